This is an optimization exercise on Yosys and OpenROAD, whose aim is small area, a short achievable clock period and few clock cycles per item, not a production implementation.
In this exercise RTL edits were held to simulation tests only and were not proved equivalent to the original.
The runs stand in the order in which they began. Some may have run side by side, so a run need not build on the results above it, and the first need not be the original design.
Some runs may be left out. An edit can pass the tests and still lose a function that they never use.
Power and IR drop assume default switching activity.

File: flow/design.v
module ldpc_dec (
    input  wire        clk,
    input  wire        rst,
    input  wire        in_valid,
    output wire        in_ready,
    input  wire [31:0] in_llr,
    input  wire [7:0]  cfg_max_iter,
    input  wire        cfg_early_stop,
    output wire        out_valid,
    input  wire        out_ready,
    output reg  [31:0] out_msg,
    output reg  [7:0]  out_iter,
    output reg         out_pass
);
    localparam Z     = 4;
    localparam NROW  = 6;
    localparam NCOL  = 14;
    localparam DEG   = 7;
    localparam NV    = NCOL * Z;         
    localparam NE    = NROW * DEG * Z;   
    localparam K     = 8 * Z;            
    localparam NBEAT = NCOL - 2;
    function integer colof(input integer r, input integer t);
        begin
            case (r)
                0: case (t) 0: colof = 0; 1: colof = 1; 2: colof = 2; 3: colof = 3;
                            4: colof = 4; 5: colof = 6; default: colof = 8; endcase
                1: case (t) 0: colof = 0; 1: colof = 1; 2: colof = 3; 3: colof = 5;
                            4: colof = 7; 5: colof = 8; default: colof = 9; endcase
                2: case (t) 0: colof = 0; 1: colof = 2; 2: colof = 4; 3: colof = 5;
                            4: colof = 6; 5: colof = 9; default: colof = 10; endcase
                3: case (t) 0: colof = 1; 1: colof = 2; 2: colof = 3; 3: colof = 6;
                            4: colof = 7; 5: colof = 10; default: colof = 11; endcase
                4: case (t) 0: colof = 0; 1: colof = 1; 2: colof = 4; 3: colof = 5;
                            4: colof = 7; 5: colof = 11; default: colof = 12; endcase
                default: case (t) 0: colof = 0; 1: colof = 1; 2: colof = 2; 3: colof = 6;
                            4: colof = 7; 5: colof = 12; default: colof = 13; endcase
            endcase
        end
    endfunction
    function integer shof(input integer r, input integer t);
        begin
            case (r)
                0: case (t) 0: shof = 1; 1: shof = 6; 2: shof = 3; 3: shof = 0;
                            4: shof = 5; 5: shof = 2; default: shof = 0; endcase
                1: case (t) 0: shof = 4; 1: shof = 2; 2: shof = 7; 3: shof = 1;
                            4: shof = 6; default: shof = 0; endcase
                2: case (t) 0: shof = 7; 1: shof = 5; 2: shof = 2; 3: shof = 3;
                            4: shof = 0; default: shof = 0; endcase
                3: case (t) 0: shof = 3; 1: shof = 0; 2: shof = 6; 3: shof = 4;
                            4: shof = 1; default: shof = 0; endcase
                4: case (t) 0: shof = 2; 1: shof = 7; 2: shof = 1; 3: shof = 6;
                            4: shof = 5; default: shof = 0; endcase
                default: case (t) 0: shof = 6; 1: shof = 3; 2: shof = 5; 3: shof = 7;
                            4: shof = 2; default: shof = 0; endcase
            endcase
        end
    endfunction
    localparam S_LOAD = 2'd0, S_DEC = 2'd1, S_CHK = 2'd2, S_DONE = 2'd3;
    reg [1:0]  state;
    reg [3:0]  beat;
    reg [2:0]  row;
    reg [7:0]  iter;
    reg [7:0]  max_iter;
    reg        early_stop;
    reg [NV*8-1:0] lv;    
    reg [NE*8-1:0] rv;    
    assign in_ready  = (state == S_LOAD);
    assign out_valid = (state == S_DONE);
    reg [DEG*Z*8-1:0] lg;      
    reg [DEG*Z*8-1:0] rg;      
    reg [DEG*Z*8-1:0] new_l;   
    reg [DEG*Z*8-1:0] new_r;   
    integer i, t, z;
    always @* begin
        lg = {DEG*Z*8{1'b0}};
        rg = {DEG*Z*8{1'b0}};
        for (i = 0; i < NROW; i = i + 1)
            if (row == i[2:0])
                for (t = 0; t < DEG; t = t + 1)
                    for (z = 0; z < Z; z = z + 1) begin
                        lg[8*(t*Z+z) +: 8] = lv[8*(colof(i, t)*Z + (z + shof(i, t)) % Z) +: 8];
                        rg[8*(t*Z+z) +: 8] = rv[8*((i*DEG+t)*Z+z) +: 8];
                    end
    end
    reg [9*DEG-1:0]  qv;      
    reg signed [8:0] q;
    reg        [6:0] qa;
    reg signed [8:0] d;
    reg        [6:0] min1, min2, m;
    reg        [2:0] idx;
    reg              par;
    reg        [8:0] mag;
    reg signed [8:0] r9;
    always @* begin
        new_l = {DEG*Z*8{1'b0}};
        new_r = {DEG*Z*8{1'b0}};
        qv    = {9*DEG{1'b0}};
        for (z = 0; z < Z; z = z + 1) begin
            min1 = 7'd127;
            min2 = 7'd127;
            idx  = 3'd0;
            par  = 1'b0;
            for (t = 0; t < DEG; t = t + 1) begin
                d = $signed(lg[8*(t*Z+z) +: 8]) - $signed(rg[8*(t*Z+z) +: 8]);
                if (d > 9'sd127)       q = 9'sd127;
                else if (d < -9'sd127) q = -9'sd127;
                else                   q = d;
                qv[9*t +: 9] = q;
                qa  = q[8] ? -q[6:0] : q[6:0];
                par = par ^ q[8];
                if (qa < min1) begin
                    min2 = min1;
                    min1 = qa;
                    idx  = t[2:0];
                end else if (qa < min2) begin
                    min2 = qa;
                end
            end
            for (t = 0; t < DEG; t = t + 1) begin
                q   = qv[9*t +: 9];
                m   = (idx == t[2:0]) ? min2 : min1;
                mag = ({2'b00, m} + {1'b0, m, 1'b0}) >> 2;    
                r9  = (par ^ q[8]) ? -$signed(mag) : $signed(mag);
                new_r[8*(t*Z+z) +: 8] = r9[7:0];
                d = q + r9;
                if (d > 9'sd127)       new_l[8*(t*Z+z) +: 8] = 8'sd127;
                else if (d < -9'sd127) new_l[8*(t*Z+z) +: 8] = -8'sd127;
                else                   new_l[8*(t*Z+z) +: 8] = d[7:0];
            end
        end
    end
    reg [K-1:0] hd;
    reg [15:0]  crc;
    reg         crc_ok;
    integer k;
    always @* begin
        crc = 16'd0;
        for (k = 0; k < K; k = k + 1) begin
            hd[k] = lv[8*k+7];
            crc = {crc[14:0], 1'b0} ^ ((crc[15] ^ hd[k]) ? 16'h1021 : 16'h0000);
        end
        crc_ok = (crc == 16'd0);
    end
    wire [7:0] iter_next = iter + 8'd1;
    always @(posedge clk) begin
        if (rst) begin
            state <= S_LOAD;
            beat  <= 4'd0;
        end else begin
            case (state)
                S_LOAD: if (in_valid) begin
                    lv[8*(beat+2)*Z +: 8*Z] <= in_llr;
                    if (beat == 4'd0) begin
                        lv[0 +: 16*Z] <= {16*Z{1'b0}};    
                        rv <= {NE*8{1'b0}};
                        max_iter   <= cfg_max_iter;
                        early_stop <= cfg_early_stop;
                    end
                    if (beat == NBEAT - 1) begin
                        beat  <= 4'd0;
                        row   <= 3'd0;
                        iter  <= 8'd0;
                        state <= S_DEC;
                    end else begin
                        beat <= beat + 4'd1;
                    end
                end
                S_DEC: begin
                    for (i = 0; i < NROW; i = i + 1)
                        if (row == i[2:0])
                            for (t = 0; t < DEG; t = t + 1)
                                for (z = 0; z < Z; z = z + 1) begin
                                    lv[8*(colof(i, t)*Z + (z + shof(i, t)) % Z) +: 8] <= new_l[8*(t*Z+z) +: 8];
                                    rv[8*((i*DEG+t)*Z+z) +: 8] <= new_r[8*(t*Z+z) +: 8];
                                end
                    if (row == NROW - 1) begin
                        row   <= 3'd0;
                        state <= S_CHK;
                    end else begin
                        row <= row + 3'd1;
                    end
                end
                S_CHK: begin
                    iter <= iter_next;
                    if ((early_stop && crc_ok) || iter_next == max_iter) begin
                        out_msg  <= hd;
                        out_iter <= iter_next;
                        out_pass <= crc_ok;
                        state    <= S_DONE;
                    end else begin
                        state <= S_DEC;
                    end
                end
                default: if (out_ready) state <= S_LOAD;
            endcase
        end
    end
endmodule
File: flow/run.sh
#!/bin/bash
# synth_recipe.tcl (not shown) runs the flow's synth.tcl, then flattens the netlist and writes it again
# the make line also repeats each setting of config.mk as NAME=value (left out here)
make -C /OpenROAD-flow-scripts/flow DESIGN_CONFIG=/design/flow/config.mk WORK_HOME=/design/flow/orfs CLKGATE_MAP_FILE= SYNTH_SCRIPT=/design/flow/synth_recipe.tcl finish
File: flow/config.mk
export PLATFORM = sky130hd
export DESIGN_NAME = ldpc_dec
export DESIGN_NICKNAME = ldpc_dec
export VERILOG_FILES = /design/flow/design.v
export SDC_FILE = /design/flow/constraint.sdc
export NUM_CORES = 8
export LEC_CHECK = 0
export CAP_MARGIN = 40
export CORE_MARGIN = 2
export CORE_UTILIZATION = 30
export PLACE_DENSITY = 0.5
export SLEW_MARGIN = 40
File: flow/constraint.sdc
create_clock -name core_clock -period 25.0 [get_ports {clk}]
set_input_delay 5.0000 -clock core_clock [delete_from_list [all_inputs] [get_ports {clk}]]
set_output_delay 5.0000 -clock core_clock [all_outputs]
set_load 0.01 [all_outputs]
==> flow_metrics.py, run 1 <==
metrics = {
    "outcome": {
        "status": "finished clean",
    },
    "clocking": {
        "root_buffer": "clkbuf_16",
        "cts_made_buffers": 228,
        "cts_buffer_depth": 4,
        "path_clk_slew_ps": 60,
        "clock_latency_ps": 1040,
        "clock_sinks": 1859,
        "h-tree-depth": 4,
        "tritoncts": "built",
    },
    "grt": {
        "grt_pass1_vias": 132000,
        "antenna_found_initial": 96,
        "grt_max_degree": 189,
        "grt_overflow": 0,
        "grt_pass1_wl_um": 1030000,
        "grtUsageTotal_pct": 28.0,
    },
    "setup_path": {
        "rr_worst_depth": 109,
        "critPathMaxStageDelay_ps": 500,
        "end_kind": "flip-flop",
        "critPathMaxFanout": 11,
        "crit_type": "reg2reg",
        "arrival_ps": 24510,
        "crit_path_start_kind": "flip-flop",
        "crit_top_cell": "ha_1",
        "cp_slowest_cell": "a22o_1",
        "worst_ep_required_time_ps": 25680,
        "rrSetupSlack_ps": 1170,
    },
    "timing": {
        "max_freq_ghz": 0.0420,
        "fin_worst_skew_ps": 104,
        "fin_crit_ps": 23830,
        "finalWorstSetupSlack_ps": 1170,
        "tightestPinTransition_ps": 1160,
        "slew-limit-headroom_pct": 22.1,
        "hold_viol_final": 0,
        "post-route-period-util_pct": 95.3,
        "setup_viol": 0,
        "slew_violations": 0,
    },
    "min_path": {
        "min_path_cells": 2,
        "hp-class": "reg2reg",
    },
    "placement": {
        "gpl.final_weighted_congestion": 1.02,
        "port_buffers": 87,
        "hpwl_um": 552000,
        "post-place-ws_ps": -974,
    },
    "yosys": {
        "synth-simple-area-share_pct": 15.2,
        "synth_most_common_cell": "edfxtp_1",
        "syn_avg_cell_area_sq_um": 8.95,
        "yosys_warnings": 1,
        "synth-compound-area-share_pct": 26.2,
        "synth_top_area_share_pct": 36.9,
        "synth.cell_area_sq_mm": 0.151,
        "synth_fp_nets": 18000,
        "postSynthCellCount": 16900,
        "netlist_top_cells_area": "edfxtp_1 37%, ha_1 8.2%, a21oi_1 4.8%, nor2_1 4.5%, o21ai_0 4.4%",
        "synth_comb_area_leader": "compound AO/OA/AOI/OAI gates",
        "synthArstFlopShare_pct": 0,
        "synth.area.mux_share_pct": 2.68,
        "yosysSeqAreaShare_pct": 37.0,
        "synthAdderAreaFrac_pct": 9.68,
        "ys_types": 140,
        "synth_top_cell_by_area": "edfxtp_1",
        "synth_ff_type": "edfxtp_1",
        "synth_edf_count": 1853,
        "synth-xor-area-share_pct": 4.98,
        "ys_top_cells_by_count": "1853 x edfxtp_1, 1794 x nor2_1, 1573 x nand2_1",
        "synth_seq_cells": 1859,
    },
    "final_layout": {
        "fillers": 51400,
        "drive_gt1_share_pct": 11.2,
        "area_growth_syn_to_layout_pct": 15.4,
        "nNetsFinal": 18200,
        "ff_latch_area_sq_mm": 0.0558,
        "multi_input_area_sq_mm": 0.0906,
    },
    "floorplan": {
        "die_w_um": 713,
        "ioPinCount": 88,
        "core_area_sq_mm": 0.501,
        "rows": 260,
        "start_util_pct": 30.1,
        "dieArea_sq_mm": 0.508,
        "die_h_um": 713,
    },
    "flow_run": {
        "maxCapViolations": 0,
    },
    "drt": {
        "wl_per_cell_um": 31.1,
        "drtAntennaViolNets": 0,
        "drt-total-wl_um": 747000,
        "num_vias": 144000,
        "vias_per_cell": 6.03,
        "drtPass1Iterations": 9,
        "initialDrtViolationCount": 18500,
        "drc_errors": 0,
    },
}
[final timing paths]
| kind | end | from |
|---|---|---|
| worst max-delay path | lv[154] | row[2] |
| worst min-delay path | state[1] | state[1] |
| worst max register to register | lv[154] | row[2] |
| worst min register to register | state[1] | state[1] |
[timing repair]
| action | 4_1_cts | 5_1_grt |
|---|---|---|
| setup endpoints to repair | 112 | 411 |
| hold buffers | 0 | 0 |
| setup buffers | 6 | 38 |
| resized for setup | 15 | 252 |
| pin swaps | 2 | 21 |
| cloned | 0 | 1 |
[critical path, delay by kind of cell, from the launching register on]
kind | cells | cell delay [ps]
AOI/OAI and AO/OA | 46 | 9670
xor gates and xnor gates | 4 | 1090
adders and majority gates | 11 | 3300
and+or+nand+nor | 32 | 5180
DFF | 1 | 410
buffers and inverters | 11 | 2090
muxes | 5 | 1650
[final cells by class]
class                   instances  area share, %
flip-flops and latches       1859           32.0
multi-input cells           13300           52.1
diodes                         38         0.0546
inverters                     677           1.47
clock inverters               160           1.10
repair buffers               1023           5.08
clock buffers                 263           3.37
well taps                    6681           4.80
[layer usage]
metal	part of all wire (%)	global-route usage, %	wire length [um]
met5	0.063	0	474
met1	41	36.5	305000
met3	11	8.40	80100
met2	42	41.8	315000
met4	6.1	14.2	45300
[flip-flops by register name (all words and copies together), names as in the netlist]
register    flops
state           2
max_iter        8
lv            448
out_iter        8
beat            4
iter            8
row             3
out_pass        1
early_stop      1
out_msg        32
rv           1344
[stage by stage]
step | TNS (ps) | hold WS (ps) | std cells | area [sq um] | utilization (%)
2_1_floorplan | 0 | 424 | 16900 | 151000 | -
3_3_place_gp | -50580 | 529 | 23400 | 164000 | 32.7
3_5_place_dp | -36330 | 549 | 23500 | 165000 | 32.8
4_1_cts | 0 | 558 | 23900 | 172000 | 34.4
5_1_grt | -237 | 576 | 23900 | 174000 | 34.7
6_report | 0 | 559 | 24000 | 174000 | 34.7
[cells in the final DEF, fill, tap and decap left out, types with 246 or more instances in the layout]
cell type     n
ha_1        977
xnor2_1     545
o21ai_0    1225
xor2_1      253
a21oi_1    1398
inv_1       665
nor2_1     1755
a221oi_1    434
a21o_1      246
nand2_1    1548
and2_1      300
mux2i_1     316
buf_4       846
edfxtp_1   1853
o311ai_0    282
[kinds of logic (layout without fill, tap and decap cells)]
kind of cell	after synthesis	count (layout)
AOI/OAI and AO/OA	5880	5880
xor gates and xnor gates	851	851
adders and majority gates	1127	1127
buffers and inverters	1719	2123
DFF	1859	1859
muxes	395	395
other	0	38
and+or+nand+nor	5020	5020
Testbench counts, summed over its fixed seeds: cycles 12,593, codewords 384.
Power of run 1 is left out: the tool's default activity adds up to more than one toggle a clock period on the data nets, which glitch-free logic cannot reach.
==> inputs of run 2 (changes only) <==
==> flow/design.v (replaced) <==
module ldpc_dec (
    input  wire        clk,
    input  wire        rst,
    input  wire        in_valid,
    output wire        in_ready,
    input  wire [31:0] in_llr,
    input  wire [7:0]  cfg_max_iter,
    input  wire        cfg_early_stop,
    output reg         out_valid,
    input  wire        out_ready,
    output reg  [31:0] out_msg,
    output reg  [7:0]  out_iter,
    output reg         out_pass
);
    localparam Z = 4, DEG = 7;
    reg  [447:0] cq;           
    reg  [575:0] rring;        
    reg  [223:0] bufr;         
    reg  [3:0]   bcnt;         
    reg          bufful;       
    reg          active;       
    reg          first;        
    reg  [5:0]   row;          
    reg  [7:0]   iter;         
    reg  [7:0]   max_iter;
    reg          early_stop;
    wire [DEG*Z*8-1:0] qw, rw, ro, qr;
    wire [DEG*Z-1:0]   ssgn;
    wire [95:0]        rnew;
    wire [31:0]        hd;
    wire acc     = in_valid && in_ready;
    wire ld_l    = acc && bcnt >= 4'd7;                 
    wire recv    = !bufful && bcnt >= 4'd7;             
    wire rdy     = !first || !recv ||
                   (row[0] && bcnt >= 4'd7) || (row[1] && bcnt >= 4'd8) ||
                   (row[2] && bcnt >= 4'd9) || (row[3] && bcnt >= 4'd10) ||
                   (row[4] && bcnt >= 4'd11);
    wire chk     = active && row[0] && !first;          
    reg  [15:0]  crc;
    integer k;
    always @* begin
        crc = 16'd0;
        for (k = 0; k < 32; k = k + 1)
            crc = {crc[14:0], 1'b0} ^ ((crc[15] ^ hd[k]) ? 16'h1021 : 16'h0000);
    end
    wire crc_ok  = (crc == 16'd0);
    wire done    = chk && ((early_stop && crc_ok) || iter == max_iter);
    wire finish  = done && !out_valid;
    wire commit  = active && rdy && !done;
    wire start   = bufful && (!active || finish);
    assign in_ready = !bufful || !active;
    always @(posedge clk) begin
        if (rst) begin
            bcnt      <= 4'd0;
            bufful    <= 1'b0;
            active    <= 1'b0;
            out_valid <= 1'b0;
        end else begin
            if (acc) begin
                bcnt <= (bcnt == 4'd11) ? 4'd0 : bcnt + 4'd1;
                if (bcnt == 4'd6) bufful <= 1'b1;
            end
            if (start) bufful <= 1'b0;
            if (start) active <= 1'b1;
            else if (finish) active <= 1'b0;
            if (finish) out_valid <= 1'b1;
            else if (out_ready) out_valid <= 1'b0;
        end
    end
    always @(posedge clk) begin
        if (acc && bcnt == 4'd11) begin
            max_iter   <= cfg_max_iter;
            early_stop <= cfg_early_stop;
        end
        if (start) begin
            row   <= 6'b000001;
            iter  <= 8'd0;
            first <= 1'b1;
        end else if (commit) begin
            row <= {row[4:0], row[5]};
            if (row[5]) begin
                iter  <= iter + 8'd1;
                first <= 1'b0;
            end
        end
        if (commit) rring <= {rnew, rring[575:96]};
        if (finish) begin
            out_msg  <= hd;
            out_iter <= iter;
            out_pass <= crc_ok;
        end
    end
    genvar gb;
    generate
        for (gb = 0; gb < 7; gb = gb + 1) begin : g_buf
            always @(posedge clk)
                if (acc && bcnt == gb) bufr[gb*32 +: 32] <= in_llr;
        end
    endgenerate
    genvar gz;
    generate
        for (gz = 0; gz < Z; gz = gz + 1) begin : g_chk
            wire [55:0] a_qw, a_rw, a_ro, a_qr;
            wire [6:0]  a_ss;
            genvar gt;
            for (gt = 0; gt < DEG; gt = gt + 1) begin : g_s
                assign a_qw[8*gt +: 8] = qw[(gt*Z+gz)*8 +: 8];
                assign a_rw[8*gt +: 8] = rw[(gt*Z+gz)*8 +: 8];
                assign a_ro[8*gt +: 8] = ro[(gt*Z+gz)*8 +: 8];
                assign qr[(gt*Z+gz)*8 +: 8] = a_qr[8*gt +: 8];
                assign ssgn[gt*Z+gz] = a_ss[gt];
            end
            ldpc_cn u_cn (.qw(a_qw), .rw(a_rw), .ro(a_ro), .qr(a_qr), .ssgn(a_ss),
                          .rnew(rnew[24*gz +: 24]));
        end
    endgenerate
    wire [7:0] rd_0_0_0 = {rring[17], (rring[16:14] == 3'd0) ? rring[13:7] : rring[6:0]};
    wire [7:0] rd_0_0_1 = {rring[18], (rring[16:14] == 3'd1) ? rring[13:7] : rring[6:0]};
    wire [7:0] rd_0_0_2 = {rring[19], (rring[16:14] == 3'd2) ? rring[13:7] : rring[6:0]};
    wire [7:0] rd_0_0_3 = {rring[20], (rring[16:14] == 3'd3) ? rring[13:7] : rring[6:0]};
    wire [7:0] rd_0_0_4 = {rring[21], (rring[16:14] == 3'd4) ? rring[13:7] : rring[6:0]};
    wire [7:0] rd_0_0_5 = {rring[22], (rring[16:14] == 3'd5) ? rring[13:7] : rring[6:0]};
    wire [7:0] rd_0_0_6 = {rring[23], (rring[16:14] == 3'd6) ? rring[13:7] : rring[6:0]};
    wire [7:0] rd_0_1_0 = {rring[41], (rring[40:38] == 3'd0) ? rring[37:31] : rring[30:24]};
    wire [7:0] rd_0_1_1 = {rring[42], (rring[40:38] == 3'd1) ? rring[37:31] : rring[30:24]};
    wire [7:0] rd_0_1_2 = {rring[43], (rring[40:38] == 3'd2) ? rring[37:31] : rring[30:24]};
    wire [7:0] rd_0_1_3 = {rring[44], (rring[40:38] == 3'd3) ? rring[37:31] : rring[30:24]};
    wire [7:0] rd_0_1_4 = {rring[45], (rring[40:38] == 3'd4) ? rring[37:31] : rring[30:24]};
    wire [7:0] rd_0_1_5 = {rring[46], (rring[40:38] == 3'd5) ? rring[37:31] : rring[30:24]};
    wire [7:0] rd_0_1_6 = {rring[47], (rring[40:38] == 3'd6) ? rring[37:31] : rring[30:24]};
    wire [7:0] rd_0_2_0 = {rring[65], (rring[64:62] == 3'd0) ? rring[61:55] : rring[54:48]};
    wire [7:0] rd_0_2_1 = {rring[66], (rring[64:62] == 3'd1) ? rring[61:55] : rring[54:48]};
    wire [7:0] rd_0_2_2 = {rring[67], (rring[64:62] == 3'd2) ? rring[61:55] : rring[54:48]};
    wire [7:0] rd_0_2_3 = {rring[68], (rring[64:62] == 3'd3) ? rring[61:55] : rring[54:48]};
    wire [7:0] rd_0_2_4 = {rring[69], (rring[64:62] == 3'd4) ? rring[61:55] : rring[54:48]};
    wire [7:0] rd_0_2_5 = {rring[70], (rring[64:62] == 3'd5) ? rring[61:55] : rring[54:48]};
    wire [7:0] rd_0_2_6 = {rring[71], (rring[64:62] == 3'd6) ? rring[61:55] : rring[54:48]};
    wire [7:0] rd_0_3_0 = {rring[89], (rring[88:86] == 3'd0) ? rring[85:79] : rring[78:72]};
    wire [7:0] rd_0_3_1 = {rring[90], (rring[88:86] == 3'd1) ? rring[85:79] : rring[78:72]};
    wire [7:0] rd_0_3_2 = {rring[91], (rring[88:86] == 3'd2) ? rring[85:79] : rring[78:72]};
    wire [7:0] rd_0_3_3 = {rring[92], (rring[88:86] == 3'd3) ? rring[85:79] : rring[78:72]};
    wire [7:0] rd_0_3_4 = {rring[93], (rring[88:86] == 3'd4) ? rring[85:79] : rring[78:72]};
    wire [7:0] rd_0_3_5 = {rring[94], (rring[88:86] == 3'd5) ? rring[85:79] : rring[78:72]};
    wire [7:0] rd_0_3_6 = {rring[95], (rring[88:86] == 3'd6) ? rring[85:79] : rring[78:72]};
    wire [7:0] rd_1_0_3 = {rring[116], (rring[112:110] == 3'd3) ? rring[109:103] : rring[102:96]};
    wire [7:0] rd_1_0_5 = {rring[118], (rring[112:110] == 3'd5) ? rring[109:103] : rring[102:96]};
    wire [7:0] rd_1_1_3 = {rring[140], (rring[136:134] == 3'd3) ? rring[133:127] : rring[126:120]};
    wire [7:0] rd_1_1_5 = {rring[142], (rring[136:134] == 3'd5) ? rring[133:127] : rring[126:120]};
    wire [7:0] rd_1_2_3 = {rring[164], (rring[160:158] == 3'd3) ? rring[157:151] : rring[150:144]};
    wire [7:0] rd_1_2_5 = {rring[166], (rring[160:158] == 3'd5) ? rring[157:151] : rring[150:144]};
    wire [7:0] rd_1_3_3 = {rring[188], (rring[184:182] == 3'd3) ? rring[181:175] : rring[174:168]};
    wire [7:0] rd_1_3_5 = {rring[190], (rring[184:182] == 3'd5) ? rring[181:175] : rring[174:168]};
    wire [7:0] rd_3_0_1 = {rring[306], (rring[304:302] == 3'd1) ? rring[301:295] : rring[294:288]};
    wire [7:0] rd_3_1_1 = {rring[330], (rring[328:326] == 3'd1) ? rring[325:319] : rring[318:312]};
    wire [7:0] rd_3_2_1 = {rring[354], (rring[352:350] == 3'd1) ? rring[349:343] : rring[342:336]};
    wire [7:0] rd_3_3_1 = {rring[378], (rring[376:374] == 3'd1) ? rring[373:367] : rring[366:360]};
    wire [7:0] rd_4_0_0 = {rring[401], (rring[400:398] == 3'd0) ? rring[397:391] : rring[390:384]};
    wire [7:0] rd_4_0_1 = {rring[402], (rring[400:398] == 3'd1) ? rring[397:391] : rring[390:384]};
    wire [7:0] rd_4_0_4 = {rring[405], (rring[400:398] == 3'd4) ? rring[397:391] : rring[390:384]};
    wire [7:0] rd_4_0_5 = {rring[406], (rring[400:398] == 3'd5) ? rring[397:391] : rring[390:384]};
    wire [7:0] rd_4_0_6 = {rring[407], (rring[400:398] == 3'd6) ? rring[397:391] : rring[390:384]};
    wire [7:0] rd_4_1_0 = {rring[425], (rring[424:422] == 3'd0) ? rring[421:415] : rring[414:408]};
    wire [7:0] rd_4_1_1 = {rring[426], (rring[424:422] == 3'd1) ? rring[421:415] : rring[414:408]};
    wire [7:0] rd_4_1_4 = {rring[429], (rring[424:422] == 3'd4) ? rring[421:415] : rring[414:408]};
    wire [7:0] rd_4_1_5 = {rring[430], (rring[424:422] == 3'd5) ? rring[421:415] : rring[414:408]};
    wire [7:0] rd_4_1_6 = {rring[431], (rring[424:422] == 3'd6) ? rring[421:415] : rring[414:408]};
    wire [7:0] rd_4_2_0 = {rring[449], (rring[448:446] == 3'd0) ? rring[445:439] : rring[438:432]};
    wire [7:0] rd_4_2_1 = {rring[450], (rring[448:446] == 3'd1) ? rring[445:439] : rring[438:432]};
    wire [7:0] rd_4_2_4 = {rring[453], (rring[448:446] == 3'd4) ? rring[445:439] : rring[438:432]};
    wire [7:0] rd_4_2_5 = {rring[454], (rring[448:446] == 3'd5) ? rring[445:439] : rring[438:432]};
    wire [7:0] rd_4_2_6 = {rring[455], (rring[448:446] == 3'd6) ? rring[445:439] : rring[438:432]};
    wire [7:0] rd_4_3_0 = {rring[473], (rring[472:470] == 3'd0) ? rring[469:463] : rring[462:456]};
    wire [7:0] rd_4_3_1 = {rring[474], (rring[472:470] == 3'd1) ? rring[469:463] : rring[462:456]};
    wire [7:0] rd_4_3_4 = {rring[477], (rring[472:470] == 3'd4) ? rring[469:463] : rring[462:456]};
    wire [7:0] rd_4_3_5 = {rring[478], (rring[472:470] == 3'd5) ? rring[469:463] : rring[462:456]};
    wire [7:0] rd_4_3_6 = {rring[479], (rring[472:470] == 3'd6) ? rring[469:463] : rring[462:456]};
    wire [7:0] rd_5_0_0 = {rring[497], (rring[496:494] == 3'd0) ? rring[493:487] : rring[486:480]};
    wire [7:0] rd_5_0_2 = {rring[499], (rring[496:494] == 3'd2) ? rring[493:487] : rring[486:480]};
    wire [7:0] rd_5_0_3 = {rring[500], (rring[496:494] == 3'd3) ? rring[493:487] : rring[486:480]};
    wire [7:0] rd_5_0_4 = {rring[501], (rring[496:494] == 3'd4) ? rring[493:487] : rring[486:480]};
    wire [7:0] rd_5_0_5 = {rring[502], (rring[496:494] == 3'd5) ? rring[493:487] : rring[486:480]};
    wire [7:0] rd_5_0_6 = {rring[503], (rring[496:494] == 3'd6) ? rring[493:487] : rring[486:480]};
    wire [7:0] rd_5_1_0 = {rring[521], (rring[520:518] == 3'd0) ? rring[517:511] : rring[510:504]};
    wire [7:0] rd_5_1_2 = {rring[523], (rring[520:518] == 3'd2) ? rring[517:511] : rring[510:504]};
    wire [7:0] rd_5_1_3 = {rring[524], (rring[520:518] == 3'd3) ? rring[517:511] : rring[510:504]};
    wire [7:0] rd_5_1_4 = {rring[525], (rring[520:518] == 3'd4) ? rring[517:511] : rring[510:504]};
    wire [7:0] rd_5_1_5 = {rring[526], (rring[520:518] == 3'd5) ? rring[517:511] : rring[510:504]};
    wire [7:0] rd_5_1_6 = {rring[527], (rring[520:518] == 3'd6) ? rring[517:511] : rring[510:504]};
    wire [7:0] rd_5_2_0 = {rring[545], (rring[544:542] == 3'd0) ? rring[541:535] : rring[534:528]};
    wire [7:0] rd_5_2_2 = {rring[547], (rring[544:542] == 3'd2) ? rring[541:535] : rring[534:528]};
    wire [7:0] rd_5_2_3 = {rring[548], (rring[544:542] == 3'd3) ? rring[541:535] : rring[534:528]};
    wire [7:0] rd_5_2_4 = {rring[549], (rring[544:542] == 3'd4) ? rring[541:535] : rring[534:528]};
    wire [7:0] rd_5_2_5 = {rring[550], (rring[544:542] == 3'd5) ? rring[541:535] : rring[534:528]};
    wire [7:0] rd_5_2_6 = {rring[551], (rring[544:542] == 3'd6) ? rring[541:535] : rring[534:528]};
    wire [7:0] rd_5_3_0 = {rring[569], (rring[568:566] == 3'd0) ? rring[565:559] : rring[558:552]};
    wire [7:0] rd_5_3_2 = {rring[571], (rring[568:566] == 3'd2) ? rring[565:559] : rring[558:552]};
    wire [7:0] rd_5_3_3 = {rring[572], (rring[568:566] == 3'd3) ? rring[565:559] : rring[558:552]};
    wire [7:0] rd_5_3_4 = {rring[573], (rring[568:566] == 3'd4) ? rring[565:559] : rring[558:552]};
    wire [7:0] rd_5_3_5 = {rring[574], (rring[568:566] == 3'd5) ? rring[565:559] : rring[558:552]};
    wire [7:0] rd_5_3_6 = {rring[575], (rring[568:566] == 3'd6) ? rring[565:559] : rring[558:552]};
    assign qw[7:0] = ({8{row[0] | row[1] | row[2] | row[4]}} & cq[7:0])
        | ({8{row[3]}} & cq[47:40])
        | ({8{row[5]}} & cq[15:8]);
    assign qw[15:8] = ({8{row[0] | row[1] | row[2] | row[4]}} & cq[15:8])
        | ({8{row[3]}} & cq[55:48])
        | ({8{row[5]}} & cq[23:16]);
    assign qw[23:16] = ({8{row[0] | row[1] | row[2] | row[4]}} & cq[23:16])
        | ({8{row[3]}} & cq[63:56])
        | ({8{row[5]}} & cq[31:24]);
    assign qw[31:24] = ({8{row[0] | row[1] | row[2] | row[4]}} & cq[31:24])
        | ({8{row[3]}} & cq[39:32])
        | ({8{row[5]}} & cq[7:0]);
    assign qw[39:32] = ({8{row[0]}} & cq[223:216])
        | ({8{row[1] | row[3]}} & cq[111:104])
        | ({8{row[2] | row[4]}} & cq[191:184])
        | ({8{row[5]}} & cq[431:424]);
    assign qw[47:40] = ({8{row[0]}} & cq[199:192])
        | ({8{row[1] | row[3]}} & cq[119:112])
        | ({8{row[2] | row[4]}} & cq[167:160])
        | ({8{row[5]}} & cq[439:432]);
    assign qw[55:48] = ({8{row[0]}} & cq[207:200])
        | ({8{row[1] | row[3]}} & cq[127:120])
        | ({8{row[2] | row[4]}} & cq[175:168])
        | ({8{row[5]}} & cq[447:440]);
    assign qw[63:56] = ({8{row[0]}} & cq[215:208])
        | ({8{row[1] | row[3]}} & cq[103:96])
        | ({8{row[2] | row[4]}} & cq[183:176])
        | ({8{row[5]}} & cq[423:416]);
    assign qw[71:64] = ({8{row[0]}} & cq[103:96])
        | ({8{row[1]}} & cq[191:184])
        | ({8{row[2] | row[5]}} & cq[207:200])
        | ({8{row[3] | row[4]}} & cq[239:232]);
    assign qw[79:72] = ({8{row[0]}} & cq[111:104])
        | ({8{row[1]}} & cq[167:160])
        | ({8{row[2] | row[5]}} & cq[215:208])
        | ({8{row[3] | row[4]}} & cq[247:240]);
    assign qw[87:80] = ({8{row[0]}} & cq[119:112])
        | ({8{row[1]}} & cq[175:168])
        | ({8{row[2] | row[5]}} & cq[223:216])
        | ({8{row[3] | row[4]}} & cq[255:248]);
    assign qw[95:88] = ({8{row[0]}} & cq[127:120])
        | ({8{row[1]}} & cq[183:176])
        | ({8{row[2] | row[5]}} & cq[199:192])
        | ({8{row[3] | row[4]}} & cq[231:224]);
    assign qw[103:96] = ({8{row[0] | row[1]}} & cq[287:280])
        | ({8{row[2] | row[3]}} & cq[351:344])
        | ({8{row[4] | row[5]}} & cq[415:408]);
    assign qw[111:104] = ({8{row[0] | row[1]}} & cq[263:256])
        | ({8{row[2] | row[3]}} & cq[327:320])
        | ({8{row[4] | row[5]}} & cq[391:384]);
    assign qw[119:112] = ({8{row[0] | row[1]}} & cq[271:264])
        | ({8{row[2] | row[3]}} & cq[335:328])
        | ({8{row[4] | row[5]}} & cq[399:392]);
    assign qw[127:120] = ({8{row[0] | row[1]}} & cq[279:272])
        | ({8{row[2] | row[3]}} & cq[343:336])
        | ({8{row[4] | row[5]}} & cq[407:400]);
    assign qw[135:128] = ({8{row[0] | row[4]}} & cq[151:144])
        | ({8{row[1] | row[5]}} & cq[247:240])
        | ({8{row[2]}} & cq[159:152])
        | ({8{row[3]}} & cq[199:192]);
    assign qw[143:136] = ({8{row[0] | row[4]}} & cq[159:152])
        | ({8{row[1] | row[5]}} & cq[255:248])
        | ({8{row[2]}} & cq[135:128])
        | ({8{row[3]}} & cq[207:200]);
    assign qw[151:144] = ({8{row[0] | row[4]}} & cq[135:128])
        | ({8{row[1] | row[5]}} & cq[231:224])
        | ({8{row[2]}} & cq[143:136])
        | ({8{row[3]}} & cq[215:208]);
    assign qw[159:152] = ({8{row[0] | row[4]}} & cq[143:136])
        | ({8{row[1] | row[5]}} & cq[239:232])
        | ({8{row[2]}} & cq[151:144])
        | ({8{row[3]}} & cq[223:216]);
    assign qw[167:160] = ({8{row[0] | row[5]}} & cq[71:64])
        | ({8{row[1] | row[2]}} & cq[319:312])
        | ({8{row[3] | row[4]}} & cq[359:352]);
    assign qw[175:168] = ({8{row[0] | row[5]}} & cq[79:72])
        | ({8{row[1] | row[2]}} & cq[295:288])
        | ({8{row[3] | row[4]}} & cq[367:360]);
    assign qw[183:176] = ({8{row[0] | row[5]}} & cq[87:80])
        | ({8{row[1] | row[2]}} & cq[303:296])
        | ({8{row[3] | row[4]}} & cq[375:368]);
    assign qw[191:184] = ({8{row[0] | row[5]}} & cq[95:88])
        | ({8{row[1] | row[2]}} & cq[311:304])
        | ({8{row[3] | row[4]}} & cq[383:376]);
    assign qw[199:192] = ({8{row[0] | row[1] | row[4] | row[5]}} & cq[63:56])
        | ({8{row[2]}} & cq[71:64])
        | ({8{row[3]}} & cq[87:80]);
    assign qw[207:200] = ({8{row[0] | row[1] | row[4] | row[5]}} & cq[39:32])
        | ({8{row[2]}} & cq[79:72])
        | ({8{row[3]}} & cq[95:88]);
    assign qw[215:208] = ({8{row[0] | row[1] | row[4] | row[5]}} & cq[47:40])
        | ({8{row[2]}} & cq[87:80])
        | ({8{row[3]}} & cq[71:64]);
    assign qw[223:216] = ({8{row[0] | row[1] | row[4] | row[5]}} & cq[55:48])
        | ({8{row[2]}} & cq[95:88])
        | ({8{row[3]}} & cq[79:72]);
    assign rw[7:0] = ({8{(row[0] && !first) || (row[1]) || (row[2])}} & rd_5_3_0)
        | ({8{(row[3])}} & rd_4_1_6)
        | ({8{(row[4])}} & rd_4_3_0)
        | ({8{(row[5])}} & rd_5_0_0);
    assign rw[15:8] = ({8{(row[0] && !first) || (row[1]) || (row[2])}} & rd_5_0_0)
        | ({8{(row[3])}} & rd_4_2_6)
        | ({8{(row[4])}} & rd_4_0_0)
        | ({8{(row[5])}} & rd_5_1_0);
    assign rw[23:16] = ({8{(row[0] && !first) || (row[1]) || (row[2])}} & rd_5_1_0)
        | ({8{(row[3])}} & rd_4_3_6)
        | ({8{(row[4])}} & rd_4_1_0)
        | ({8{(row[5])}} & rd_5_2_0);
    assign rw[31:24] = ({8{(row[0] && !first) || (row[1]) || (row[2])}} & rd_5_2_0)
        | ({8{(row[3])}} & rd_4_0_6)
        | ({8{(row[4])}} & rd_4_2_0)
        | ({8{(row[5])}} & rd_5_3_0);
    assign rw[39:32] = ({8{(row[0] && !first) || (row[1])}} & rd_5_3_2)
        | ({8{(row[2])}} & rd_5_2_2)
        | ({8{(row[3]) || (row[4])}} & rd_4_3_1)
        | ({8{(row[5] && !first)}} & rd_0_0_1);
    assign rw[47:40] = ({8{(row[0] && !first) || (row[1])}} & rd_5_0_2)
        | ({8{(row[2])}} & rd_5_3_2)
        | ({8{(row[3]) || (row[4])}} & rd_4_0_1)
        | ({8{(row[5] && !first)}} & rd_0_1_1);
    assign rw[55:48] = ({8{(row[0] && !first) || (row[1])}} & rd_5_1_2)
        | ({8{(row[2])}} & rd_5_0_2)
        | ({8{(row[3]) || (row[4])}} & rd_4_1_1)
        | ({8{(row[5] && !first)}} & rd_0_2_1);
    assign rw[63:56] = ({8{(row[0] && !first) || (row[1])}} & rd_5_2_2)
        | ({8{(row[2])}} & rd_5_1_2)
        | ({8{(row[3]) || (row[4])}} & rd_4_2_1)
        | ({8{(row[5] && !first)}} & rd_0_3_1);
    assign rw[71:64] = ({8{(row[0] && !first)}} & rd_3_2_1)
        | ({8{(row[1] && !first)}} & rd_3_3_1)
        | ({8{(row[2])}} & rd_4_2_1)
        | ({8{(row[3]) || (row[5])}} & rd_4_3_4)
        | ({8{(row[4])}} & rd_5_0_2);
    assign rw[79:72] = ({8{(row[0] && !first)}} & rd_3_3_1)
        | ({8{(row[1] && !first)}} & rd_3_0_1)
        | ({8{(row[2])}} & rd_4_3_1)
        | ({8{(row[3]) || (row[5])}} & rd_4_0_4)
        | ({8{(row[4])}} & rd_5_1_2);
    assign rw[87:80] = ({8{(row[0] && !first)}} & rd_3_0_1)
        | ({8{(row[1] && !first)}} & rd_3_1_1)
        | ({8{(row[2])}} & rd_4_0_1)
        | ({8{(row[3]) || (row[5])}} & rd_4_1_4)
        | ({8{(row[4])}} & rd_5_2_2);
    assign rw[95:88] = ({8{(row[0] && !first)}} & rd_3_1_1)
        | ({8{(row[1] && !first)}} & rd_3_2_1)
        | ({8{(row[2])}} & rd_4_1_1)
        | ({8{(row[3]) || (row[5])}} & rd_4_2_4)
        | ({8{(row[4])}} & rd_5_3_2);
    assign rw[103:96] = ({8{(row[0] && !first) || (row[2] && !first) || (row[4] && !first)}} & rd_1_0_3)
        | ({8{(row[1]) || (row[3]) || (row[5])}} & rd_5_0_3);
    assign rw[111:104] = ({8{(row[0] && !first) || (row[2] && !first) || (row[4] && !first)}} & rd_1_1_3)
        | ({8{(row[1]) || (row[3]) || (row[5])}} & rd_5_1_3);
    assign rw[119:112] = ({8{(row[0] && !first) || (row[2] && !first) || (row[4] && !first)}} & rd_1_2_3)
        | ({8{(row[1]) || (row[3]) || (row[5])}} & rd_5_2_3);
    assign rw[127:120] = ({8{(row[0] && !first) || (row[2] && !first) || (row[4] && !first)}} & rd_1_3_3)
        | ({8{(row[1]) || (row[3]) || (row[5])}} & rd_5_3_3);
    assign rw[135:128] = ({8{(row[0] && !first) || (row[1] && !first)}} & rd_4_0_4)
        | ({8{(row[2])}} & rd_4_1_4)
        | ({8{(row[3])}} & rd_5_0_2)
        | ({8{(row[4])}} & rd_4_3_4)
        | ({8{(row[5])}} & rd_5_1_2);
    assign rw[143:136] = ({8{(row[0] && !first) || (row[1] && !first)}} & rd_4_1_4)
        | ({8{(row[2])}} & rd_4_2_4)
        | ({8{(row[3])}} & rd_5_1_2)
        | ({8{(row[4])}} & rd_4_0_4)
        | ({8{(row[5])}} & rd_5_2_2);
    assign rw[151:144] = ({8{(row[0] && !first) || (row[1] && !first)}} & rd_4_2_4)
        | ({8{(row[2])}} & rd_4_3_4)
        | ({8{(row[3])}} & rd_5_2_2)
        | ({8{(row[4])}} & rd_4_1_4)
        | ({8{(row[5])}} & rd_5_3_2);
    assign rw[159:152] = ({8{(row[0] && !first) || (row[1] && !first)}} & rd_4_3_4)
        | ({8{(row[2])}} & rd_4_0_4)
        | ({8{(row[3])}} & rd_5_3_2)
        | ({8{(row[4])}} & rd_4_2_4)
        | ({8{(row[5])}} & rd_5_0_2);
    assign rw[167:160] = ({8{(row[0] && !first)}} & rd_5_2_5)
        | ({8{(row[1] && !first) || (row[3] && !first)}} & rd_1_0_5)
        | ({8{(row[2]) || (row[4])}} & rd_5_0_5)
        | ({8{(row[5])}} & rd_4_1_6);
    assign rw[175:168] = ({8{(row[0] && !first)}} & rd_5_3_5)
        | ({8{(row[1] && !first) || (row[3] && !first)}} & rd_1_1_5)
        | ({8{(row[2]) || (row[4])}} & rd_5_1_5)
        | ({8{(row[5])}} & rd_4_2_6);
    assign rw[183:176] = ({8{(row[0] && !first)}} & rd_5_0_5)
        | ({8{(row[1] && !first) || (row[3] && !first)}} & rd_1_2_5)
        | ({8{(row[2]) || (row[4])}} & rd_5_2_5)
        | ({8{(row[5])}} & rd_4_3_6);
    assign rw[191:184] = ({8{(row[0] && !first)}} & rd_5_1_5)
        | ({8{(row[1] && !first) || (row[3] && !first)}} & rd_1_3_5)
        | ({8{(row[2]) || (row[4])}} & rd_5_3_5)
        | ({8{(row[5])}} & rd_4_0_6);
    assign rw[199:192] = ({8{(row[0] && !first) || (row[3])}} & rd_5_3_6)
        | ({8{(row[1]) || (row[5])}} & rd_5_0_6)
        | ({8{(row[2])}} & rd_4_2_5)
        | ({8{(row[4])}} & rd_5_0_0);
    assign rw[207:200] = ({8{(row[0] && !first) || (row[3])}} & rd_5_0_6)
        | ({8{(row[1]) || (row[5])}} & rd_5_1_6)
        | ({8{(row[2])}} & rd_4_3_5)
        | ({8{(row[4])}} & rd_5_1_0);
    assign rw[215:208] = ({8{(row[0] && !first) || (row[3])}} & rd_5_1_6)
        | ({8{(row[1]) || (row[5])}} & rd_5_2_6)
        | ({8{(row[2])}} & rd_4_0_5)
        | ({8{(row[4])}} & rd_5_2_0);
    assign rw[223:216] = ({8{(row[0] && !first) || (row[3])}} & rd_5_2_6)
        | ({8{(row[1]) || (row[5])}} & rd_5_3_6)
        | ({8{(row[2])}} & rd_4_1_5)
        | ({8{(row[4])}} & rd_5_3_0);
    assign ro[7:0] = {8{!first}} & rd_0_0_0;
    assign ro[15:8] = {8{!first}} & rd_0_1_0;
    assign ro[23:16] = {8{!first}} & rd_0_2_0;
    assign ro[31:24] = {8{!first}} & rd_0_3_0;
    assign ro[39:32] = {8{!first}} & rd_0_0_1;
    assign ro[47:40] = {8{!first}} & rd_0_1_1;
    assign ro[55:48] = {8{!first}} & rd_0_2_1;
    assign ro[63:56] = {8{!first}} & rd_0_3_1;
    assign ro[71:64] = {8{!first}} & rd_0_0_2;
    assign ro[79:72] = {8{!first}} & rd_0_1_2;
    assign ro[87:80] = {8{!first}} & rd_0_2_2;
    assign ro[95:88] = {8{!first}} & rd_0_3_2;
    assign ro[103:96] = {8{!first}} & rd_0_0_3;
    assign ro[111:104] = {8{!first}} & rd_0_1_3;
    assign ro[119:112] = {8{!first}} & rd_0_2_3;
    assign ro[127:120] = {8{!first}} & rd_0_3_3;
    assign ro[135:128] = {8{!first}} & rd_0_0_4;
    assign ro[143:136] = {8{!first}} & rd_0_1_4;
    assign ro[151:144] = {8{!first}} & rd_0_2_4;
    assign ro[159:152] = {8{!first}} & rd_0_3_4;
    assign ro[167:160] = {8{!first}} & rd_0_0_5;
    assign ro[175:168] = {8{!first}} & rd_0_1_5;
    assign ro[183:176] = {8{!first}} & rd_0_2_5;
    assign ro[191:184] = {8{!first}} & rd_0_3_5;
    assign ro[199:192] = {8{!first}} & rd_0_0_6;
    assign ro[207:200] = {8{!first}} & rd_0_1_6;
    assign ro[215:208] = {8{!first}} & rd_0_2_6;
    assign ro[223:216] = {8{!first}} & rd_0_3_6;
    wire [8:0] hs_20_r = rd_4_2_1[7] ? -{2'b00, rd_4_2_1[6:0]} : {2'b00, rd_4_2_1[6:0]};
    wire [8:0] hs_20 = {cq[183], cq[183:176]} + hs_20_r;
    wire [8:0] hs_21_r = rd_4_3_1[7] ? -{2'b00, rd_4_3_1[6:0]} : {2'b00, rd_4_3_1[6:0]};
    wire [8:0] hs_21 = {cq[191], cq[191:184]} + hs_21_r;
    wire [8:0] hs_22_r = rd_4_0_1[7] ? -{2'b00, rd_4_0_1[6:0]} : {2'b00, rd_4_0_1[6:0]};
    wire [8:0] hs_22 = {cq[167], cq[167:160]} + hs_22_r;
    wire [8:0] hs_23_r = rd_4_1_1[7] ? -{2'b00, rd_4_1_1[6:0]} : {2'b00, rd_4_1_1[6:0]};
    wire [8:0] hs_23 = {cq[175], cq[175:168]} + hs_23_r;
    wire [8:0] hs_28_r = rd_5_2_4[7] ? -{2'b00, rd_5_2_4[6:0]} : {2'b00, rd_5_2_4[6:0]};
    wire [8:0] hs_28 = {cq[231], cq[231:224]} + hs_28_r;
    wire [8:0] hs_29_r = rd_5_3_4[7] ? -{2'b00, rd_5_3_4[6:0]} : {2'b00, rd_5_3_4[6:0]};
    wire [8:0] hs_29 = {cq[239], cq[239:232]} + hs_29_r;
    wire [8:0] hs_30_r = rd_5_0_4[7] ? -{2'b00, rd_5_0_4[6:0]} : {2'b00, rd_5_0_4[6:0]};
    wire [8:0] hs_30 = {cq[247], cq[247:240]} + hs_30_r;
    wire [8:0] hs_31_r = rd_5_1_4[7] ? -{2'b00, rd_5_1_4[6:0]} : {2'b00, rd_5_1_4[6:0]};
    wire [8:0] hs_31 = {cq[255], cq[255:248]} + hs_31_r;
    assign hd = {hs_31[8], hs_30[8], hs_29[8], hs_28[8], ssgn[5], ssgn[4], ssgn[7], ssgn[6], hs_23[8], hs_22[8], hs_21[8], hs_20[8], ssgn[18], ssgn[17], ssgn[16], ssgn[19], ssgn[11], ssgn[10], ssgn[9], ssgn[8], ssgn[20], ssgn[23], ssgn[22], ssgn[21], ssgn[25], ssgn[24], ssgn[27], ssgn[26], ssgn[2], ssgn[1], ssgn[0], ssgn[3]};
    always @(posedge clk) begin
        if (start) cq[7:0] <= 8'd0;
        else if (commit && (row[0] || row[1] || row[2] || row[4] || row[5])) cq[7:0] <= qr[31:24];
        if (start) cq[15:8] <= 8'd0;
        else if (commit && (row[0] || row[1] || row[2] || row[4] || row[5])) cq[15:8] <= qr[7:0];
        if (start) cq[23:16] <= 8'd0;
        else if (commit && (row[0] || row[1] || row[2] || row[4] || row[5])) cq[23:16] <= qr[15:8];
        if (start) cq[31:24] <= 8'd0;
        else if (commit && (row[0] || row[1] || row[2] || row[4] || row[5])) cq[31:24] <= qr[23:16];
        if (start) cq[39:32] <= 8'd0;
        else if (commit && (row[0] || row[4])) cq[39:32] <= qr[207:200];
        else if (commit && (row[1] || row[5])) cq[39:32] <= qr[199:192];
        else if (commit && (row[3])) cq[39:32] <= qr[15:8];
        if (start) cq[47:40] <= 8'd0;
        else if (commit && (row[0] || row[4])) cq[47:40] <= qr[215:208];
        else if (commit && (row[1] || row[5])) cq[47:40] <= qr[207:200];
        else if (commit && (row[3])) cq[47:40] <= qr[23:16];
        if (start) cq[55:48] <= 8'd0;
        else if (commit && (row[0] || row[4])) cq[55:48] <= qr[223:216];
        else if (commit && (row[1] || row[5])) cq[55:48] <= qr[215:208];
        else if (commit && (row[3])) cq[55:48] <= qr[31:24];
        if (start) cq[63:56] <= 8'd0;
        else if (commit && (row[0] || row[4])) cq[63:56] <= qr[199:192];
        else if (commit && (row[1] || row[5])) cq[63:56] <= qr[223:216];
        else if (commit && (row[3])) cq[63:56] <= qr[7:0];
        if (start) cq[71:64] <= bufr[31:24];
        else if (commit && (row[0] || row[5])) cq[71:64] <= qr[183:176];
        else if (commit && (row[2] || row[3])) cq[71:64] <= qr[207:200];
        if (start) cq[79:72] <= bufr[7:0];
        else if (commit && (row[0] || row[5])) cq[79:72] <= qr[191:184];
        else if (commit && (row[2] || row[3])) cq[79:72] <= qr[215:208];
        if (start) cq[87:80] <= bufr[15:8];
        else if (commit && (row[0] || row[5])) cq[87:80] <= qr[167:160];
        else if (commit && (row[2] || row[3])) cq[87:80] <= qr[223:216];
        if (start) cq[95:88] <= bufr[23:16];
        else if (commit && (row[0] || row[5])) cq[95:88] <= qr[175:168];
        else if (commit && (row[2] || row[3])) cq[95:88] <= qr[199:192];
        if (start) cq[103:96] <= bufr[39:32];
        else if (commit && (row[0])) cq[103:96] <= qr[87:80];
        else if (commit && (row[1] || row[3])) cq[103:96] <= qr[55:48];
        if (start) cq[111:104] <= bufr[47:40];
        else if (commit && (row[0])) cq[111:104] <= qr[95:88];
        else if (commit && (row[1] || row[3])) cq[111:104] <= qr[63:56];
        if (start) cq[119:112] <= bufr[55:48];
        else if (commit && (row[0])) cq[119:112] <= qr[71:64];
        else if (commit && (row[1] || row[3])) cq[119:112] <= qr[39:32];
        if (start) cq[127:120] <= bufr[63:56];
        else if (commit && (row[0])) cq[127:120] <= qr[79:72];
        else if (commit && (row[1] || row[3])) cq[127:120] <= qr[47:40];
        if (start) cq[135:128] <= bufr[95:88];
        else if (commit && (row[0] || row[4])) cq[135:128] <= qr[151:144];
        else if (commit && (row[2])) cq[135:128] <= qr[143:136];
        if (start) cq[143:136] <= bufr[71:64];
        else if (commit && (row[0] || row[4])) cq[143:136] <= qr[159:152];
        else if (commit && (row[2])) cq[143:136] <= qr[151:144];
        if (start) cq[151:144] <= bufr[79:72];
        else if (commit && (row[0] || row[4])) cq[151:144] <= qr[135:128];
        else if (commit && (row[2])) cq[151:144] <= qr[159:152];
        if (start) cq[159:152] <= bufr[87:80];
        else if (commit && (row[0] || row[4])) cq[159:152] <= qr[143:136];
        else if (commit && (row[2])) cq[159:152] <= qr[135:128];
        if (start) cq[167:160] <= bufr[119:112];
        else if (commit && (row[1])) cq[167:160] <= qr[95:88];
        else if (commit && (row[2] || row[4])) cq[167:160] <= qr[39:32];
        if (start) cq[175:168] <= bufr[127:120];
        else if (commit && (row[1])) cq[175:168] <= qr[71:64];
        else if (commit && (row[2] || row[4])) cq[175:168] <= qr[47:40];
        if (start) cq[183:176] <= bufr[103:96];
        else if (commit && (row[1])) cq[183:176] <= qr[79:72];
        else if (commit && (row[2] || row[4])) cq[183:176] <= qr[55:48];
        if (start) cq[191:184] <= bufr[111:104];
        else if (commit && (row[1])) cq[191:184] <= qr[87:80];
        else if (commit && (row[2] || row[4])) cq[191:184] <= qr[63:56];
        if (start) cq[199:192] <= bufr[159:152];
        else if (commit && (row[0])) cq[199:192] <= qr[47:40];
        else if (commit && (row[2] || row[5])) cq[199:192] <= qr[71:64];
        else if (commit && (row[3])) cq[199:192] <= qr[151:144];
        if (start) cq[207:200] <= bufr[135:128];
        else if (commit && (row[0])) cq[207:200] <= qr[55:48];
        else if (commit && (row[2] || row[5])) cq[207:200] <= qr[79:72];
        else if (commit && (row[3])) cq[207:200] <= qr[159:152];
        if (start) cq[215:208] <= bufr[143:136];
        else if (commit && (row[0])) cq[215:208] <= qr[63:56];
        else if (commit && (row[2] || row[5])) cq[215:208] <= qr[87:80];
        else if (commit && (row[3])) cq[215:208] <= qr[135:128];
        if (start) cq[223:216] <= bufr[151:144];
        else if (commit && (row[0])) cq[223:216] <= qr[39:32];
        else if (commit && (row[2] || row[5])) cq[223:216] <= qr[95:88];
        else if (commit && (row[3])) cq[223:216] <= qr[143:136];
        if (start) cq[231:224] <= bufr[167:160];
        else if (commit && (row[1] || row[5])) cq[231:224] <= qr[151:144];
        else if (commit && (row[3] || row[4])) cq[231:224] <= qr[95:88];
        if (start) cq[239:232] <= bufr[175:168];
        else if (commit && (row[1] || row[5])) cq[239:232] <= qr[159:152];
        else if (commit && (row[3] || row[4])) cq[239:232] <= qr[71:64];
        if (start) cq[247:240] <= bufr[183:176];
        else if (commit && (row[1] || row[5])) cq[247:240] <= qr[135:128];
        else if (commit && (row[3] || row[4])) cq[247:240] <= qr[79:72];
        if (start) cq[255:248] <= bufr[191:184];
        else if (commit && (row[1] || row[5])) cq[255:248] <= qr[143:136];
        else if (commit && (row[3] || row[4])) cq[255:248] <= qr[87:80];
        if (start) cq[263:256] <= bufr[207:200];
        else if (commit && (row[0] || row[1])) cq[263:256] <= qr[111:104];
        if (start) cq[271:264] <= bufr[215:208];
        else if (commit && (row[0] || row[1])) cq[271:264] <= qr[119:112];
        if (start) cq[279:272] <= bufr[223:216];
        else if (commit && (row[0] || row[1])) cq[279:272] <= qr[127:120];
        if (start) cq[287:280] <= bufr[199:192];
        else if (commit && (row[0] || row[1])) cq[287:280] <= qr[103:96];
        if (ld_l && bcnt == 4'd7) cq[295:288] <= in_llr[15:8];
        else if (commit && (row[1] || row[2])) cq[295:288] <= qr[175:168];
        if (ld_l && bcnt == 4'd7) cq[303:296] <= in_llr[23:16];
        else if (commit && (row[1] || row[2])) cq[303:296] <= qr[183:176];
        if (ld_l && bcnt == 4'd7) cq[311:304] <= in_llr[31:24];
        else if (commit && (row[1] || row[2])) cq[311:304] <= qr[191:184];
        if (ld_l && bcnt == 4'd7) cq[319:312] <= in_llr[7:0];
        else if (commit && (row[1] || row[2])) cq[319:312] <= qr[167:160];
        if (ld_l && bcnt == 4'd8) cq[327:320] <= in_llr[15:8];
        else if (commit && (row[2] || row[3])) cq[327:320] <= qr[111:104];
        if (ld_l && bcnt == 4'd8) cq[335:328] <= in_llr[23:16];
        else if (commit && (row[2] || row[3])) cq[335:328] <= qr[119:112];
        if (ld_l && bcnt == 4'd8) cq[343:336] <= in_llr[31:24];
        else if (commit && (row[2] || row[3])) cq[343:336] <= qr[127:120];
        if (ld_l && bcnt == 4'd8) cq[351:344] <= in_llr[7:0];
        else if (commit && (row[2] || row[3])) cq[351:344] <= qr[103:96];
        if (ld_l && bcnt == 4'd9) cq[359:352] <= in_llr[7:0];
        else if (commit && (row[3] || row[4])) cq[359:352] <= qr[167:160];
        if (ld_l && bcnt == 4'd9) cq[367:360] <= in_llr[15:8];
        else if (commit && (row[3] || row[4])) cq[367:360] <= qr[175:168];
        if (ld_l && bcnt == 4'd9) cq[375:368] <= in_llr[23:16];
        else if (commit && (row[3] || row[4])) cq[375:368] <= qr[183:176];
        if (ld_l && bcnt == 4'd9) cq[383:376] <= in_llr[31:24];
        else if (commit && (row[3] || row[4])) cq[383:376] <= qr[191:184];
        if (ld_l && bcnt == 4'd10) cq[391:384] <= in_llr[15:8];
        else if (commit && (row[4] || row[5])) cq[391:384] <= qr[111:104];
        if (ld_l && bcnt == 4'd10) cq[399:392] <= in_llr[23:16];
        else if (commit && (row[4] || row[5])) cq[399:392] <= qr[119:112];
        if (ld_l && bcnt == 4'd10) cq[407:400] <= in_llr[31:24];
        else if (commit && (row[4] || row[5])) cq[407:400] <= qr[127:120];
        if (ld_l && bcnt == 4'd10) cq[415:408] <= in_llr[7:0];
        else if (commit && (row[4] || row[5])) cq[415:408] <= qr[103:96];
        if (ld_l && bcnt == 4'd11) cq[423:416] <= in_llr[31:24];
        else if (commit && (row[5])) cq[423:416] <= qr[63:56];
        if (ld_l && bcnt == 4'd11) cq[431:424] <= in_llr[7:0];
        else if (commit && (row[5])) cq[431:424] <= qr[39:32];
        if (ld_l && bcnt == 4'd11) cq[439:432] <= in_llr[15:8];
        else if (commit && (row[5])) cq[439:432] <= qr[47:40];
        if (ld_l && bcnt == 4'd11) cq[447:440] <= in_llr[23:16];
        else if (commit && (row[5])) cq[447:440] <= qr[55:48];
    end
endmodule
module ldpc_cn (
    input  wire [55:0] qw,       
    input  wire [55:0] rw,       
    input  wire [55:0] ro,       
    output wire [55:0] qr,       
    output wire [6:0]  ssgn,     
    output wire [23:0] rnew      
);
    reg  [7:0] q   [0:6];    
    reg  [7:0] key [0:6];    
    reg  [6:0] fq  [0:6];    
    reg  [6:0] s, ls;
    reg  [6:0] bt [0:6];     
    reg  [6:0] ismin, issec;
    reg  [6:0] fm1, fm2;
    reg  [6:0] sg;
    reg  [2:0] nidx;
    reg  [8:0] a, b, c, sm, f9;
    reg  [9:0] tt;
    reg  [7:0] qhi, qlo, qmid;
    integer t, u, v;
    always @* begin
        for (t = 0; t < 7; t = t + 1) begin
            a  = {qw[8*t+7], qw[8*t +: 8]};
            b  = rw[8*t+7] ? -{2'b00, rw[8*t +: 7]} : {2'b00, rw[8*t +: 7]};
            c  = ro[8*t+7] ? -{2'b00, ro[8*t +: 7]} : {2'b00, ro[8*t +: 7]};
            sm = a + b;                          
            tt = {a[8], a} + {b[8], b} - {c[8], c};
            ls[t] = sm[8];
            qhi = ro[8*t+7] ? 8'h7f : 8'h7f - {1'b0, ro[8*t +: 7]};
            qlo = ro[8*t+7] ? 8'h81 + {1'b0, ro[8*t +: 7]} : 8'h81;
            if (!tt[9] && tt[8:7] != 2'b00)                          qmid = 8'h7f;
            else if (tt[9] && (tt[8:7] != 2'b11 || tt[6:0] == 7'd0)) qmid = 8'h81;
            else                                                     qmid = tt[7:0];
            if (!sm[8] && sm[7])                            q[t] = qhi;
            else if (sm[8] && (!sm[7] || sm[6:0] == 7'd0))  q[t] = qlo;
            else                                            q[t] = qmid;
            s[t]   = q[t][7];
            key[t] = {q[t][6:0] ^ {7{s[t]}}, s[t]};
            f9     = ({2'b00, key[t][7:1]} + {1'b0, key[t][7:1], 1'b0} + {7'd0, s[t], s[t]}) >> 2;
            fq[t]  = f9[6:0];
        end
        for (u = 0; u < 7; u = u + 1)
            for (v = 0; v < 7; v = v + 1)
                if (u == v)     bt[u][v] = 1'b1;
                else if (u < v) bt[u][v] = key[u] <= key[v];
                else            bt[u][v] = !(key[v] <= key[u]);
        for (u = 0; u < 7; u = u + 1)
            ismin[u] = &bt[u];
        for (u = 0; u < 7; u = u + 1)
            issec[u] = !ismin[u] && &(bt[u] | ismin);
        fm1 = 7'd0; fm2 = 7'd0; nidx = 3'd0;
        for (u = 0; u < 7; u = u + 1) begin
            fm1  = fm1 | ({7{ismin[u]}} & fq[u]);
            fm2  = fm2 | ({7{issec[u]}} & fq[u]);
            nidx = nidx | ({3{ismin[u]}} & u[2:0]);
        end
        for (t = 0; t < 7; t = t + 1)
            sg[t] = (^s) ^ s[t];
    end
    genvar g;
    generate for (g = 0; g < 7; g = g + 1) begin : g_o
        assign qr[8*g +: 8] = q[g];
    end endgenerate
    assign ssgn = ls;
    assign rnew = {sg, nidx, fm2, fm1};
endmodule
--- a/flow/config.mk
+++ b/flow/config.mk
@@ -9,4 +9,4 @@
 export CORE_MARGIN = 2
-export CORE_UTILIZATION = 30
-export PLACE_DENSITY = 0.5
+export CORE_UTILIZATION = 50
+export PLACE_DENSITY = 0.65
 export SLEW_MARGIN = 40
==> run 2 against run 1 <==
Effect of this change:
- still clean on timing, DRC and antenna
- critical path depth is 71 lower
- clock-buffer cell count shrank 66
- die area fell by 43%
- wire length hardly changed
- maximum frequency increased by 85%
- worst hold slack worse by 230 ps
- cell count down 16%
- global-route usage up 22 points
- cell area is 10% lower
- synthesized area decreased by 5.9%
- non-clock buffer count down 396
- flip-flop and latch count down 539
- critical path type unchanged
==> flow_metrics.py, run 2 <==
metrics = {
    "floorplan": {
        "core_area_sq_mm": 0.282,
        "die_w_um": 537,
        "ioPinCount": 88,
        "start_util_pct": 50.2,
        "dieArea_sq_mm": 0.288,
        "die_h_um": 537,
        "rows": 195,
    },
    "grt": {
        "grt_max_degree": 159,
        "grt_overflow": 0,
        "grt_pass1_vias": 125000,
        "grt_pass1_wl_um": 1010000,
        "antenna_found_initial": 89,
        "grtUsageTotal_pct": 50.1,
    },
    "drt": {
        "num_vias": 140000,
        "drt-total-wl_um": 747000,
        "initialDrtViolationCount": 24500,
        "vias_per_cell": 6.90,
        "drc_errors": 0,
        "drtAntennaViolNets": 0,
        "wl_per_cell_um": 36.9,
        "drtPass1Iterations": 22,
    },
    "yosys": {
        "synth_edf_count": 1234,
        "yosys_warnings": 6,
        "synth_comb_area_leader": "compound AO/OA/AOI/OAI gates",
        "synth-compound-area-share_pct": 20.0,
        "postSynthCellCount": 16200,
        "synth_fp_nets": 18200,
        "syn_avg_cell_area_sq_um": 8.75,
        "synth-xor-area-share_pct": 7.51,
        "synth.cell_area_sq_mm": 0.142,
        "synth-simple-area-share_pct": 15.5,
        "synth_ff_type": "edfxtp_1",
        "synth_most_common_cell": "ha_1",
        "ys_top_cells_by_count": "1665 x ha_1, 1426 x nand2_1, 1362 x inv_1",
        "synth.area.mux_share_pct": 4.99,
        "netlist_top_cells_area": "edfxtp_1 26%, ha_1 15%, xnor2_1 5.1%, fa_1 4.3%, a21oi_1 4.2%",
        "synthArstFlopShare_pct": 0,
        "synth_seq_cells": 1320,
        "yosysSeqAreaShare_pct": 27.3,
        "synth_top_area_share_pct": 26.1,
        "ys_types": 116,
        "synth_top_cell_by_area": "edfxtp_1",
        "synthAdderAreaFrac_pct": 19.0,
    },
    "setup_path": {
        "crit_type": "reg2reg",
        "crit_path_start_kind": "flip-flop",
        "worst_ep_required_time_ps": 25650,
        "end_kind": "flip-flop",
        "rr_worst_depth": 38,
        "cp_slowest_cell": "buf_4",
        "critPathMaxFanout": 117,
        "timing.rr.start": "row[3]",
        "critPathMaxStageDelay_ps": 820,
        "arrival_ps": 13530,
        "rrSetupSlack_ps": 12130,
        "r2r_end": "rring[541]",
    },
    "placement": {
        "post-place-ws_ps": 12870,
        "hpwl_um": 579000,
        "port_buffers": 87,
        "gpl.final_weighted_congestion": 1.14,
        "placed_area_sq_mm": 0.150,
    },
    "timing": {
        "setup_viol": 0,
        "rsz0062_at_grt": "no",
        "setup_tns_ps": 0,
        "post-route-period-util_pct": 51.5,
        "fin_crit_ps": 12870,
        "slew-limit-headroom_pct": 27.4,
        "fin_worst_skew_ps": 114,
        "slew_violations": 0,
        "finalWorstSetupSlack_ps": 12130,
        "max_freq_ghz": 0.0777,
        "tightestPinTransition_ps": 1090,
        "hold_viol_final": 0,
    },
    "clocking": {
        "post_cts_buffers": 0,
        "clock_latency_ps": 960,
        "cts_made_buffers": 163,
        "ctsResizeCount": 0,
        "postCtsHoldBufs": 0,
        "h-tree-depth": 4,
        "root_buffer": "clkbuf_16",
        "clock_sinks": 1320,
        "path_clk_slew_ps": 60,
        "cts_buffer_depth": 4,
        "tritoncts": "built",
    },
    "final_layout": {
        "top_register": "rring",
        "final_common_cell": "ha_1",
        "drive_gt1_share_pct": 8.50,
        "top_regs": "rring x576, cq x448, bufr x224",
        "fin_util_pct": 55.3,
        "nNetsFinal": 18300,
        "fillers": 26000,
        "final_cell_mix": "1665 x ha_1, 1417 x nand2_1, 1361 x inv_1",
        "fin_area_sq_mm": 0.156,
        "largest_reg_flops": 576,
        "ff_latch_area_sq_mm": 0.0388,
        "multi_input_area_sq_mm": 0.0969,
        "area_growth_syn_to_layout_pct": 10.1,
    },
    "min_path": {
        "hp-class": "reg2reg",
        "holdCritStartpoint": "rring[266]",
        "hold_end": "rring[170]",
        "min_path_cells": 0,
    },
    "flow_run": {
        "maxCapViolations": 0,
    },
    "outcome": {
        "status": "finished clean",
    },
}
==> run 2: cell count changes after synthesis, sizes merged, moves of 361 or more <==
cell and change:
a221oi -361, clkbuf -491, edfxtp -619, ha +679, inv +696, nor2 -520
==> run 2: cell type report <==
cell class	instances	area share (%)
multi-input combinational	12800	62.0
clock buffer	197	2.81
antenna	56	0.0897
inverter	1374	3.31
clock inverter	95	0.679
sequential	1320	24.8
tap	3743	3.00
timing repair buffer	627	3.23
==> run 2: stage by stage <==
step	std cells	hold WS, ps
finish	20300	330
global route	20200	360
CTS	20200	335
detailed placement	19900	405
global placement	19800	400
floorplan	16200	400
==> run 2: kinds of logic after synthesis <==
kind of cell,after synthesis
xor+xnor,1161
mux,686
flops,1320
compound gates,4369
buf+inv,2044
fa+ha+maj,1973
simple gates,4650
==> run 2: worst max path at each step <==
stage,startpoint,endpoint,slack (ps)
4_1_cts,row[5],rring[493],12740
2_1_floorplan,row[3],cq[192],8580
5_1_grt,row[5],rring[565],11830
3_3_place_gp,first,rring[563],12260
6_report,row[3],rring[541],12130
3_5_place_dp,row[5],rring[493],12870
==> run 2: worst max-delay path: cells and delay by family, from the launching register on <==
| family | cells | cell delay (ps) |
|---|---|---|
| AOI/OAI and AO/OA | 17 | 3430 |
| DFF | 1 | 700 |
| xor gates and xnor gates | 1 | 740 |
| adders and majority gates | 4 | 1580 |
| buffers and inverters | 7 | 3330 |
| and+or+nand+nor | 9 | 2390 |
==> run 2: metal layers <==
layer / GRT usage [%] / routed length [um] / vias to the layer above
met5: 0 / 423 / -
met2: 68.9 / 290000 / 10800
met3: 19.9 / 115000 / 2663
li1: - / - / 59500
met4: 38.7 / 71500 / 60
met1: 62.4 / 270000 / 66800
Testbench counts for the RTL of run 2, summed over its fixed seeds: cycles 7,800, codewords 384.
Power of run 2 is left out for the same reason.
==> inputs of run 3 (changes only) <==
==> flow/flow/run.sh (new file) <==
#!/bin/bash
set -euo pipefail
bash standard.sh SETUP_SLACK_MARGIN=14 finish > run_standard.log 2>&1
==> flow/standard.sh (new file) <==
#!/bin/bash
# synth_recipe.tcl (not shown) runs the flow's synth.tcl, then flattens the netlist and writes it again
# the make line also repeats each setting of config.mk as NAME=value (left out here)
make -C /OpenROAD-flow-scripts/flow DESIGN_CONFIG=/design/flow/config.mk WORK_HOME=/design/flow/orfs CLKGATE_MAP_FILE= SYNTH_SCRIPT=/design/flow/synth_recipe.tcl "${@:-finish}"
removed: flow/run.sh
==> run 3 against run 2 <==
Effect of this change:
- still clean on timing, DRC and antenna
- synthesized area unchanged
- core utilization grew 1.1 points
- die area is the same
- cell area rose by 2.0%
- register-to-register slack better by 1900 ps
- worst hold slack better by 45 ps
- maximum frequency up 17%
- cell count rose by 1.0%
- global-route usage increased by 0.33 points
==> flow_metrics.py, run 3 <==
metrics = {
    "grt": {
        "grt_pass1_wl_um": 1010000,
        "grt_overflow": 0,
        "grtUsageTotal_pct": 50.5,
        "grt_max_degree": 138,
        "grt_pass1_vias": 127000,
        "antenna_found_initial": 90,
    },
    "setup_path": {
        "arrival_ps": 11590,
        "cp_top_family": "compound AO/OA/AOI/OAI gates",
        "critPathMaxStageDelay_ps": 870,
        "worst_ep_required_time_ps": 25610,
        "critPathMaxFanout": 34,
        "worst-path-buf-inv": 7,
        "end_kind": "flip-flop",
        "crit_type": "reg2reg",
        "cp_slowest_cell": "a222oi_1",
        "crit_path_start_kind": "flip-flop",
        "crit_top_cell": "inv_1",
    },
    "yosys": {
        "synth_ff_type": "edfxtp_1",
        "syn_avg_cell_area_sq_um": 8.75,
        "yosysSeqAreaShare_pct": 27.3,
        "synthArstFlopShare_pct": 0,
        "synth-simple-area-share_pct": 15.5,
        "synth-compound-area-share_pct": 20.0,
        "synth_edf_count": 1234,
        "netlist_top_cells_area": "edfxtp_1 26%, ha_1 15%, xnor2_1 5.1%, fa_1 4.3%, a21oi_1 4.2%",
        "ys_top_cells_by_count": "1665 x ha_1, 1426 x nand2_1, 1362 x inv_1",
        "synth_comb_area_leader": "compound AO/OA/AOI/OAI gates",
        "synth_seq_cells": 1320,
        "postSynthCellCount": 16200,
        "synth_top_cell_by_area": "edfxtp_1",
        "ys_types": 116,
        "synthAdderAreaFrac_pct": 19.0,
        "synth.cell_area_sq_mm": 0.142,
        "synth.area.mux_share_pct": 4.99,
        "synth_top_area_share_pct": 26.1,
        "synth_fp_nets": 18200,
        "yosys_warnings": 6,
        "synth-xor-area-share_pct": 7.51,
        "synth_most_common_cell": "ha_1",
    },
    "timing": {
        "rsz0062_at_grt": "yes",
        "max_freq_ghz": 0.0911,
        "fin_crit_ps": 10970,
        "finalWorstSetupSlack_ps": 14030,
        "setup_tns_ps": 0,
        "setup_viol": 0,
        "tightestPinTransition_ps": 994,
        "post-route-period-util_pct": 43.9,
        "slew-limit-headroom_pct": 31.9,
        "holdWs_ps": 375,
        "slew_violations": 0,
        "fin_worst_skew_ps": 118,
        "hold_viol_final": 0,
    },
    "clocking": {
        "clock_latency_ps": 960,
        "path_clk_slew_ps": 60,
        "postCtsHoldBufs": 0,
        "root_buffer": "clkbuf_16",
        "clock_sinks": 1320,
        "tritoncts": "built",
        "cts_made_buffers": 164,
        "h-tree-depth": 4,
        "cts_buffer_depth": 4,
    },
    "final_layout": {
        "final_cells": 20500,
        "fillers": 25600,
        "area_growth_syn_to_layout_pct": 12.3,
        "top_regs": "rring x576, cq x448, bufr x224",
        "largest_reg_flops": 576,
        "final_cell_mix": "1655 x ha_1, 1407 x nand2_1, 1351 x inv_1",
        "nNetsFinal": 18500,
        "final_common_cell": "ha_1",
        "drive_gt1_share_pct": 10.6,
        "top_register": "rring",
    },
    "floorplan": {
        "ioPinCount": 88,
        "rows": 195,
        "core_area_sq_mm": 0.282,
        "die_w_um": 537,
        "die_h_um": 537,
        "start_util_pct": 50.2,
        "dieArea_sq_mm": 0.288,
    },
    "placement": {
        "port_buffers": 87,
        "post-place-ws_ps": 12600,
        "dpl.cell_count": 19900,
        "gpl.final_weighted_congestion": 1.10,
        "hpwl_um": 581000,
    },
    "drt": {
        "drt-total-wl_um": 755000,
        "drc_errors": 0,
        "num_vias": 142000,
        "wl_per_cell_um": 36.9,
        "drtAntennaViolNets": 0,
        "drtPass1Iterations": 13,
        "vias_per_cell": 6.92,
        "initialDrtViolationCount": 23900,
    },
    "outcome": {
        "status": "finished clean",
    },
    "flow_run": {
        "maxCapViolations": 0,
    },
    "min_path": {
        "hp-class": "reg2reg",
    },
}
## run 3: cell counts after synthesis
No cell type changed its count.
## run 3: layout make-up
| cell class | instances | area [sq um] | area share, % |
|---|---|---|---|
| flip-flops and latches | 1320 | 38800 | 24.4 |
| well taps | 3743 | 4680 | 2.94 |
| clock inverters | 96 | 1150 | 0.720 |
| repair buffers | 770 | 6460 | 4.06 |
| multi-input cells | 12800 | 98300 | 61.7 |
| clock buffers | 202 | 4390 | 2.76 |
| inverters | 1374 | 5210 | 3.27 |
| diodes | 110 | 275 | 0.173 |
## run 3: metal layers
metal  vias up  routed length [um]  track usage, %
met5         -                 431               0
met4        40               75900            40.2
met3      2922              116000            21.4
met2     11200              295000            69.9
met1     67600              268000            61.0
li1      59800                   -               -
## run 3: timing repair
item / 4_1_cts / 5_1_grt
pin swaps: 14 / 31
setup buffers: 24 / 123
gates cloned: 4 / 1
setup endpoints to repair: 359 / 193
endpoints found under the hold margin: 0 / 0
gates resized for setup: 117 / 218
## run 3: final timing paths
| check | depth (start not counted) | slack (ps) | endpoint | from |
|---|---|---|---|---|
| setup / recovery | 34 | 14030 | rring[541] | row[0] |
| hold / removal | 0 | 380 | rring[43] | rring[139] |
| setup reg to reg | 34 | 14030 | rring[541] | row[0] |
| hold reg to reg | 0 | 380 | rring[43] | rring[139] |
## run 3: cells by family after synthesis
logic type,after synthesis
and+or+nand+nor,4650
AOI/OAI and AO/OA,4369
buffers and inverters,2044
adders and majority gates,1973
DFF,1320
xor gates and xnor gates,1161
muxes,686
## run 3: worst register-to-register path: cells and delay by family, from the launching register on
kind,cells,cell delay [ps]
AO/OA/AOI/OAI,13,3460
AND/OR/NAND/NOR,10,2780
buffers and inverters,7,2530
adder cells (fa/ha/maj),2,870
XOR/XNOR,2,720
flip-flops,1,310
## run 3: stage by stage
stage	util, %	area (sq um)
2_1_floorplan	-	142000
6_report	56.4	159000
3_5_place_dp	53.2	150000
4_1_cts	55.5	157000
3_3_place_gp	52.8	149000
5_1_grt	56.3	159000
Power of run 3 is left out for the same reason.
==> inputs of run 4 (changes only) <==
==> flow/design.v (replaced) <==
module ldpc_dec (
    input  wire        clk,
    input  wire        rst,
    input  wire        in_valid,
    output wire        in_ready,
    input  wire [31:0] in_llr,
    input  wire [7:0]  cfg_max_iter,
    input  wire        cfg_early_stop,
    output reg         out_valid,
    input  wire        out_ready,
    output reg  [31:0] out_msg,
    output reg  [7:0]  out_iter,
    output reg         out_pass
);
    localparam Z = 4, DEG = 7;
    reg  [447:0] lv;           
    reg  [575:0] rring;        
    reg  [223:0] bufr;         
    reg  [3:0]   bcnt;         
    reg          bufful;       
    reg          active;       
    reg          first;        
    reg  [5:0]   row;          
    reg  [5:0]   np;           
    reg  [7:0]   iter;         
    reg  [7:0]   max_iter;
    reg          early_stop;
    wire [DEG*Z*8-1:0] lin;
    wire [DEG*Z*8-1:0] lnew;
    wire [95:0]        rnew;
    wire [31:0]        hd;
    wire [3:0]         fc;              
    wire acc     = in_valid && in_ready;
    wire ld_l    = acc && bcnt[3:0] >= 4'd7;            
    wire recv    = !bufful && bcnt >= 4'd7;             
    wire rdy     = !first || !recv ||
                   (row[0] && bcnt >= 4'd7) || (row[1] && bcnt >= 4'd8) ||
                   (row[2] && bcnt >= 4'd9) || (row[3] && bcnt >= 4'd10) ||
                   (row[4] && bcnt >= 4'd11);
    wire due     = |(row & np);                         
    wire chk     = active && due && row[0] && !first;   
    reg  [15:0]  crc;
    integer k;
    always @* begin
        crc = 16'd0;
        for (k = 0; k < 32; k = k + 1)
            crc = {crc[14:0], 1'b0} ^ ((crc[15] ^ hd[k]) ? 16'h1021 : 16'h0000);
    end
    wire crc_ok  = (crc == 16'd0);
    wire done    = chk && ((early_stop && crc_ok) || iter == max_iter);
    wire finish  = done && !out_valid;
    wire commit  = active && due && rdy && !done;
    wire start   = bufful && (!active || finish);
    assign in_ready = !bufful || !active;
    always @(posedge clk) begin
        if (rst) begin
            bcnt      <= 4'd0;
            bufful    <= 1'b0;
            active    <= 1'b0;
            out_valid <= 1'b0;
        end else begin
            if (acc) begin
                bcnt <= (bcnt == 4'd11) ? 4'd0 : bcnt + 4'd1;
                if (bcnt == 4'd6) bufful <= 1'b1;
            end
            if (start) bufful <= 1'b0;
            if (start) active <= 1'b1;
            else if (finish) active <= 1'b0;
            if (finish) out_valid <= 1'b1;
            else if (out_ready) out_valid <= 1'b0;
        end
    end
    always @(posedge clk) begin
        if (acc && bcnt == 4'd11) begin
            max_iter   <= cfg_max_iter;
            early_stop <= cfg_early_stop;
        end
        if (start) begin
            row   <= 6'b000001;
            np    <= 6'b000001;
            iter  <= 8'd0;
            first <= 1'b1;
        end else begin
            row <= {row[4:0], row[5]};
            if (commit) begin
                np <= {np[4:0], np[5]};
                if (row[5]) begin
                    iter  <= iter + 8'd1;
                    first <= 1'b0;
                end
            end
        end
        rring <= {commit ? rnew : rring[95:0], rring[575:96]};
        if (finish) begin
            out_msg  <= hd;
            out_iter <= iter;
            out_pass <= crc_ok;
        end
    end
    genvar gb;
    generate
        for (gb = 0; gb < 7; gb = gb + 1) begin : g_buf
            always @(posedge clk)
                if (acc && bcnt == gb) bufr[gb*32 +: 32] <= in_llr;
        end
    endgenerate
    genvar gz;
    generate
        for (gz = 0; gz < Z; gz = gz + 1) begin : g_chk
            wire [55:0] li, lo;
            genvar gt;
            for (gt = 0; gt < DEG; gt = gt + 1) begin : g_s
                assign li[8*gt +: 8] = lin[(gt*Z+gz)*8 +: 8];
                assign lnew[(gt*Z+gz)*8 +: 8] = lo[8*gt +: 8];
            end
            ldpc_cn u_cn (.lin(li), .re(rring[24*gz +: 24]), .first(fc[gz]),
                          .lnew(lo), .rnew(rnew[24*gz +: 24]));
        end
    endgenerate
    reg [5:0] rs0;
    reg       fs0;
    always @(posedge clk) begin
        rs0 <= start ? 6'b000001 : {rs0[4:0], rs0[5]};
        if (start) fs0 <= 1'b1;
        else if (commit && rs0[5]) fs0 <= 1'b0;
    end
    reg [5:0] rs1;
    reg       fs1;
    always @(posedge clk) begin
        rs1 <= start ? 6'b000001 : {rs1[4:0], rs1[5]};
        if (start) fs1 <= 1'b1;
        else if (commit && rs1[5]) fs1 <= 1'b0;
    end
    reg [5:0] rs2;
    reg       fs2;
    always @(posedge clk) begin
        rs2 <= start ? 6'b000001 : {rs2[4:0], rs2[5]};
        if (start) fs2 <= 1'b1;
        else if (commit && rs2[5]) fs2 <= 1'b0;
    end
    reg [5:0] rs3;
    reg       fs3;
    always @(posedge clk) begin
        rs3 <= start ? 6'b000001 : {rs3[4:0], rs3[5]};
        if (start) fs3 <= 1'b1;
        else if (commit && rs3[5]) fs3 <= 1'b0;
    end
    reg [5:0] rs4;
    reg       fs4;
    always @(posedge clk) begin
        rs4 <= start ? 6'b000001 : {rs4[4:0], rs4[5]};
        if (start) fs4 <= 1'b1;
        else if (commit && rs4[5]) fs4 <= 1'b0;
    end
    reg [5:0] rs5;
    reg       fs5;
    always @(posedge clk) begin
        rs5 <= start ? 6'b000001 : {rs5[4:0], rs5[5]};
        if (start) fs5 <= 1'b1;
        else if (commit && rs5[5]) fs5 <= 1'b0;
    end
    reg [5:0] rs6;
    reg       fs6;
    always @(posedge clk) begin
        rs6 <= start ? 6'b000001 : {rs6[4:0], rs6[5]};
        if (start) fs6 <= 1'b1;
        else if (commit && rs6[5]) fs6 <= 1'b0;
    end
    assign lin[7:0] = ({8{rs0[0] | rs0[4] | rs0[5]}} & lv[47:40])
        | ({8{rs0[1] | rs0[3]}} & lv[55:48])
        | ({8{rs0[2]}} & lv[199:192]);
    assign lin[15:8] = ({8{rs0[0] | rs0[4] | rs0[5]}} & lv[55:48])
        | ({8{rs0[1] | rs0[3]}} & lv[63:56])
        | ({8{rs0[2]}} & lv[207:200]);
    assign lin[23:16] = ({8{rs0[0] | rs0[4] | rs0[5]}} & lv[63:56])
        | ({8{rs0[1] | rs0[3]}} & lv[39:32])
        | ({8{rs0[2]}} & lv[215:208]);
    assign lin[31:24] = ({8{rs0[0] | rs0[4] | rs0[5]}} & lv[39:32])
        | ({8{rs0[1] | rs0[3]}} & lv[47:40])
        | ({8{rs0[2]}} & lv[223:216]);
    assign lin[39:32] = ({8{rs1[0] | rs1[3] | rs1[5]}} & lv[207:200])
        | ({8{rs1[1] | rs1[2]}} & lv[319:312])
        | ({8{rs1[4]}} & lv[159:152]);
    assign lin[47:40] = ({8{rs1[0] | rs1[3] | rs1[5]}} & lv[215:208])
        | ({8{rs1[1] | rs1[2]}} & lv[295:288])
        | ({8{rs1[4]}} & lv[135:128]);
    assign lin[55:48] = ({8{rs1[0] | rs1[3] | rs1[5]}} & lv[223:216])
        | ({8{rs1[1] | rs1[2]}} & lv[303:296])
        | ({8{rs1[4]}} & lv[143:136]);
    assign lin[63:56] = ({8{rs1[0] | rs1[3] | rs1[5]}} & lv[199:192])
        | ({8{rs1[1] | rs1[2]}} & lv[311:304])
        | ({8{rs1[4]}} & lv[151:144]);
    assign lin[71:64] = ({8{rs2[0] | rs2[2] | rs2[5]}} & lv[71:64])
        | ({8{rs2[1]}} & lv[191:184])
        | ({8{rs2[3] | rs2[4]}} & lv[375:368]);
    assign lin[79:72] = ({8{rs2[0] | rs2[2] | rs2[5]}} & lv[79:72])
        | ({8{rs2[1]}} & lv[167:160])
        | ({8{rs2[3] | rs2[4]}} & lv[383:376]);
    assign lin[87:80] = ({8{rs2[0] | rs2[2] | rs2[5]}} & lv[87:80])
        | ({8{rs2[1]}} & lv[175:168])
        | ({8{rs2[3] | rs2[4]}} & lv[359:352]);
    assign lin[95:88] = ({8{rs2[0] | rs2[2] | rs2[5]}} & lv[95:88])
        | ({8{rs2[1]}} & lv[183:176])
        | ({8{rs2[3] | rs2[4]}} & lv[367:360]);
    assign lin[103:96] = ({8{rs3[0] | rs3[1] | rs3[2] | rs3[4]}} & lv[7:0])
        | ({8{rs3[3]}} & lv[79:72])
        | ({8{rs3[5]}} & lv[15:8]);
    assign lin[111:104] = ({8{rs3[0] | rs3[1] | rs3[2] | rs3[4]}} & lv[15:8])
        | ({8{rs3[3]}} & lv[87:80])
        | ({8{rs3[5]}} & lv[23:16]);
    assign lin[119:112] = ({8{rs3[0] | rs3[1] | rs3[2] | rs3[4]}} & lv[23:16])
        | ({8{rs3[3]}} & lv[95:88])
        | ({8{rs3[5]}} & lv[31:24]);
    assign lin[127:120] = ({8{rs3[0] | rs3[1] | rs3[2] | rs3[4]}} & lv[31:24])
        | ({8{rs3[3]}} & lv[71:64])
        | ({8{rs3[5]}} & lv[7:0]);
    assign lin[135:128] = ({8{rs4[0] | rs4[1]}} & lv[287:280])
        | ({8{rs4[2] | rs4[3]}} & lv[327:320])
        | ({8{rs4[4] | rs4[5]}} & lv[415:408]);
    assign lin[143:136] = ({8{rs4[0] | rs4[1]}} & lv[263:256])
        | ({8{rs4[2] | rs4[3]}} & lv[335:328])
        | ({8{rs4[4] | rs4[5]}} & lv[391:384]);
    assign lin[151:144] = ({8{rs4[0] | rs4[1]}} & lv[271:264])
        | ({8{rs4[2] | rs4[3]}} & lv[343:336])
        | ({8{rs4[4] | rs4[5]}} & lv[399:392]);
    assign lin[159:152] = ({8{rs4[0] | rs4[1]}} & lv[279:272])
        | ({8{rs4[2] | rs4[3]}} & lv[351:344])
        | ({8{rs4[4] | rs4[5]}} & lv[407:400]);
    assign lin[167:160] = ({8{rs5[0] | rs5[1] | rs5[3]}} & lv[103:96])
        | ({8{rs5[2] | rs5[4]}} & lv[191:184])
        | ({8{rs5[5]}} & lv[431:424]);
    assign lin[175:168] = ({8{rs5[0] | rs5[1] | rs5[3]}} & lv[111:104])
        | ({8{rs5[2] | rs5[4]}} & lv[167:160])
        | ({8{rs5[5]}} & lv[439:432]);
    assign lin[183:176] = ({8{rs5[0] | rs5[1] | rs5[3]}} & lv[119:112])
        | ({8{rs5[2] | rs5[4]}} & lv[175:168])
        | ({8{rs5[5]}} & lv[447:440]);
    assign lin[191:184] = ({8{rs5[0] | rs5[1] | rs5[3]}} & lv[127:120])
        | ({8{rs5[2] | rs5[4]}} & lv[183:176])
        | ({8{rs5[5]}} & lv[423:416]);
    assign lin[199:192] = ({8{rs6[0] | rs6[2]}} & lv[143:136])
        | ({8{rs6[1] | rs6[4]}} & lv[247:240])
        | ({8{rs6[3] | rs6[5]}} & lv[255:248]);
    assign lin[207:200] = ({8{rs6[0] | rs6[2]}} & lv[151:144])
        | ({8{rs6[1] | rs6[4]}} & lv[255:248])
        | ({8{rs6[3] | rs6[5]}} & lv[231:224]);
    assign lin[215:208] = ({8{rs6[0] | rs6[2]}} & lv[159:152])
        | ({8{rs6[1] | rs6[4]}} & lv[231:224])
        | ({8{rs6[3] | rs6[5]}} & lv[239:232]);
    assign lin[223:216] = ({8{rs6[0] | rs6[2]}} & lv[135:128])
        | ({8{rs6[1] | rs6[4]}} & lv[239:232])
        | ({8{rs6[3] | rs6[5]}} & lv[247:240]);
    assign hd = {lv[255], lv[247], lv[239], lv[231], lv[215], lv[207], lv[199], lv[223], lv[175], lv[167], lv[191], lv[183], lv[159], lv[151], lv[143], lv[135], lv[127], lv[119], lv[111], lv[103], lv[71], lv[95], lv[87], lv[79], lv[55], lv[47], lv[39], lv[63], lv[23], lv[15], lv[7], lv[31]};
    always @(posedge clk) begin
        if (start) lv[7:0] <= 8'd0;
        else if (commit && (row[0] || row[1] || row[2] || row[4] || row[5])) lv[7:0] <= lnew[127:120];
        if (start) lv[15:8] <= 8'd0;
        else if (commit && (row[0] || row[1] || row[2] || row[4] || row[5])) lv[15:8] <= lnew[103:96];
        if (start) lv[23:16] <= 8'd0;
        else if (commit && (row[0] || row[1] || row[2] || row[4] || row[5])) lv[23:16] <= lnew[111:104];
        if (start) lv[31:24] <= 8'd0;
        else if (commit && (row[0] || row[1] || row[2] || row[4] || row[5])) lv[31:24] <= lnew[119:112];
        if (start) lv[39:32] <= 8'd0;
        else if (commit && (row[0] || row[5])) lv[39:32] <= lnew[23:16];
        else if (commit && (row[1] || row[3] || row[4])) lv[39:32] <= lnew[31:24];
        if (start) lv[47:40] <= 8'd0;
        else if (commit && (row[0] || row[5])) lv[47:40] <= lnew[31:24];
        else if (commit && (row[1] || row[3] || row[4])) lv[47:40] <= lnew[7:0];
        if (start) lv[55:48] <= 8'd0;
        else if (commit && (row[0] || row[5])) lv[55:48] <= lnew[7:0];
        else if (commit && (row[1] || row[3] || row[4])) lv[55:48] <= lnew[15:8];
        if (start) lv[63:56] <= 8'd0;
        else if (commit && (row[0] || row[5])) lv[63:56] <= lnew[15:8];
        else if (commit && (row[1] || row[3] || row[4])) lv[63:56] <= lnew[23:16];
        if (start) lv[71:64] <= bufr[31:24];
        else if (commit && (row[0] || row[2] || row[5])) lv[71:64] <= lnew[87:80];
        else if (commit && (row[3])) lv[71:64] <= lnew[111:104];
        if (start) lv[79:72] <= bufr[7:0];
        else if (commit && (row[0] || row[2] || row[5])) lv[79:72] <= lnew[95:88];
        else if (commit && (row[3])) lv[79:72] <= lnew[119:112];
        if (start) lv[87:80] <= bufr[15:8];
        else if (commit && (row[0] || row[2] || row[5])) lv[87:80] <= lnew[71:64];
        else if (commit && (row[3])) lv[87:80] <= lnew[127:120];
        if (start) lv[95:88] <= bufr[23:16];
        else if (commit && (row[0] || row[2] || row[5])) lv[95:88] <= lnew[79:72];
        else if (commit && (row[3])) lv[95:88] <= lnew[103:96];
        if (start) lv[103:96] <= bufr[39:32];
        else if (commit && (row[0] || row[1])) lv[103:96] <= lnew[191:184];
        else if (commit && (row[3])) lv[103:96] <= lnew[183:176];
        if (start) lv[111:104] <= bufr[47:40];
        else if (commit && (row[0] || row[1])) lv[111:104] <= lnew[167:160];
        else if (commit && (row[3])) lv[111:104] <= lnew[191:184];
        if (start) lv[119:112] <= bufr[55:48];
        else if (commit && (row[0] || row[1])) lv[119:112] <= lnew[175:168];
        else if (commit && (row[3])) lv[119:112] <= lnew[167:160];
        if (start) lv[127:120] <= bufr[63:56];
        else if (commit && (row[0] || row[1])) lv[127:120] <= lnew[183:176];
        else if (commit && (row[3])) lv[127:120] <= lnew[175:168];
        if (start) lv[135:128] <= bufr[71:64];
        else if (commit && (row[0] || row[2])) lv[135:128] <= lnew[199:192];
        else if (commit && (row[4])) lv[135:128] <= lnew[63:56];
        if (start) lv[143:136] <= bufr[79:72];
        else if (commit && (row[0] || row[2])) lv[143:136] <= lnew[207:200];
        else if (commit && (row[4])) lv[143:136] <= lnew[39:32];
        if (start) lv[151:144] <= bufr[87:80];
        else if (commit && (row[0] || row[2])) lv[151:144] <= lnew[215:208];
        else if (commit && (row[4])) lv[151:144] <= lnew[47:40];
        if (start) lv[159:152] <= bufr[95:88];
        else if (commit && (row[0] || row[2])) lv[159:152] <= lnew[223:216];
        else if (commit && (row[4])) lv[159:152] <= lnew[55:48];
        if (start) lv[167:160] <= bufr[119:112];
        else if (commit && (row[1])) lv[167:160] <= lnew[95:88];
        else if (commit && (row[2] || row[4])) lv[167:160] <= lnew[167:160];
        if (start) lv[175:168] <= bufr[127:120];
        else if (commit && (row[1])) lv[175:168] <= lnew[71:64];
        else if (commit && (row[2] || row[4])) lv[175:168] <= lnew[175:168];
        if (start) lv[183:176] <= bufr[103:96];
        else if (commit && (row[1])) lv[183:176] <= lnew[79:72];
        else if (commit && (row[2] || row[4])) lv[183:176] <= lnew[183:176];
        if (start) lv[191:184] <= bufr[111:104];
        else if (commit && (row[1])) lv[191:184] <= lnew[87:80];
        else if (commit && (row[2] || row[4])) lv[191:184] <= lnew[191:184];
        if (start) lv[199:192] <= bufr[143:136];
        else if (commit && (row[0] || row[3] || row[5])) lv[199:192] <= lnew[55:48];
        else if (commit && (row[2])) lv[199:192] <= lnew[31:24];
        if (start) lv[207:200] <= bufr[151:144];
        else if (commit && (row[0] || row[3] || row[5])) lv[207:200] <= lnew[63:56];
        else if (commit && (row[2])) lv[207:200] <= lnew[7:0];
        if (start) lv[215:208] <= bufr[159:152];
        else if (commit && (row[0] || row[3] || row[5])) lv[215:208] <= lnew[39:32];
        else if (commit && (row[2])) lv[215:208] <= lnew[15:8];
        if (start) lv[223:216] <= bufr[135:128];
        else if (commit && (row[0] || row[3] || row[5])) lv[223:216] <= lnew[47:40];
        else if (commit && (row[2])) lv[223:216] <= lnew[23:16];
        if (start) lv[231:224] <= bufr[167:160];
        else if (commit && (row[1])) lv[231:224] <= lnew[199:192];
        else if (commit && (row[3] || row[4] || row[5])) lv[231:224] <= lnew[215:208];
        if (start) lv[239:232] <= bufr[175:168];
        else if (commit && (row[1])) lv[239:232] <= lnew[207:200];
        else if (commit && (row[3] || row[4] || row[5])) lv[239:232] <= lnew[223:216];
        if (start) lv[247:240] <= bufr[183:176];
        else if (commit && (row[1])) lv[247:240] <= lnew[215:208];
        else if (commit && (row[3] || row[4] || row[5])) lv[247:240] <= lnew[199:192];
        if (start) lv[255:248] <= bufr[191:184];
        else if (commit && (row[1])) lv[255:248] <= lnew[223:216];
        else if (commit && (row[3] || row[4] || row[5])) lv[255:248] <= lnew[207:200];
        if (start) lv[263:256] <= bufr[207:200];
        else if (commit && (row[0] || row[1])) lv[263:256] <= lnew[143:136];
        if (start) lv[271:264] <= bufr[215:208];
        else if (commit && (row[0] || row[1])) lv[271:264] <= lnew[151:144];
        if (start) lv[279:272] <= bufr[223:216];
        else if (commit && (row[0] || row[1])) lv[279:272] <= lnew[159:152];
        if (start) lv[287:280] <= bufr[199:192];
        else if (commit && (row[0] || row[1])) lv[287:280] <= lnew[135:128];
        if (ld_l && bcnt == 4'd7) lv[295:288] <= in_llr[15:8];
        else if (commit && (row[1] || row[2])) lv[295:288] <= lnew[47:40];
        if (ld_l && bcnt == 4'd7) lv[303:296] <= in_llr[23:16];
        else if (commit && (row[1] || row[2])) lv[303:296] <= lnew[55:48];
        if (ld_l && bcnt == 4'd7) lv[311:304] <= in_llr[31:24];
        else if (commit && (row[1] || row[2])) lv[311:304] <= lnew[63:56];
        if (ld_l && bcnt == 4'd7) lv[319:312] <= in_llr[7:0];
        else if (commit && (row[1] || row[2])) lv[319:312] <= lnew[39:32];
        if (ld_l && bcnt == 4'd8) lv[327:320] <= in_llr[7:0];
        else if (commit && (row[2] || row[3])) lv[327:320] <= lnew[135:128];
        if (ld_l && bcnt == 4'd8) lv[335:328] <= in_llr[15:8];
        else if (commit && (row[2] || row[3])) lv[335:328] <= lnew[143:136];
        if (ld_l && bcnt == 4'd8) lv[343:336] <= in_llr[23:16];
        else if (commit && (row[2] || row[3])) lv[343:336] <= lnew[151:144];
        if (ld_l && bcnt == 4'd8) lv[351:344] <= in_llr[31:24];
        else if (commit && (row[2] || row[3])) lv[351:344] <= lnew[159:152];
        if (ld_l && bcnt == 4'd9) lv[359:352] <= in_llr[23:16];
        else if (commit && (row[3] || row[4])) lv[359:352] <= lnew[87:80];
        if (ld_l && bcnt == 4'd9) lv[367:360] <= in_llr[31:24];
        else if (commit && (row[3] || row[4])) lv[367:360] <= lnew[95:88];
        if (ld_l && bcnt == 4'd9) lv[375:368] <= in_llr[7:0];
        else if (commit && (row[3] || row[4])) lv[375:368] <= lnew[71:64];
        if (ld_l && bcnt == 4'd9) lv[383:376] <= in_llr[15:8];
        else if (commit && (row[3] || row[4])) lv[383:376] <= lnew[79:72];
        if (ld_l && bcnt == 4'd10) lv[391:384] <= in_llr[15:8];
        else if (commit && (row[4] || row[5])) lv[391:384] <= lnew[143:136];
        if (ld_l && bcnt == 4'd10) lv[399:392] <= in_llr[23:16];
        else if (commit && (row[4] || row[5])) lv[399:392] <= lnew[151:144];
        if (ld_l && bcnt == 4'd10) lv[407:400] <= in_llr[31:24];
        else if (commit && (row[4] || row[5])) lv[407:400] <= lnew[159:152];
        if (ld_l && bcnt == 4'd10) lv[415:408] <= in_llr[7:0];
        else if (commit && (row[4] || row[5])) lv[415:408] <= lnew[135:128];
        if (ld_l && bcnt == 4'd11) lv[423:416] <= in_llr[31:24];
        else if (commit && (row[5])) lv[423:416] <= lnew[191:184];
        if (ld_l && bcnt == 4'd11) lv[431:424] <= in_llr[7:0];
        else if (commit && (row[5])) lv[431:424] <= lnew[167:160];
        if (ld_l && bcnt == 4'd11) lv[439:432] <= in_llr[15:8];
        else if (commit && (row[5])) lv[439:432] <= lnew[175:168];
        if (ld_l && bcnt == 4'd11) lv[447:440] <= in_llr[23:16];
        else if (commit && (row[5])) lv[447:440] <= lnew[183:176];
    end
    assign fc = {fs3, fs2, fs1, fs0};
endmodule
module ldpc_cn (
    input  wire [55:0] lin,      
    input  wire [23:0] re,       
    input  wire        first,    
    output wire [55:0] lnew,
    output wire [23:0] rnew
);
    wire [6:0] mag1 = first ? 7'd0 : re[6:0];
    wire [6:0] mag2 = first ? 7'd0 : re[13:7];
    wire [2:0] ridx = re[16:14];
    wire [6:0] rsgn = re[23:17];
    reg  [7:0] q   [0:6];    
    reg  [7:0] key [0:6];    
    reg  [6:0] fq  [0:6];    
    reg  [6:0] s;
    reg  [6:0] bt [0:6];     
    reg  [6:0] ismin, issec;
    reg  [6:0] fm1, fm2, fm;
    reg        par;
    reg  [7:0] ln [0:6];
    reg  [6:0] sg;
    reg  [2:0] nidx;
    reg  [6:0] m;
    reg  [8:0] d, b, f9;
    reg  [9:0] d0;
    integer t, u, v;
    always @* begin
        for (t = 0; t < 7; t = t + 1) begin
            m  = (ridx == t) ? mag2 : mag1;
            b  = {2'b00, m} ^ {9{~rsgn[t]}};
            d0 = {lin[8*t+7], lin[8*t +: 8], 1'b1} + {b, ~rsgn[t]};
            d  = d0[9:1];
            if (!d[8] && d[7])                           q[t] = 8'h7f;
            else if (d[8] && (!d[7] || d[7:0] == 8'h80)) q[t] = 8'h81;
            else                                         q[t] = d[7:0];
            s[t]   = q[t][7];
            key[t] = {q[t][6:0] ^ {7{s[t]}}, s[t]};
            f9     = ({2'b00, key[t][7:1]} + {1'b0, key[t][7:1], 1'b0} + {7'd0, s[t], s[t]}) >> 2;
            fq[t]  = f9[6:0];
        end
        par = ^s;
        for (u = 0; u < 7; u = u + 1)
            for (v = 0; v < 7; v = v + 1)
                if (u == v)     bt[u][v] = 1'b1;
                else if (u < v) bt[u][v] = key[u] <= key[v];
                else            bt[u][v] = !(key[v] <= key[u]);
        for (u = 0; u < 7; u = u + 1)
            ismin[u] = &bt[u];
        for (u = 0; u < 7; u = u + 1)
            issec[u] = !ismin[u] && &(bt[u] | ismin);
        fm1 = 7'd0; fm2 = 7'd0; nidx = 3'd0;
        for (u = 0; u < 7; u = u + 1) begin
            fm1 = fm1 | ({7{ismin[u]}} & fq[u]);
            fm2 = fm2 | ({7{issec[u]}} & fq[u]);
            nidx = nidx | ({3{ismin[u]}} & u[2:0]);
        end
        for (t = 0; t < 7; t = t + 1) begin
            fm    = ismin[t] ? fm2 : fm1;
            sg[t] = par ^ s[t];
            b  = {2'b00, fm} ^ {9{sg[t]}};
            d0 = {q[t][7], q[t], 1'b1} + {b, sg[t]};
            d  = d0[9:1];
            if (!d[8] && d[7])                           ln[t] = 8'h7f;
            else if (d[8] && (!d[7] || d[7:0] == 8'h80)) ln[t] = 8'h81;
            else                                         ln[t] = d[7:0];
        end
    end
    genvar g;
    generate for (g = 0; g < 7; g = g + 1) begin : g_o
        assign lnew[8*g +: 8] = ln[g];
    end endgenerate
    assign rnew = {sg, nidx, fm2, fm1};
endmodule
==> run 4 against run 3 <==
Effect of this change:
- cell area decreased by 14%
- clock-buffer cell count decreased by 4
- clock skew decreased by 62 ps
- synthesized area decreased by 18%
- wire length decreased by 28%
- sequential share of layout area increased by 0.46 points
- worst setup slack got worse by 43 ps
==> flow_metrics.py, run 4 <==
metrics = {
    "final_layout": {
        "largest_reg_flops": 576,
        "final_common_cell": "ha_1",
        "nNetsFinal": 15500,
        "top_regs": "rring x576, lv x448, bufr x224",
        "final_cell_mix": "1344 x ha_1, 1156 x nor2_1, 1012 x nand2_1",
        "area_growth_syn_to_layout_pct": 18.0,
        "drive_gt1_share_pct": 16.4,
        "top_register": "rring",
    },
    "setup_path": {
        "cp_slowest_cell": "maj3_1",
        "worst_ep_required_time_ps": 25580,
        "end_kind": "flip-flop",
        "crit_top_cell": "buf_4",
        "r2r_end": "lv[196]",
        "crit_path_start_kind": "flip-flop",
        "crit_type": "reg2reg",
        "arrival_ps": 11600,
        "critPathMaxFanout": 16,
        "rrSetupSlack_ps": 13980,
        "timing.rr.start": "rs1[0]",
        "cp-startpoint": "rs1[0]",
        "rr_worst_depth": 42,
        "critPathMaxStageDelay_ps": 810,
    },
    "placement": {
        "port_buffers": 87,
        "gpl.final_weighted_congestion": 1.05,
        "hpwl_um": 412000,
    },
    "drt": {
        "vias_per_cell": 6.82,
        "initialDrtViolationCount": 17500,
        "num_vias": 117000,
        "drt-total-wl_um": 545000,
        "wl_per_cell_um": 31.7,
        "drtAntennaViolNets": 0,
        "drtPass1Iterations": 15,
        "drc_errors": 0,
    },
    "yosys": {
        "syn_avg_cell_area_sq_um": 8.66,
        "synth_edf_count": 658,
        "postSynthCellCount": 13400,
        "ys_types": 127,
        "synth_top_area_share_pct": 17.0,
        "synth_most_common_cell": "ha_1",
        "yosysSeqAreaShare_pct": 29.2,
        "synth_seq_cells": 1372,
        "yosys_warnings": 7,
        "synth_top_cell_by_area": "edfxtp_1",
        "synth_ff_type": "dfxtp_1",
        "ys_top_cells_by_count": "1433 x ha_1, 1207 x nor2_1, 1069 x a21oi_1",
        "synthArstFlopShare_pct": 0,
        "netlist_top_cells_area": "edfxtp_1 17%, ha_1 15%, dfxtp_1 12%, xnor2_1 5.8%, a21oi_1 4.6%",
        "synth_fp_nets": 15000,
        "synth.cell_area_sq_mm": 0.116,
    },
    "timing": {
        "slew-limit-headroom_pct": 33.6,
        "fin_worst_skew_ps": 55.8,
        "setup_tns_ps": 0,
        "setup_viol": 0,
        "fin_crit_ps": 11020,
        "max_freq_ghz": 0.0908,
        "holdWs_ps": 315,
        "post-route-period-util_pct": 44.1,
        "rsz0062_at_grt": "yes",
        "hold_viol_final": 0,
        "slew_violations": 0,
        "tightestPinTransition_ps": 996,
    },
    "floorplan": {
        "die_w_um": 487,
        "core_area_sq_mm": 0.232,
        "rows": 177,
        "ioPinCount": 88,
        "die_h_um": 487,
        "start_util_pct": 50.2,
        "dieArea_sq_mm": 0.237,
    },
    "clocking": {
        "clock_sinks": 1372,
        "cts_buffer_depth": 3,
        "h-tree-depth": 4,
        "clock_latency_ps": 870,
        "path_clk_slew_ps": 60,
        "root_buffer": "clkbuf_16",
        "cts_made_buffers": 154,
        "tritoncts": "built",
    },
    "flow_run": {
        "maxCapViolations": 0,
    },
    "min_path": {
        "min_path_cells": 0,
        "holdCritStartpoint": "rring[510]",
        "hp-class": "reg2reg",
        "hold_end": "rring[414]",
    },
    "grt": {
        "grt_overflow": 0,
        "grt_pass1_vias": 108000,
        "antenna_found_initial": 43,
        "grt_pass1_wl_um": 753000,
        "grtUsageTotal_pct": 43.3,
        "grt_max_degree": 95,
    },
    "power": {
        "vdd_drop_max_mv": 0.0765,
        "p_leak_uw": 0.0606,
        "power_density_mw_per_mm2": 94.9,
    },
    "outcome": {
        "status": "finished clean",
    },
}
==> run 4: cell count changes after synthesis, moves of 276 or more <==
cell      before   now
inv_1       1362   732
dfxtp_1       86   714
edfxtp_1    1234   658
nand2_1     1426  1039
o21ai_0      974   660
fa_1         308    32
==> run 4: worst max-delay path by stage <==
stage / end / slack, ps
after detailed placement: lv[75] / 11280
after global placement: lv[75] / 10780
after global routing: lv[104] / 13890
final: lv[196] / 13980
after CTS: lv[70] / 13990
after floorplan: lv[220] / 14040
==> run 4: critical path, delay by kind of cell, from the launching register on <==
family | cells | cell delay [ps]
compound gates | 15 | 4000
simple gates | 14 | 2630
fa+ha+maj | 5 | 2260
buf+inv | 8 | 1480
flops | 1 | 320
==> run 4: layout make-up <==
class | count | area (sq um)
diodes | 62 | 155
clock buffers | 198 | 4290
clock inverters | 90 | 1220
fillers | 20300 | 94600
inverters | 744 | 2950
multi-input cells | 10700 | 83000
flip-flops and latches | 1372 | 34100
well taps | 3043 | 3810
repair buffers | 952 | 7960
==> run 4: cells by family after synthesis <==
logic type | Yosys count | synth area share, %
AND/OR/NAND/NOR | 3998 | 16.7
AO/OA/AOI/OAI | 3732 | 21.6
adder cells (fa/ha/maj) | 1541 | 16.6
flip-flops | 1372 | 29.2
buffers and inverters | 1356 | 4.45
XOR/XNOR | 1015 | 7.66
multiplexers | 434 | 3.79
==> run 4: timing repair <==
item,4_1_cts,5_1_grt
hold buffers,0,0
pin swaps,140,273
setup endpoints to repair,448,424
gates cloned,1,7
setup buffers,177,294
resized for setup,598,659
==> run 4: power breakdown <==
part	internal (uW)	switching [uW]	leakage, uW
sequential	2550	6.30	0.0118
clock	1420	1060	0.00266
combinational	2910	5100	0.0461
==> run 4: per-layer routing <==
layer	vias up	GRT usage, %	wire [um]
li1	50800	-	-
met5	-	0	162
met1	56200	54.7	207000
met3	2150	13.6	69900
met4	22	26.9	42000
met2	7999	64.2	226000
==> run 4: stage by stage <==
step                      instances  util (%)  area [sq um]  setup slack (ps)  total power (uW)
after global placement        16300      52.4        122000             10780              8990
after global routing          17100      59.2        137000             13890             13500
after floorplan               13400         -        116000             14040              6800
after CTS                     16800      56.7        132000             13990             12100
after detailed placement      16300      52.6        122000             11280              9140
final                         17200      59.2        137000             13980             13100
Testbench counts for the RTL of run 4, summed over its fixed seeds: cycles 7,800, codewords 384.
==> inputs of run 5 (changes only) <==
--- a/flow/design.v
+++ b/flow/design.v
@@ -115,3 +115,3 @@
             end
-            ldpc_cn u_cn (.lin(li), .re(rring[24*gz +: 24]), .first(fc[gz]),
+            ldpc_cn u_cn (.lin(li), .re(rring[24*gz +: 24]), .roh(hoh[7*gz +: 7]), .first(fc[gz]),
                           .lnew(lo), .rnew(rnew[24*gz +: 24]));
@@ -119,135 +119,151 @@
     endgenerate
-    reg [5:0] rs0;
     reg       fs0;
-    always @(posedge clk) begin
-        rs0 <= start ? 6'b000001 : {rs0[4:0], rs0[5]};
+    always @(posedge clk)
         if (start) fs0 <= 1'b1;
-        else if (commit && rs0[5]) fs0 <= 1'b0;
-    end
-    reg [5:0] rs1;
+        else if (commit && row[5]) fs0 <= 1'b0;
     reg       fs1;
-    always @(posedge clk) begin
-        rs1 <= start ? 6'b000001 : {rs1[4:0], rs1[5]};
+    always @(posedge clk)
         if (start) fs1 <= 1'b1;
-        else if (commit && rs1[5]) fs1 <= 1'b0;
-    end
-    reg [5:0] rs2;
+        else if (commit && row[5]) fs1 <= 1'b0;
     reg       fs2;
-    always @(posedge clk) begin
-        rs2 <= start ? 6'b000001 : {rs2[4:0], rs2[5]};
+    always @(posedge clk)
         if (start) fs2 <= 1'b1;
-        else if (commit && rs2[5]) fs2 <= 1'b0;
-    end
-    reg [5:0] rs3;
+        else if (commit && row[5]) fs2 <= 1'b0;
     reg       fs3;
-    always @(posedge clk) begin
-        rs3 <= start ? 6'b000001 : {rs3[4:0], rs3[5]};
+    always @(posedge clk)
         if (start) fs3 <= 1'b1;
-        else if (commit && rs3[5]) fs3 <= 1'b0;
-    end
-    reg [5:0] rs4;
-    reg       fs4;
-    always @(posedge clk) begin
-        rs4 <= start ? 6'b000001 : {rs4[4:0], rs4[5]};
-        if (start) fs4 <= 1'b1;
-        else if (commit && rs4[5]) fs4 <= 1'b0;
-    end
-    reg [5:0] rs5;
-    reg       fs5;
-    always @(posedge clk) begin
-        rs5 <= start ? 6'b000001 : {rs5[4:0], rs5[5]};
-        if (start) fs5 <= 1'b1;
-        else if (commit && rs5[5]) fs5 <= 1'b0;
-    end
-    reg [5:0] rs6;
-    reg       fs6;
-    always @(posedge clk) begin
-        rs6 <= start ? 6'b000001 : {rs6[4:0], rs6[5]};
-        if (start) fs6 <= 1'b1;
-        else if (commit && rs6[5]) fs6 <= 1'b0;
-    end
-    assign lin[7:0] = ({8{rs0[0] | rs0[4] | rs0[5]}} & lv[47:40])
-        | ({8{rs0[1] | rs0[3]}} & lv[55:48])
-        | ({8{rs0[2]}} & lv[199:192]);
-    assign lin[15:8] = ({8{rs0[0] | rs0[4] | rs0[5]}} & lv[55:48])
-        | ({8{rs0[1] | rs0[3]}} & lv[63:56])
-        | ({8{rs0[2]}} & lv[207:200]);
-    assign lin[23:16] = ({8{rs0[0] | rs0[4] | rs0[5]}} & lv[63:56])
-        | ({8{rs0[1] | rs0[3]}} & lv[39:32])
-        | ({8{rs0[2]}} & lv[215:208]);
-    assign lin[31:24] = ({8{rs0[0] | rs0[4] | rs0[5]}} & lv[39:32])
-        | ({8{rs0[1] | rs0[3]}} & lv[47:40])
-        | ({8{rs0[2]}} & lv[223:216]);
-    assign lin[39:32] = ({8{rs1[0] | rs1[3] | rs1[5]}} & lv[207:200])
-        | ({8{rs1[1] | rs1[2]}} & lv[319:312])
-        | ({8{rs1[4]}} & lv[159:152]);
-    assign lin[47:40] = ({8{rs1[0] | rs1[3] | rs1[5]}} & lv[215:208])
-        | ({8{rs1[1] | rs1[2]}} & lv[295:288])
-        | ({8{rs1[4]}} & lv[135:128]);
-    assign lin[55:48] = ({8{rs1[0] | rs1[3] | rs1[5]}} & lv[223:216])
-        | ({8{rs1[1] | rs1[2]}} & lv[303:296])
-        | ({8{rs1[4]}} & lv[143:136]);
-    assign lin[63:56] = ({8{rs1[0] | rs1[3] | rs1[5]}} & lv[199:192])
-        | ({8{rs1[1] | rs1[2]}} & lv[311:304])
-        | ({8{rs1[4]}} & lv[151:144]);
-    assign lin[71:64] = ({8{rs2[0] | rs2[2] | rs2[5]}} & lv[71:64])
-        | ({8{rs2[1]}} & lv[191:184])
-        | ({8{rs2[3] | rs2[4]}} & lv[375:368]);
-    assign lin[79:72] = ({8{rs2[0] | rs2[2] | rs2[5]}} & lv[79:72])
-        | ({8{rs2[1]}} & lv[167:160])
-        | ({8{rs2[3] | rs2[4]}} & lv[383:376]);
-    assign lin[87:80] = ({8{rs2[0] | rs2[2] | rs2[5]}} & lv[87:80])
-        | ({8{rs2[1]}} & lv[175:168])
-        | ({8{rs2[3] | rs2[4]}} & lv[359:352]);
-    assign lin[95:88] = ({8{rs2[0] | rs2[2] | rs2[5]}} & lv[95:88])
-        | ({8{rs2[1]}} & lv[183:176])
-        | ({8{rs2[3] | rs2[4]}} & lv[367:360]);
-    assign lin[103:96] = ({8{rs3[0] | rs3[1] | rs3[2] | rs3[4]}} & lv[7:0])
-        | ({8{rs3[3]}} & lv[79:72])
-        | ({8{rs3[5]}} & lv[15:8]);
-    assign lin[111:104] = ({8{rs3[0] | rs3[1] | rs3[2] | rs3[4]}} & lv[15:8])
-        | ({8{rs3[3]}} & lv[87:80])
-        | ({8{rs3[5]}} & lv[23:16]);
-    assign lin[119:112] = ({8{rs3[0] | rs3[1] | rs3[2] | rs3[4]}} & lv[23:16])
-        | ({8{rs3[3]}} & lv[95:88])
-        | ({8{rs3[5]}} & lv[31:24]);
-    assign lin[127:120] = ({8{rs3[0] | rs3[1] | rs3[2] | rs3[4]}} & lv[31:24])
-        | ({8{rs3[3]}} & lv[71:64])
-        | ({8{rs3[5]}} & lv[7:0]);
-    assign lin[135:128] = ({8{rs4[0] | rs4[1]}} & lv[287:280])
-        | ({8{rs4[2] | rs4[3]}} & lv[327:320])
-        | ({8{rs4[4] | rs4[5]}} & lv[415:408]);
-    assign lin[143:136] = ({8{rs4[0] | rs4[1]}} & lv[263:256])
-        | ({8{rs4[2] | rs4[3]}} & lv[335:328])
-        | ({8{rs4[4] | rs4[5]}} & lv[391:384]);
-    assign lin[151:144] = ({8{rs4[0] | rs4[1]}} & lv[271:264])
-        | ({8{rs4[2] | rs4[3]}} & lv[343:336])
-        | ({8{rs4[4] | rs4[5]}} & lv[399:392]);
-    assign lin[159:152] = ({8{rs4[0] | rs4[1]}} & lv[279:272])
-        | ({8{rs4[2] | rs4[3]}} & lv[351:344])
-        | ({8{rs4[4] | rs4[5]}} & lv[407:400]);
-    assign lin[167:160] = ({8{rs5[0] | rs5[1] | rs5[3]}} & lv[103:96])
-        | ({8{rs5[2] | rs5[4]}} & lv[191:184])
-        | ({8{rs5[5]}} & lv[431:424]);
-    assign lin[175:168] = ({8{rs5[0] | rs5[1] | rs5[3]}} & lv[111:104])
-        | ({8{rs5[2] | rs5[4]}} & lv[167:160])
-        | ({8{rs5[5]}} & lv[439:432]);
-    assign lin[183:176] = ({8{rs5[0] | rs5[1] | rs5[3]}} & lv[119:112])
-        | ({8{rs5[2] | rs5[4]}} & lv[175:168])
-        | ({8{rs5[5]}} & lv[447:440]);
-    assign lin[191:184] = ({8{rs5[0] | rs5[1] | rs5[3]}} & lv[127:120])
-        | ({8{rs5[2] | rs5[4]}} & lv[183:176])
-        | ({8{rs5[5]}} & lv[423:416]);
-    assign lin[199:192] = ({8{rs6[0] | rs6[2]}} & lv[143:136])
-        | ({8{rs6[1] | rs6[4]}} & lv[247:240])
-        | ({8{rs6[3] | rs6[5]}} & lv[255:248]);
-    assign lin[207:200] = ({8{rs6[0] | rs6[2]}} & lv[151:144])
-        | ({8{rs6[1] | rs6[4]}} & lv[255:248])
-        | ({8{rs6[3] | rs6[5]}} & lv[231:224]);
-    assign lin[215:208] = ({8{rs6[0] | rs6[2]}} & lv[159:152])
-        | ({8{rs6[1] | rs6[4]}} & lv[231:224])
-        | ({8{rs6[3] | rs6[5]}} & lv[239:232]);
-    assign lin[223:216] = ({8{rs6[0] | rs6[2]}} & lv[135:128])
-        | ({8{rs6[1] | rs6[4]}} & lv[239:232])
-        | ({8{rs6[3] | rs6[5]}} & lv[247:240]);
+        else if (commit && row[5]) fs3 <= 1'b0;
+    wire [5:0] nrow = start ? 6'b000001 : {row[4:0], row[5]};    
+    reg  [27:0] hoh;
+    integer hz, ht;
+    always @(posedge clk)
+        for (hz = 0; hz < 4; hz = hz + 1)
+            for (ht = 0; ht < 7; ht = ht + 1)
+                hoh[7*hz+ht] <= rring[96+24*hz+14 +: 3] == ht;
+    reg sel0_0;
+    always @(posedge clk) sel0_0 <= |(nrow & 6'b110001);
+    reg sel0_1;
+    always @(posedge clk) sel0_1 <= |(nrow & 6'b001010);
+    reg sel0_2;
+    always @(posedge clk) sel0_2 <= |(nrow & 6'b000100);
+    reg sel1_0;
+    always @(posedge clk) sel1_0 <= |(nrow & 6'b101001);
+    reg sel1_1;
+    always @(posedge clk) sel1_1 <= |(nrow & 6'b000110);
+    reg sel1_2;
+    always @(posedge clk) sel1_2 <= |(nrow & 6'b010000);
+    reg sel2_0;
+    always @(posedge clk) sel2_0 <= |(nrow & 6'b100101);
+    reg sel2_1;
+    always @(posedge clk) sel2_1 <= |(nrow & 6'b000010);
+    reg sel2_2;
+    always @(posedge clk) sel2_2 <= |(nrow & 6'b011000);
+    reg sel3_0;
+    always @(posedge clk) sel3_0 <= |(nrow & 6'b010111);
+    reg sel3_1;
+    always @(posedge clk) sel3_1 <= |(nrow & 6'b001000);
+    reg sel3_2;
+    always @(posedge clk) sel3_2 <= |(nrow & 6'b100000);
+    reg sel4_0;
+    always @(posedge clk) sel4_0 <= |(nrow & 6'b000011);
+    reg sel4_1;
+    always @(posedge clk) sel4_1 <= |(nrow & 6'b001100);
+    reg sel4_2;
+    always @(posedge clk) sel4_2 <= |(nrow & 6'b110000);
+    reg sel5_0;
+    always @(posedge clk) sel5_0 <= |(nrow & 6'b001011);
+    reg sel5_1;
+    always @(posedge clk) sel5_1 <= |(nrow & 6'b010100);
+    reg sel5_2;
+    always @(posedge clk) sel5_2 <= |(nrow & 6'b100000);
+    reg sel6_0;
+    always @(posedge clk) sel6_0 <= |(nrow & 6'b000101);
+    reg sel6_1;
+    always @(posedge clk) sel6_1 <= |(nrow & 6'b010010);
+    reg sel6_2;
+    always @(posedge clk) sel6_2 <= |(nrow & 6'b101000);
+    assign lin[7:0] = ({8{sel0_0}} & lv[47:40])
+        | ({8{sel0_1}} & lv[55:48])
+        | ({8{sel0_2}} & lv[199:192]);
+    assign lin[15:8] = ({8{sel0_0}} & lv[55:48])
+        | ({8{sel0_1}} & lv[63:56])
+        | ({8{sel0_2}} & lv[207:200]);
+    assign lin[23:16] = ({8{sel0_0}} & lv[63:56])
+        | ({8{sel0_1}} & lv[39:32])
+        | ({8{sel0_2}} & lv[215:208]);
+    assign lin[31:24] = ({8{sel0_0}} & lv[39:32])
+        | ({8{sel0_1}} & lv[47:40])
+        | ({8{sel0_2}} & lv[223:216]);
+    assign lin[39:32] = ({8{sel1_0}} & lv[207:200])
+        | ({8{sel1_1}} & lv[319:312])
+        | ({8{sel1_2}} & lv[159:152]);
+    assign lin[47:40] = ({8{sel1_0}} & lv[215:208])
+        | ({8{sel1_1}} & lv[295:288])
+        | ({8{sel1_2}} & lv[135:128]);
+    assign lin[55:48] = ({8{sel1_0}} & lv[223:216])
+        | ({8{sel1_1}} & lv[303:296])
+        | ({8{sel1_2}} & lv[143:136]);
+    assign lin[63:56] = ({8{sel1_0}} & lv[199:192])
+        | ({8{sel1_1}} & lv[311:304])
+        | ({8{sel1_2}} & lv[151:144]);
+    assign lin[71:64] = ({8{sel2_0}} & lv[71:64])
+        | ({8{sel2_1}} & lv[191:184])
+        | ({8{sel2_2}} & lv[375:368]);
+    assign lin[79:72] = ({8{sel2_0}} & lv[79:72])
+        | ({8{sel2_1}} & lv[167:160])
+        | ({8{sel2_2}} & lv[383:376]);
+    assign lin[87:80] = ({8{sel2_0}} & lv[87:80])
+        | ({8{sel2_1}} & lv[175:168])
+        | ({8{sel2_2}} & lv[359:352]);
+    assign lin[95:88] = ({8{sel2_0}} & lv[95:88])
+        | ({8{sel2_1}} & lv[183:176])
+        | ({8{sel2_2}} & lv[367:360]);
+    assign lin[103:96] = ({8{sel3_0}} & lv[7:0])
+        | ({8{sel3_1}} & lv[79:72])
+        | ({8{sel3_2}} & lv[15:8]);
+    assign lin[111:104] = ({8{sel3_0}} & lv[15:8])
+        | ({8{sel3_1}} & lv[87:80])
+        | ({8{sel3_2}} & lv[23:16]);
+    assign lin[119:112] = ({8{sel3_0}} & lv[23:16])
+        | ({8{sel3_1}} & lv[95:88])
+        | ({8{sel3_2}} & lv[31:24]);
+    assign lin[127:120] = ({8{sel3_0}} & lv[31:24])
+        | ({8{sel3_1}} & lv[71:64])
+        | ({8{sel3_2}} & lv[7:0]);
+    assign lin[135:128] = ({8{sel4_0}} & lv[287:280])
+        | ({8{sel4_1}} & lv[327:320])
+        | ({8{sel4_2}} & lv[415:408]);
+    assign lin[143:136] = ({8{sel4_0}} & lv[263:256])
+        | ({8{sel4_1}} & lv[335:328])
+        | ({8{sel4_2}} & lv[391:384]);
+    assign lin[151:144] = ({8{sel4_0}} & lv[271:264])
+        | ({8{sel4_1}} & lv[343:336])
+        | ({8{sel4_2}} & lv[399:392]);
+    assign lin[159:152] = ({8{sel4_0}} & lv[279:272])
+        | ({8{sel4_1}} & lv[351:344])
+        | ({8{sel4_2}} & lv[407:400]);
+    assign lin[167:160] = ({8{sel5_0}} & lv[103:96])
+        | ({8{sel5_1}} & lv[191:184])
+        | ({8{sel5_2}} & lv[431:424]);
+    assign lin[175:168] = ({8{sel5_0}} & lv[111:104])
+        | ({8{sel5_1}} & lv[167:160])
+        | ({8{sel5_2}} & lv[439:432]);
+    assign lin[183:176] = ({8{sel5_0}} & lv[119:112])
+        | ({8{sel5_1}} & lv[175:168])
+        | ({8{sel5_2}} & lv[447:440]);
+    assign lin[191:184] = ({8{sel5_0}} & lv[127:120])
+        | ({8{sel5_1}} & lv[183:176])
+        | ({8{sel5_2}} & lv[423:416]);
+    assign lin[199:192] = ({8{sel6_0}} & lv[143:136])
+        | ({8{sel6_1}} & lv[247:240])
+        | ({8{sel6_2}} & lv[255:248]);
+    assign lin[207:200] = ({8{sel6_0}} & lv[151:144])
+        | ({8{sel6_1}} & lv[255:248])
+        | ({8{sel6_2}} & lv[231:224]);
+    assign lin[215:208] = ({8{sel6_0}} & lv[159:152])
+        | ({8{sel6_1}} & lv[231:224])
+        | ({8{sel6_2}} & lv[239:232]);
+    assign lin[223:216] = ({8{sel6_0}} & lv[135:128])
+        | ({8{sel6_1}} & lv[239:232])
+        | ({8{sel6_2}} & lv[247:240]);
     assign hd = {lv[255], lv[247], lv[239], lv[231], lv[215], lv[207], lv[199], lv[223], lv[175], lv[167], lv[191], lv[183], lv[159], lv[151], lv[143], lv[135], lv[127], lv[119], lv[111], lv[103], lv[71], lv[95], lv[87], lv[79], lv[55], lv[47], lv[39], lv[63], lv[23], lv[15], lv[7], lv[31]};
@@ -400,2 +416,3 @@
     input  wire [23:0] re,       
+    input  wire [6:0]  roh,      
     input  wire        first,    
@@ -408,2 +425,8 @@
     wire [6:0] rsgn = re[23:17];
+    function [7:0] sat8(input [8:0] d);
+        begin
+            if (d[8] != d[7]) sat8 = d[8] ? 8'h81 : 8'h7f;
+            else              sat8 = {d[7:1], d[0] | (d[8] & ~|d[6:1])};
+        end
+    endfunction
     reg  [7:0] q   [0:6];    
@@ -425,3 +448,3 @@
         for (t = 0; t < 7; t = t + 1) begin
-            m  = (ridx == t) ? mag2 : mag1;
+            m  = roh[t] ? mag2 : mag1;
             b  = {2'b00, m} ^ {9{~rsgn[t]}};
@@ -429,5 +452,3 @@
             d  = d0[9:1];
-            if (!d[8] && d[7])                           q[t] = 8'h7f;
-            else if (d[8] && (!d[7] || d[7:0] == 8'h80)) q[t] = 8'h81;
-            else                                         q[t] = d[7:0];
+            q[t] = sat8(d);
             s[t]   = q[t][7];
@@ -459,5 +480,3 @@
             d  = d0[9:1];
-            if (!d[8] && d[7])                           ln[t] = 8'h7f;
-            else if (d[8] && (!d[7] || d[7:0] == 8'h80)) ln[t] = 8'h81;
-            else                                         ln[t] = d[7:0];
+            ln[t] = sat8(d);
         end
==> run 5 against run 4 <==
Effect of this change:
- via count fell by 8.6%
- clock skew fell by 2.8 ps
- largest cell class unchanged
- core utilization fell by 0.25 points
- sequential share of layout area rose by 0.89 points
- first-iteration DRC count fell by 12%
- non-clock buffer count fell by 116
- clock-buffer cell count rose by 16
==> flow_metrics.py, run 5 <==
metrics = {
    "outcome": {
        "status": "finished clean",
    },
    "final_layout": {
        "top_regs": "rring x576, lv x448, bufr x224",
        "area_growth_syn_to_layout_pct": 17.4,
        "drive_gt1_share_pct": 16.4,
        "fin_area_sq_mm": 0.132,
        "nNetsFinal": 14500,
        "largest_reg_flops": 576,
        "top_register": "rring",
        "final_cell_mix": "1371 x ha_1, 1127 x nor2_1, 819 x a21oi_1",
        "final_cells": 16100,
        "final_common_cell": "ha_1",
    },
    "timing": {
        "holdWs_ps": 302,
        "tightestPinTransition_ps": 1040,
        "setup_tns_ps": 0,
        "rsz0062_at_grt": "yes",
        "fin_crit_ps": 11010,
        "hold_viol_final": 0,
        "slew_violations": 0,
        "slew-limit-headroom_pct": 30.4,
        "max_freq_ghz": 0.0908,
        "post-route-period-util_pct": 44.1,
        "setup_viol": 0,
        "fin_worst_skew_ps": 52.9,
    },
    "grt": {
        "grt_pass1_vias": 99600,
        "grtUsageTotal_pct": 41.7,
        "grt_overflow": 0,
        "antenna_found_initial": 44,
        "grt_pass1_wl_um": 702000,
        "grt_max_degree": 160,
    },
    "clocking": {
        "cts_buffer_depth": 3,
        "h-tree-depth": 4,
        "clock_latency_ps": 860,
        "root_buffer": "clkbuf_16",
        "tritoncts": "built",
        "cts_made_buffers": 153,
        "path_clk_slew_ps": 70,
        "clock_sinks": 1369,
        "postCtsHoldBufs": 0,
    },
    "drt": {
        "initialDrtViolationCount": 15500,
        "num_vias": 107000,
        "vias_per_cell": 6.64,
        "drtPass1Iterations": 15,
        "wl_per_cell_um": 31.1,
        "drt-total-wl_um": 502000,
        "drc_errors": 0,
        "drtAntennaViolNets": 0,
    },
    "power": {
        "clockPowerShare_pct": 24.3,
        "seqPwrFrac_pct": 25.6,
        "vdd_drop_max_mv": 0.0721,
        "switchingPower_uw": 4070,
        "switching_share_pct": 42.4,
        "intPower_uw": 5540,
        "power_density_mw_per_mm2": 72.6,
        "pwr-share-comb_pct": 50.0,
        "p_leak_uw": 0.0605,
        "power_uw": 9610,
    },
    "floorplan": {
        "core_area_sq_mm": 0.224,
        "dieArea_sq_mm": 0.229,
        "die_w_um": 479,
        "die_h_um": 479,
        "rows": 174,
        "ioPinCount": 88,
        "start_util_pct": 50.2,
    },
    "placement": {
        "gpl.final_weighted_congestion": 1.04,
        "placed_area_sq_mm": 0.119,
        "hpwl_um": 378000,
        "dpl.cell_count": 15400,
        "port_buffers": 87,
    },
    "setup_path": {
        "worst-path-buf-inv": 5,
        "crit_path_start_kind": "flip-flop",
        "worst_ep_required_time_ps": 25600,
        "critPathMaxFanout": 36,
        "critPathMaxStageDelay_ps": 540,
        "arrival_ps": 11610,
        "cp_top_family": "compound AO/OA/AOI/OAI gates",
        "crit_top_cell": "a21oi_1",
        "end_kind": "flip-flop",
        "cp_slowest_cell": "a222oi_1",
        "crit_type": "reg2reg",
    },
    "yosys": {
        "synth_seq_cells": 1369,
        "synth_edf_count": 658,
        "synth_ff_type": "dfxtp_1",
        "syn_avg_cell_area_sq_um": 9.02,
        "yosysSeqAreaShare_pct": 30.1,
        "synth_most_common_cell": "ha_1",
        "synth_top_area_share_pct": 17.5,
        "synthArstFlopShare_pct": 0,
        "ys_types": 116,
        "synth_fp_nets": 14000,
        "synth_top_cell_by_area": "edfxtp_1",
        "netlist_top_cells_area": "edfxtp_1 18%, ha_1 16%, dfxtp_1 13%, xnor2_1 6.7%, a21oi_1 4.1%",
        "ys_top_cells_by_count": "1421 x ha_1, 1156 x nor2_1, 922 x a21oi_1",
        "synth.cell_area_sq_mm": 0.113,
        "postSynthCellCount": 12500,
        "yosys_warnings": 7,
    },
    "min_path": {
        "hp-class": "reg2reg",
    },
    "flow_run": {
        "maxCapViolations": 0,
    },
}
==> run 5: routing by layer <==
layer | routed length [um] | part of all wire, % | up-vias | track usage [%]
li1 | - | - | 47000 | -
met1 | 195000 | 39 | 51600 | 54.6
met2 | 211000 | 42 | 6995 | 62.2
met3 | 61900 | 12 | 1578 | 11.4
met4 | 33700 | 6.7 | 24 | 22.6
met5 | 466 | 0.093 | - | 0.932
==> run 5: logic make-up (layout without fill, tap and decap cells) <==
logic type	after synthesis	in the layout	synth area share, %
other cells	0	35	0
buf+inv	1366	1977	4.65
flops	1369	1369	30.1
xor+xnor	1142	1142	8.97
simple gates	3216	3216	13.9
fa+ha+maj	1572	1572	17.6
compound gates	3326	3327	20.0
mux	513	513	4.70
==> run 5: worst paths after layout <==
kind	start	endpoint	slack, ps	cells after the start
min	rring[206]	rring[110]	300	0
max reg2reg	row[4]	lv[124]	13990	42
min reg2reg	rring[206]	rring[110]	300	0
max	row[4]	lv[124]	13990	42
==> run 5: timing repair <==
action / CTS / global route
cloned: 4 / 2
setup buffers: 220 / 182
setup endpoints to repair: 448 / 419
pin swaps: 119 / 175
gates resized for setup: 572 / 470
==> run 5: power groups by stage <==
stage	clock network, uW	logic, uW	registers (uW)
finish	2340	4810	2460
global route	2430	5010	2460
CTS	2340	4380	2460
detailed placement	0	3990	2510
global placement	0	3900	2510
floorplan	0	2550	2510
==> run 5: worst reg2reg max path, delay by kind of cell (launching register included) <==
family	cells	cell delay, ps
XOR/XNOR	4	890
flip-flops	1	430
AO/OA/AOI/OAI	20	4760
multiplexers	1	150
buffers and inverters	5	1030
adder cells (fa/ha/maj)	5	1920
AND/OR/NAND/NOR	7	1560
==> run 5: final cells by class <==
cell class,count,area (sq um)
diodes,35,87.6
clock buffers,214,4320
clock inverters,70,826
fillers,19500,92100
inverters,857,3350
multi-input cells,9770,78900
flip-flops and latches,1369,34000
well taps,2992,3740
repair buffers,836,7090
==> run 5: stage by stage <==
| step | utilization (%) | setup WS (ps) |
|---|---|---|
| finish | 59.0 | 13990 |
| global route | 59.0 | 13860 |
| CTS | 57.3 | 14000 |
| detailed placement | 53.0 | 11230 |
| global placement | 52.8 | 11050 |
| floorplan | - | 14000 |
Testbench counts for the RTL of run 5, summed over its fixed seeds: cycles 7,800, codewords 384.

[port drivers added, routing unchanged]
The flow's constraints put no driver on any port. The routed layouts listed below were extracted and timed again, unchanged, in two steps.
Step 1: set_driving_cell puts a clkbuf_16 on clk and a buf_2 on each other input, an assumption about the parent block.
Step 2, shift: input delay + t, output delay - t, t = (earliest + latest rising clock arrival at the registers) / 2. This alone moves slack from input paths to output paths.
a / b / c = ideal ports / drivers / drivers and shift; a / b = the first two.
run	t, ns	slack for setup (ns)	worst setup path at the end	clock arrival spread, ns	worst register clock-pin slew, ns
run 1	1.122	1.169 / 1.169 / 1.169	register to register	0.105 / 0.104	0.08 / 0.08
run 2	1.016	12.125 / 12.125 / 12.125	register to register	0.114 / 0.114	0.09 / 0.09
run 3	1.024	14.028 / 14.028 / 14.028	register to register	0.118 / 0.118	0.08 / 0.08
run 4	0.955	13.985 / 13.985 / 13.985	register to register	0.055 / 0.056	0.07 / 0.07
run 5	0.948	13.987 / 13.987 / 13.987	register to register	0.053 / 0.053	0.08 / 0.08
After both steps every run listed still meets setup and hold.
